Source: an optimization exercise on an open RTL-to-GDS flow (aim: small area). Production flows keep margins and buffers that such runs may drop. Only simulation tests tie the RTL to the original design; equivalence was not proved. The runs stand in the order in which they began. Some may have run side by side, so a run need not build on the results above it, and the first need not be the original design. Some runs may be left out. An edit can pass the tests and still lose a function that they never use.

File: design/flow/config.mk
export PLATFORM = sky130hd
export DESIGN_NAME = lm15_lge
export DESIGN_NICKNAME = lm15_lge
export VERILOG_FILES = /design/flow/design.v
export SDC_FILE = /design/flow/constraint.sdc
export NUM_CORES = 4
export LEC_CHECK = 0
export CAP_MARGIN = 20
export CORE_MARGIN = 2
export CORE_UTILIZATION = 40
export SLEW_MARGIN = 20
File: design/flow/constraint.sdc
create_clock -name core_clock -period 10.0 [get_ports {clk}]
set_input_delay 2.0000 -clock core_clock [delete_from_list [all_inputs] [get_ports {clk}]]
set_output_delay 2.0000 -clock core_clock [all_outputs]
set_load 0.01 [all_outputs]
File: design/flow/design.v
module lm15_lge (
    input  wire        clk,
    input  wire        rst,
    input  wire        cmd_valid,
    input  wire [87:0] cmd_word,
    output wire        busy,
    output reg         ill,
    output wire        lcd_ce,
    output wire        lcd_rs,
    output wire        tx_valid,
    output reg  [7:0]  tx_data,
    input  wire        tx_ready,
    output reg         mem_re,
    output reg  [1:0]  mem_space,
    output wire [15:0] mem_addr,
    input  wire [15:0] mem_rdata
);
    localparam [3:0] K_WIN = 4'd0, K_CON = 4'd1, K_LCD = 4'd2, K_INV = 4'd3,
                     K_STL = 4'd4, K_INL = 4'd5, K_PIX = 4'd6, K_HV  = 4'd7,
                     K_BRS = 4'd8, K_FIL = 4'd9, K_RCT = 4'd10, K_BMB = 4'd11,
                     K_BMT = 4'd12, K_STR = 4'd13;
    localparam [4:0]
        S_IDLE = 5'd0,  S_CTX  = 5'd1,  S_GAP  = 5'd2,  S_DRD  = 5'd3,
        S_DTX  = 5'd4,  S_DSE  = 5'd5,  S_DECC = 5'd6,  S_DECD = 5'd7,
        S_DECB = 5'd8,  S_L1   = 5'd9,  S_L2   = 5'd10, S_L2B  = 5'd11,
        S_L3   = 5'd12, S_L4   = 5'd13, S_L5   = 5'd14, S_L6   = 5'd15,
        S_B1   = 5'd16, S_B2   = 5'd17, S_B3   = 5'd18, S_B4   = 5'd19,
        S_B5   = 5'd20, S_B6   = 5'd21, S_T0   = 5'd22, S_T1   = 5'd23,
        S_T2   = 5'd24, S_T3   = 5'd25, S_T4   = 5'd26, S_T5   = 5'd27,
        S_T6   = 5'd28;
    reg [4:0]  st;
    reg [3:0]  k;
    reg [7:0]  A, B, C, D, I, J;
    reg [15:0] FG, BG, P;
    reg        hl;        
    reg        f0, f1;    
    reg        sy;        
    reg [1:0]  pass;      
    assign busy     = (st != S_IDLE);
    assign lcd_ce   = (st == S_CTX) | (st == S_DRD) | (st == S_DTX);
    assign lcd_rs   = (st != S_CTX);
    assign tx_valid = (st == S_CTX) | (st == S_DTX);
    wire [3:0] idx = I[3:0];
    wire [9:0] err = P[9:0];
    wire fil_like = (k == K_WIN) | (k == K_FIL) | (k == K_HV) | (k == K_BMB) | (k == K_BMT);
    wire rct      = (k == K_RCT);
    wire [7:0] ox0 = (rct & pass == 2'd3) ? C : 8'd0;
    wire [7:0] ox1 = (fil_like | (rct & pass != 2'd2)) ? C : 8'd0;
    wire [7:0] oy0 = (rct & pass == 2'd1) ? D : 8'd0;
    wire [7:0] oy1 = (fil_like | (rct & pass != 2'd0)) ? D : (k == K_STR) ? 8'd7 : 8'd0;
    wire [7:0] lin  = (fil_like | (rct & ~pass[1])) ? C : 8'd0;
    wire [7:0] lout = (fil_like | (rct & pass[1])) ? D : (k == K_STR) ? 8'd7 : 8'd0;
    wire cff = (C == 8'hFF), dff = (D == 8'hFF);
    wire empty = ((k == K_FIL) | (k == K_BMB) | (k == K_BMT)) & (cff | dff)
               | rct & (pass[1] ? dff : cff);
    wire xbyte  = (idx == 4'd1) | (idx == 4'd2) | (idx == 4'd6) | (idx == 4'd7);
    wire second = (idx >= 4'd6);
    reg  [9:0] ax, ay;
    reg        inv, cin;
    wire [9:0] R = ax + (ay ^ {10{inv}}) + {9'd0, cin};
    wire       rzero = (R == 10'd0);
    always @(*) begin
        ax = 10'd0; ay = 10'd0; inv = 1'b0; cin = 1'b0;
        case (st)
            S_DECC: begin ax = {2'b0, C}; inv = 1'b1; end
            S_DECD: begin ax = {2'b0, D}; inv = 1'b1; end
            S_DECB: begin ax = {2'b0, B}; inv = 1'b1; end
            S_CTX: if (k == K_INL) begin
                ax = {2'b0, A}; ay = {2'b0, B};
            end else begin
                ax = {2'b0, xbyte ? A : B};
                ay = {2'b0, xbyte ? (second ? ox1 : ox0) : (second ? oy1 : oy0)};
            end
            S_DTX:  begin ax = {2'b0, (I == 8'd0) ? J : I}; inv = 1'b1; end
            S_L1:   begin ax = {2'b0, C}; ay = {2'b0, A}; inv = 1'b1; cin = 1'b1; end
            S_L2:   begin ax = {2'b0, D}; ay = {2'b0, B}; inv = 1'b1; cin = 1'b1; end
            S_L2B:  begin ax = {2'b0, B}; ay = {2'b0, D}; inv = 1'b1; cin = 1'b1; end
            S_L4:   begin ax = {2'b0, D}; ay = {2'b0, C}; inv = 1'b1; cin = 1'b1; end
            S_L5:   begin ax = {2'b0, f1 ? C : D}; end
            S_L6:   begin ax = err; inv = 1'b1; end
            S_B1:   begin ax = err; ay = {2'b0, C}; end
            S_B2:   begin ax = err; ay = {2'b0, D}; inv = 1'b1; cin = 1'b1; end
            S_B3:   begin ax = err; ay = {2'b0, C}; end
            S_B4:   begin ax = {2'b0, A}; cin = 1'b1; end
            S_B5:   begin ax = {2'b0, B}; inv = sy; cin = ~sy; end
            S_B6:   begin ax = {2'b0, BG[7:0]}; inv = 1'b1; end
            S_T2:   begin ax = {2'b0, C}; ay = {2'b0, mem_rdata[7:0]}; inv = 1'b1; cin = 1'b1; end
            S_DSE:  begin ax = {2'b0, A}; cin = 1'b1; end
            S_T6:   begin ax = {2'b0, C}; cin = 1'b1; end
            default: ;
        endcase
    end
    wire [7:0] V = R[7:0];
    wire [7:0] T = xbyte ? {V[6:0] + 7'd3, second} : V;
    wire       hinib = (idx == 4'd2) | (idx == 4'd4) | (idx == 4'd7) | (idx == 4'd9);
    wire [3:0] nib = hinib ? T[7:4] : T[3:0];
    wire [1:0] tag = second ? idx[1:0] - 2'd2 : idx[1:0] - 2'd1;
    reg [7:0] cbyte;
    reg [3:0] clast;
    always @(*) begin
        clast = 4'd9;
        case (k)
            K_CON: begin
                clast = 4'd2;
                cbyte = (idx == 4'd0) ? 8'hF4 : (idx == 4'd1) ? {4'hB, A[7:4]} : {4'hA, A[3:0]};
            end
            K_LCD: begin
                clast = 4'd1;
                cbyte = (idx == 4'd0) ? 8'hF0 : {7'b1000_000, A[0]};
            end
            K_INV: begin
                clast = 4'd1;
                cbyte = (idx == 4'd0) ? 8'hF0 : (A[0] ? 8'h99 : 8'h91);
            end
            K_STL: begin
                clast = 4'd2;
                cbyte = (idx == 4'd0) ? 8'hF0 : (idx == 4'd1) ? {4'h4, A[3:0]} : {4'h5, A[7:4]};
            end
            K_INL: begin
                clast = 4'd7;
                case (idx[2:0])
                    3'd1: cbyte = {4'h4, A[3:0]};
                    3'd2: cbyte = {4'h5, A[7:4]};
                    3'd4: cbyte = {4'h6, V[3:0]};
                    3'd5: cbyte = {4'h7, V[7:4]};
                    3'd7: cbyte = {6'b1000_00, C[1:0]};
                    default: cbyte = 8'hF5;
                endcase
            end
            default:
                cbyte = (idx == 4'd0) ? 8'hF0 : (idx == 4'd5) ? 8'hF5 : {2'b00, tag, nib};
        endcase
    end
    wire bm = (k == K_BMB) | (k == K_BMT);
    wire [15:0] color = bm ? mem_rdata
                      : ((k == K_STR) & (f0 | ~D[7])) ? BG : FG;
    always @(*) begin
        if (st == S_CTX) tx_data = cbyte;
        else             tx_data = hl ? color[7:0] : color[15:8];
    end
    wire [7:0]  ch = mem_rdata[7:0];
    wire [10:0] gbase = ({3'b0, ch} - 11'd32) * 11'd6;
    wire [10:0] faddr = gbase + ((st == S_T4) ? {3'b0, C} + 11'd1 : 11'd0);
    wire        rd_font = (st == S_T1) | (st == S_T4);
    assign mem_addr = rd_font ? {5'b0, faddr} : P;
    always @(*) begin
        mem_re = 1'b0;
        mem_space = {1'b1, k == K_BMT};
        case (st)
            S_DRD: mem_re = 1'b1;
            S_T0, S_T3: begin mem_re = 1'b1; mem_space = 2'd1; end
            S_T1, S_T4: begin mem_re = 1'b1; mem_space = 2'd0; end
            default: ;
        endcase
    end
    wire [7:0] op = cmd_word[87:80];
    always @(posedge clk) begin
        if (rst) begin
            st  <= S_IDLE;
            ill <= 1'b0;
        end else begin
            if (st != S_CTX && st != S_GAP && st != S_DRD && st != S_DTX)
                I <= 8'd0;
            case (st)
                S_IDLE: begin
                    A  <= (op == 8'h14) ? 8'd0 : cmd_word[79:72];
                    B  <= (op == 8'h14) ? 8'd0 : cmd_word[71:64];
                    C  <= (op == 8'h14) ? 8'd101 : (op == 8'h20) ? 8'd0 : cmd_word[63:56];
                    D  <= (op == 8'h14) ? 8'd80 : cmd_word[55:48];
                    FG <= cmd_word[47:32];
                    BG <= cmd_word[31:16];
                    P  <= cmd_word[15:0];
                    pass <= 2'd0;
                    if (cmd_valid) begin
                        case (op)
                            8'h01: begin k <= K_WIN; st <= S_DECC; end
                            8'h02: begin k <= K_CON; st <= S_CTX; end
                            8'h03: begin k <= K_LCD; st <= S_CTX; end
                            8'h04: begin k <= K_INV; st <= S_CTX; end
                            8'h05: begin k <= K_STL; st <= S_CTX; end
                            8'h06: begin k <= K_INL; st <= S_DECB; end
                            8'h10: begin k <= K_PIX; st <= S_CTX; end
                            8'h11: begin k <= K_HV;  st <= S_L1; end
                            8'h12, 8'h14: begin k <= K_FIL; st <= S_DECC; end
                            8'h13: begin k <= K_RCT; st <= S_DECC; end
                            8'h15: begin k <= K_BMB; st <= S_DECC; end
                            8'h16: begin k <= K_BMT; st <= S_DECC; end
                            8'h20: begin k <= K_STR; st <= S_T0; end
                            default: ill <= 1'b1;
                        endcase
                    end
                end
                S_DECC: begin C <= R[7:0]; st <= S_DECD; end
                S_DECD: begin D <= R[7:0]; st <= S_CTX; end
                S_DECB: begin B <= R[7:0]; st <= S_CTX; end
                S_CTX: if (tx_ready) begin
                    I <= I + 8'd1;
                    if (idx == clast)
                        st <= (k <= K_INL) ? S_IDLE : S_GAP;
                end
                S_GAP: begin
                    I <= lin; J <= lout; hl <= 1'b0;
                    st <= S_DRD;
                end
                S_DRD: st <= empty ? S_DSE : S_DTX;
                S_DTX: begin
                    st <= S_DRD;
                    if (tx_ready) begin
                        hl <= ~hl;
                        if (hl) begin
                            if (bm) P <= P + 16'd1;
                            if (k == K_STR) D <= {D[6:0], 1'b0};
                            if (I == 8'd0) begin
                                if (J == 8'd0) st <= S_DSE;
                                J <= R[7:0];
                                I <= lin;
                            end else
                                I <= R[7:0];
                        end
                    end
                end
                S_DSE: begin
                    case (k)
                        K_RCT: begin
                            pass <= pass + 2'd1;
                            st <= (pass == 2'd3) ? S_IDLE : S_CTX;
                        end
                        K_BRS: st <= (BG[7:0] == 8'd0) ? S_IDLE : S_B1;
                        K_STR: begin
                            A <= R[7:0];
                            if (f0) begin
                                C <= 8'd0;
                                P <= P + 16'd1;
                                st <= S_T0;
                            end else
                                st <= S_T6;
                        end
                        default: st <= S_IDLE;
                    endcase
                end
                S_L1: if (R[9]) begin             
                    A <= C; C <= A; B <= D; D <= B;
                end else begin
                    C <= R[7:0];                  
                    st <= S_L2;
                end
                S_L2: if (R[9]) begin
                    sy <= 1'b1; st <= S_L2B;
                end else begin
                    sy <= 1'b0; D <= R[7:0]; st <= S_L3;
                end
                S_L2B: begin
                    D <= R[7:0];                  
                    if (C == 8'd0) B <= D;        
                    st <= S_L3;
                end
                S_L3: if (D == 8'd0 || C == 8'd0) st <= S_CTX;    
                      else begin k <= K_BRS; st <= S_L4; end
                S_L4: begin f1 <= R[9]; st <= S_L5; end           
                S_L5: begin
                    P[9:0]  <= {3'b0, R[7:1]};
                    BG[7:0] <= R[7:0];
                    st <= f1 ? S_CTX : S_L6;
                end
                S_L6: begin P[9:0] <= ~R; st <= S_CTX; end
                S_B1: begin f0 <= ~R[9] & ~rzero; st <= S_B2; end
                S_B2: begin f1 <= R[9]; if (f0) P[9:0] <= R; st <= S_B3; end
                S_B3: begin if (f1) P[9:0] <= R; st <= S_B4; end
                S_B4: begin if (f0) A <= R[7:0]; st <= S_B5; end
                S_B5: begin if (f1) B <= R[7:0]; st <= S_B6; end
                S_B6: begin BG[7:0] <= R[7:0]; st <= S_CTX; end
                S_T0: st <= S_T1;
                S_T1: st <= (ch == 8'd0) ? S_IDLE : S_T2;
                S_T2: begin f0 <= rzero; st <= rzero ? S_CTX : S_T3; end
                S_T3: st <= S_T4;
                S_T4: st <= S_T5;
                S_T5: begin D <= ch; st <= S_CTX; end
                S_T6: begin C <= R[7:0]; st <= S_T0; end
                default: st <= S_IDLE;
            endcase
        end
    end
endmodule
File: design/flow/run.sh
#!/bin/bash
# synth_recipe.tcl (not shown) runs the flow's synth.tcl, then flattens the netlist and writes it again
# the make line also repeats each setting of config.mk as NAME=value (left out here)
make -C /OpenROAD-flow-scripts/flow DESIGN_CONFIG=/design/flow/config.mk WORK_HOME=/design/flow/orfs CLKGATE_MAP_FILE= SYNTH_SCRIPT=/design/flow/synth_recipe.tcl finish
==> flow_summary.yaml, run 1 <==
run_status:
  status: "complete, no violations"
die:
  num_io_pins: 140
  core_region_area_um2: 27600
  die_y_um: 171
  start_util: 0.404
  dieArea_um2: 29200
  rows: 61
  die_x_um: 171
worst_setup_path:
  endpoint_kind: "primary output"
  start_kind: "register"
  startpoint: "I[1]$_DFFE_PN_"
  cp.arrival_ns: 6.60
  required_ns: 8.00
  crit_fanout: 15
  ff2ff_setup_slack_ns: 3.56
  worst-setup-path-type: "register to primary output"
  reg2reg_depth: 15
  r2r-end: "D[0]$_DFFE_PP_"
  timing.rr.start: "st[1]$_SDFFE_PP0P_"
final_layout:
  nets: 1596
  layout_common_cells: "clkdlybuf4s50_1, nand2_1, nor2_1, edfxtp_1"
  finalNonFillerCells: 1828
  mostFrequentLayoutCell: "clkdlybuf4s50_1"
  drive_gt1_frac: 0.0704
  utilization: 0.480
  area_delta_synth_final_pct: 18.7
  fillers: 2740
hold_path:
  min_path_type: "register to register"
  worstHoldEndpoint: "ill$_SDFFE_PP0P_"
  holdPathStages: 2
  hold_path_startpoint: "ill$_SDFFE_PP0P_"
place:
  port_buffers: 139
  place.gp.congestion: 1.02
  place_inst: 1811
  dp_hpwl_mm: 40.7
drt:
  drt_first_iter_violations: 2297
  drt_pass1_iterations: 8
  drcViolationCount: 0
  totalWireLength_mm: 53.5
  vias: 12369
  wl_per_cell_um: 29.3
  antenna_left: 0
  wl_met2_mm: 23.2
  via_per_inst: 6.77
  maxUsedRoutingLayer: "met5"
  met3WireLength_mm: 6.01
  wl_met1_mm: 21.5
logic_synthesis:
  async_flop_share: 0
  synthMuxAreaShare: 0.0415
  synth.area.top_cells: "edfxtp_1, ha_1, o21ai_0"
  synthSimpleGateAreaFrac: 0.205
  synth_nets: 1512
  synthCells: 1360
  synthesis.area_um2: 11100
  synth_edf_count: 106
  synth_compound_area_frac: 0.309
  ys_warn_count: 1
  synth_top_cell_area_share: 0.286
  synth_seq_cells: 112
  synth_cell_types: 86
  synth_comb_area_leader: "compound AO/OA/AOI/OAI gates"
  seq_area_frac_synth: 0.297
  synth_fa_ha_area_frac: 0.0522
  synthFlopType: "edfxtp_1"
  avgSynthCellArea_um2: 8.18
  synth-xor-area-share: 0.0431
  synth_top_cell_by_area: "edfxtp_1"
global_routing:
  grt_pass1_vias: 11519
  grt.overflow.total: 0
  grt_pass1_wl_mm: 77.4
  antenna_found_initial: 2
  grt_util_all_layers: 0.364
  grt_max_degree: 39
sta:
  hold_slack_ns: 0.483
  slew_headroom: 0.226
  setup_violations: 0
  fmaxAchievable_ghz: 0.116
  drv_slew: 0
  hold_viol: 0
  fin_setup_tns_ns: 0
  clock-skew-final_ns: 0.0249
  tightestPinTransition_ns: 1.16
  rsz0062_at_grt: "no"
  period_share: 0.860
  fin_crit_ns: 8.60
clock_tree:
  cts_buffers: 9
  clock_path_buffers: 2
  cts.clk_slew.worst_paths_ns: 0.09
  cts_hold_buf: 0
  cts-resized-gates: 0
  tritoncts: "built"
  cts_root_buffer: "clkbuf_16"
  cts.sinks: 112
  cts_setup_buffers: 0
  cts_max_level: 3
  clock_latency_ns: 0.38
flow_run:
  maxCapViolations: 0
==> critical path, stage by stage, from the launching register on <==
cell             delay, ns
edfxtp_1              0.57
inv_1                 0.19
ha_1                  0.54
nor2b_1               0.26
a211oi_1              0.07
nor2_1                0.35
nor2_1                0.08
buf_4                 0.22
a31o_2                0.32
a221oi_1              0.56
xnor2_1               0.14
ha_1                  0.48
or3b_2                0.47
o211ai_1              0.15
or3b_1                0.57
nand3_1               0.20
mux2i_1               0.20
o211ai_1              0.11
a21oi_1               0.17
clkdlybuf4s50_1       0.56
==> stage by stage <==
step                setup WS (ns)  instance area, um2
CTS                          1.55               13200
floorplan                    2.88               11100
global route                 1.00               13200
detailed placement           1.57               12900
global placement             1.56               12900
finish                       1.40               13200
==> worst max path at each step <==
stage	end	slack, ns	depth (start not counted)
2_1_floorplan	tx_data[1]	2.88	15
3_3_place_gp	tx_data[1]	1.56	17
3_5_place_dp	tx_data[1]	1.57	17
4_1_cts	tx_data[1]	1.55	20
5_1_grt	tx_data[3]	1.0	17
6_report	tx_data[3]	1.40	19
==> synthesized netlist by cell type (20+ instances only) <==
| cell type | number |
|---|---|
| nand2_1 | 131 |
| nor2_1 | 122 |
| edfxtp_1 | 106 |
| o21ai_0 | 99 |
| a21oi_1 | 98 |
| clkbuf_1 | 84 |
| inv_1 | 47 |
| nand3_1 | 45 |
| ha_1 | 40 |
| nor3_1 | 34 |
| a22oi_1 | 32 |
| o211ai_1 | 31 |
| a222oi_1 | 30 |
| xnor2_1 | 29 |
| a211oi_1 | 23 |
| a221oi_1 | 23 |
| nand2b_1 | 22 |
| xor2_1 | 22 |
| a31oi_1 | 20 |
==> routing by layer <==
| layer | vias to the layer above | GRT usage |
|---|---|---|
| met1 | 5889 | 0.496 |
| met4 | 2 | 0.166 |
| li1 | 5422 | - |
| met2 | 906 | 0.556 |
| met3 | 150 | 0.0740 |
| met5 | - | 0 |
==> area by class of cell <==
cell class | count | area, um2 | share of cell area
timing repair buffer | 176 | 1670 | 0.126
sequential | 112 | 3300 | 0.250
clock buffer | 9 | 225 | 0.0170
tap | 378 | 473 | 0.0358
antenna | 1 | 2.50 | 0.000189
multi-input combinational | 1096 | 7300 | 0.553
inverter | 49 | 184 | 0.0139
clock inverter | 7 | 53.8 | 0.00407
==> flip-flops by register name (all words and copies together) (netlist names), 2 cells and up <==
signal and flops:
B 8, P 16, I 8, pass 2, BG 16, D 8, FG 16, st 5
C 8, A 8, k 4, J 8
==> cell families (layout without fill, tap and decap cells) <==
group	Yosys count	after routing
other cells	0	1
xor+xnor	53	53
buf+inv	152	241
compound gates	497	497
simple gates	469	469
fa+ha+maj	44	44
flops	112	112
mux	33	33
Power of run 1 is not shown: the default activity estimate is doubtful for this run.
==> run 2: changes to the inputs <==
--- a/design/flow/design.v
+++ b/design/flow/design.v
@@ -28,8 +28,8 @@
         S_B5   = 5'd20, S_B6   = 5'd21, S_T0   = 5'd22, S_T1   = 5'd23,
         S_T2   = 5'd24, S_T3   = 5'd25, S_T4   = 5'd26, S_T5   = 5'd27,
-        S_T6   = 5'd28;
+        S_T6   = 5'd28, S_ADD3 = 5'd29;
     reg [4:0]  st;
     reg [3:0]  k;
-    reg [7:0]  A, B, C, D, I, J;
+    reg [7:0]  A, B, C, D, I;
     reg [15:0] FG, BG, P;
     reg        hl;        
@@ -49,6 +49,5 @@
     wire [7:0] oy0 = (rct & pass == 2'd1) ? D : 8'd0;
     wire [7:0] oy1 = (fil_like | (rct & pass != 2'd0)) ? D : (k == K_STR) ? 8'd7 : 8'd0;
-    wire [7:0] lin  = (fil_like | (rct & ~pass[1])) ? C : 8'd0;
-    wire [7:0] lout = (fil_like | (rct & pass[1])) ? D : (k == K_STR) ? 8'd7 : 8'd0;
+    wire [7:0] lin  = (fil_like | (rct & ~pass[1])) ? C : rct ? D : (k == K_STR) ? 8'd7 : 8'd0;
     wire cff = (C == 8'hFF), dff = (D == 8'hFF);
     wire empty = ((k == K_FIL) | (k == K_BMB) | (k == K_BMT)) & (cff | dff)
@@ -56,41 +55,47 @@
     wire xbyte  = (idx == 4'd1) | (idx == 4'd2) | (idx == 4'd6) | (idx == 4'd7);
     wire second = (idx >= 4'd6);
-    reg  [9:0] ax, ay;
-    reg        inv, cin;
-    wire [9:0] R = ax + (ay ^ {10{inv}}) + {9'd0, cin};
-    wire       rzero = (R == 10'd0);
-    always @(*) begin
-        ax = 10'd0; ay = 10'd0; inv = 1'b0; cin = 1'b0;
+    reg  [10:0] ax, ay;
+    reg         inv, cin;
+    wire [10:0] R = ax + (ay ^ {11{inv}}) + {10'd0, cin};
+    wire        rzero = (R == 11'd0);
+    wire        neg = R[10];
+    wire [7:0]  ch = mem_rdata[7:0];
+    wire [10:0] gbase = ({3'b0, ch} - 11'd32) * 11'd6;
+    always @(*) begin
+        ax = 11'd0; ay = 11'd0; inv = 1'b0; cin = 1'b0;
         case (st)
-            S_DECC: begin ax = {2'b0, C}; inv = 1'b1; end
-            S_DECD: begin ax = {2'b0, D}; inv = 1'b1; end
-            S_DECB: begin ax = {2'b0, B}; inv = 1'b1; end
+            S_DECC: begin ax = {3'b0, C}; inv = 1'b1; end
+            S_DECD: begin ax = {3'b0, D}; inv = 1'b1; end
+            S_DECB: begin ax = {3'b0, B}; inv = 1'b1; end
             S_CTX: if (k == K_INL) begin
-                ax = {2'b0, A}; ay = {2'b0, B};
+                ax = {3'b0, A}; ay = {3'b0, B};
             end else begin
-                ax = {2'b0, xbyte ? A : B};
-                ay = {2'b0, xbyte ? (second ? ox1 : ox0) : (second ? oy1 : oy0)};
-            end
-            S_DTX:  begin ax = {2'b0, (I == 8'd0) ? J : I}; inv = 1'b1; end
-            S_L1:   begin ax = {2'b0, C}; ay = {2'b0, A}; inv = 1'b1; cin = 1'b1; end
-            S_L2:   begin ax = {2'b0, D}; ay = {2'b0, B}; inv = 1'b1; cin = 1'b1; end
-            S_L2B:  begin ax = {2'b0, B}; ay = {2'b0, D}; inv = 1'b1; cin = 1'b1; end
-            S_L4:   begin ax = {2'b0, D}; ay = {2'b0, C}; inv = 1'b1; cin = 1'b1; end
-            S_L5:   begin ax = {2'b0, f1 ? C : D}; end
-            S_L6:   begin ax = err; inv = 1'b1; end
-            S_B1:   begin ax = err; ay = {2'b0, C}; end
-            S_B2:   begin ax = err; ay = {2'b0, D}; inv = 1'b1; cin = 1'b1; end
-            S_B3:   begin ax = err; ay = {2'b0, C}; end
-            S_B4:   begin ax = {2'b0, A}; cin = 1'b1; end
-            S_B5:   begin ax = {2'b0, B}; inv = sy; cin = ~sy; end
-            S_B6:   begin ax = {2'b0, BG[7:0]}; inv = 1'b1; end
-            S_T2:   begin ax = {2'b0, C}; ay = {2'b0, mem_rdata[7:0]}; inv = 1'b1; cin = 1'b1; end
-            S_DSE:  begin ax = {2'b0, A}; cin = 1'b1; end
-            S_T6:   begin ax = {2'b0, C}; cin = 1'b1; end
+                ax = {3'b0, xbyte ? A : B};
+                ay = {3'b0, xbyte ? (second ? ox1 : ox0) : (second ? oy1 : oy0)};
+            end
+            S_DTX:  begin ax = {3'b0, (I == 8'd0) ? B : I}; inv = 1'b1; end
+            S_T1:   begin ax = gbase; end
+            S_T4:   begin ax = gbase; ay = {3'b0, C}; cin = 1'b1; end
+            S_L1:   begin ax = {3'b0, C}; ay = {3'b0, A}; inv = 1'b1; cin = 1'b1; end
+            S_L2:   begin ax = {3'b0, D}; ay = {3'b0, B}; inv = 1'b1; cin = 1'b1; end
+            S_L2B:  begin ax = {3'b0, B}; ay = {3'b0, D}; inv = 1'b1; cin = 1'b1; end
+            S_L4:   begin ax = {3'b0, D}; ay = {3'b0, C}; inv = 1'b1; cin = 1'b1; end
+            S_L5:   begin ax = {3'b0, f1 ? C : D}; end
+            S_L6:   begin ax = {err[9], err}; inv = 1'b1; end
+            S_B1:   begin ax = {err[9], err}; ay = {3'b0, C}; end
+            S_B2:   begin ax = {err[9], err}; ay = {3'b0, D}; inv = 1'b1; cin = 1'b1; end
+            S_B3:   begin ax = {err[9], err}; ay = {3'b0, C}; end
+            S_B4:   begin ax = {3'b0, A}; cin = 1'b1; end
+            S_B5:   begin ax = {3'b0, B}; inv = sy; cin = ~sy; end
+            S_B6:   begin ax = {3'b0, BG[7:0]}; inv = 1'b1; end
+            S_T2:   begin ax = {3'b0, C}; ay = {3'b0, mem_rdata[7:0]}; inv = 1'b1; cin = 1'b1; end
+            S_DSE:  begin ax = {3'b0, A}; cin = 1'b1; end
+            S_T6:   begin ax = {3'b0, C}; cin = 1'b1; end
+            S_ADD3: begin ax = {3'b0, A}; ay = 11'd3; end
             default: ;
         endcase
     end
     wire [7:0] V = R[7:0];
-    wire [7:0] T = xbyte ? {V[6:0] + 7'd3, second} : V;
+    wire [7:0] T = xbyte ? {V[6:0], second} : V;      
     wire       hinib = (idx == 4'd2) | (idx == 4'd4) | (idx == 4'd7) | (idx == 4'd9);
     wire [3:0] nib = hinib ? T[7:4] : T[3:0];
@@ -139,9 +144,6 @@
         else             tx_data = hl ? color[7:0] : color[15:8];
     end
-    wire [7:0]  ch = mem_rdata[7:0];
-    wire [10:0] gbase = ({3'b0, ch} - 11'd32) * 11'd6;
-    wire [10:0] faddr = gbase + ((st == S_T4) ? {3'b0, C} + 11'd1 : 11'd0);
     wire        rd_font = (st == S_T1) | (st == S_T4);
-    assign mem_addr = rd_font ? {5'b0, faddr} : P;
+    assign mem_addr = rd_font ? {5'b0, R} : P;
     always @(*) begin
         mem_re = 1'b0;
@@ -180,5 +182,5 @@
                             8'h05: begin k <= K_STL; st <= S_CTX; end
                             8'h06: begin k <= K_INL; st <= S_DECB; end
-                            8'h10: begin k <= K_PIX; st <= S_CTX; end
+                            8'h10: begin k <= K_PIX; st <= S_ADD3; end
                             8'h11: begin k <= K_HV;  st <= S_L1; end
                             8'h12, 8'h14: begin k <= K_FIL; st <= S_DECC; end
@@ -186,5 +188,5 @@
                             8'h15: begin k <= K_BMB; st <= S_DECC; end
                             8'h16: begin k <= K_BMT; st <= S_DECC; end
-                            8'h20: begin k <= K_STR; st <= S_T0; end
+                            8'h20: begin k <= K_STR; st <= S_ADD3; end
                             default: ill <= 1'b1;
                         endcase
@@ -192,5 +194,6 @@
                 end
                 S_DECC: begin C <= R[7:0]; st <= S_DECD; end
-                S_DECD: begin D <= R[7:0]; st <= S_CTX; end
+                S_DECD: begin D <= R[7:0]; st <= S_ADD3; end
+                S_ADD3: begin A <= R[7:0]; st <= (k == K_STR) ? S_T0 : S_CTX; end
                 S_DECB: begin B <= R[7:0]; st <= S_CTX; end
                 S_CTX: if (tx_ready) begin
@@ -200,5 +203,6 @@
                 end
                 S_GAP: begin
-                    I <= lin; J <= lout; hl <= 1'b0;
+                    I <= lin; hl <= 1'b0;
+                    if (fil_like) B <= D;        
                     st <= S_DRD;
                 end
@@ -212,6 +216,6 @@
                             if (k == K_STR) D <= {D[6:0], 1'b0};
                             if (I == 8'd0) begin
-                                if (J == 8'd0) st <= S_DSE;
-                                J <= R[7:0];
+                                if (~fil_like | (B == 8'd0)) st <= S_DSE;
+                                if (fil_like) B <= R[7:0];
                                 I <= lin;
                             end else
@@ -239,5 +243,5 @@
                     endcase
                 end
-                S_L1: if (R[9]) begin             
+                S_L1: if (neg) begin             
                     A <= C; C <= A; B <= D; D <= B;
                 end else begin
@@ -245,5 +249,5 @@
                     st <= S_L2;
                 end
-                S_L2: if (R[9]) begin
+                S_L2: if (neg) begin
                     sy <= 1'b1; st <= S_L2B;
                 end else begin
@@ -255,16 +259,16 @@
                     st <= S_L3;
                 end
-                S_L3: if (D == 8'd0 || C == 8'd0) st <= S_CTX;    
+                S_L3: if (D == 8'd0 || C == 8'd0) st <= S_ADD3;    
                       else begin k <= K_BRS; st <= S_L4; end
-                S_L4: begin f1 <= R[9]; st <= S_L5; end           
+                S_L4: begin f1 <= neg; st <= S_L5; end           
                 S_L5: begin
                     P[9:0]  <= {3'b0, R[7:1]};
                     BG[7:0] <= R[7:0];
-                    st <= f1 ? S_CTX : S_L6;
-                end
-                S_L6: begin P[9:0] <= ~R; st <= S_CTX; end
-                S_B1: begin f0 <= ~R[9] & ~rzero; st <= S_B2; end
-                S_B2: begin f1 <= R[9]; if (f0) P[9:0] <= R; st <= S_B3; end
-                S_B3: begin if (f1) P[9:0] <= R; st <= S_B4; end
+                    st <= f1 ? S_ADD3 : S_L6;
+                end
+                S_L6: begin P[9:0] <= ~R[9:0]; st <= S_ADD3; end
+                S_B1: begin f0 <= ~neg & ~rzero; st <= S_B2; end
+                S_B2: begin f1 <= neg; if (f0) P[9:0] <= R[9:0]; st <= S_B3; end
+                S_B3: begin if (f1) P[9:0] <= R[9:0]; st <= S_B4; end
                 S_B4: begin if (f0) A <= R[7:0]; st <= S_B5; end
                 S_B5: begin if (f1) B <= R[7:0]; st <= S_B6; end
==> design/flow/flow/run.sh (new file) <==
#!/bin/bash
# Standard ORFS layout with three changes to how it is built:
#  - synthesis maps the logic with an area-oriented ABC script (flow/area.abc)
#    instead of ORFS's abc_area.script; everything else in synthesis is the
#    standard script (synth_recipe.tcl, ORFS synth.tcl);
#  - port buffers use sky130_fd_sc_hd__buf_1;
#  - CTS does not add dummy loads.
set -euo pipefail
here=$(pwd)
sed 's|^source $::env(SCRIPTS_DIR)/synth_preamble.tcl$|&\nset abc_args [lreplace $abc_args 1 1 '"$here"'/flow/area.abc]|' \
    "$FLOW_HOME/scripts/synth.tcl" > "$here/my_synth_core.tcl"
grep -q "flow/area.abc" "$here/my_synth_core.tcl"
sed "s|source \$::env(SCRIPTS_DIR)/synth.tcl|source $here/my_synth_core.tcl|" synth_recipe.tcl > "$here/my_synth.tcl"
grep -q my_synth_core "$here/my_synth.tcl"
bash standard.sh SYNTH_SCRIPT="$here/my_synth.tcl" \
    "BUFFER_PORTS_ARGS=-buffer_cell sky130_fd_sc_hd__buf_1" \
    "CTS_ARGS=-sink_clustering_enable -repair_clock_nets -dont_use_dummy_load" \
    finish > "$here/flow_make.log" 2>&1
==> design/flow/flow/area.abc (new file) <==
strash
&get -n
&fraig -x
&put
scorr
dc2
strash
&get -n
&dch -f
&nf -R 1000
&put
==> design/flow/standard.sh (new file) <==
#!/bin/bash
# synth_recipe.tcl (not shown) runs the flow's synth.tcl, then flattens the netlist and writes it again
# the make line also repeats each setting of config.mk as NAME=value (left out here)
make -C /OpenROAD-flow-scripts/flow DESIGN_CONFIG=/design/flow/config.mk WORK_HOME=/design/flow/orfs CLKGATE_MAP_FILE= SYNTH_SCRIPT=/design/flow/synth_recipe.tcl "${@:-finish}"
removed: design/flow/run.sh
==> flow_summary.yaml, run 2 <==
clock_tree:
  cts_buffers: 9
  cts.clk_slew.worst_paths_ns: 0.07
  cts_root_buffer: "clkbuf_16"
  cts.sinks: 104
  cts-resized-gates: 0
  cts_max_level: 3
  cts_hold_buf: 0
  cts_setup_buffers: 0
  tritoncts: "built"
  clock_latency_ns: 0.37
  clock_path_buffers: 2
logic_synthesis:
  synthFlopType: "edfxtp_1"
  synth.area.top_cells: "edfxtp_1, nand2_1, o21ai_0"
  async_flop_share: 0
  synth_top_cell_area_share: 0.323
  synth_nets: 1238
  synth_edf_count: 98
  synthesis.area_um2: 9120
  seq_area_frac_synth: 0.336
  synth.most_common_cell: "nand2_1"
  avgSynthCellArea_um2: 8.31
  synth_top_cell_by_area: "edfxtp_1"
  synth_seq_cells: 104
  synth_cell_types: 57
  ys_warn_count: 1
  yosys-top-cells-count: "nand2_1, o21ai_0, nor2_1"
  synthCells: 1097
place:
  dp_hpwl_mm: 33.7
  place_inst: 1551
  port_buffers: 139
  place.gp.congestion: 1.05
drt:
  via_per_inst: 6.91
  totalWireLength_mm: 44.5
  drt_first_iter_violations: 1894
  vias: 10782
  antenna_left: 0
  drt_pass1_iterations: 9
  wl_per_cell_um: 28.5
  drcViolationCount: 0
sta:
  hold_viol: 0
  clock-skew-final_ns: 0.0208
  fmaxAchievable_ghz: 0.118
  setup_violations: 0
  rsz0062_at_grt: "no"
  fin_crit_ns: 8.50
  drv_slew: 0
  period_share: 0.850
  tightestPinTransition_ns: 1.25
  fin_setup_tns_ns: 0
  slew_headroom: 0.158
global_routing:
  grt_pass1_vias: 9796
  grt_max_degree: 31
  grt.overflow.total: 0
  grt_util_all_layers: 0.365
  grt_pass1_wl_mm: 64.7
  antenna_found_initial: 0
worst_setup_path:
  endpoint_kind: "primary output"
  crit_fanout: 11
  worst-setup-path-type: "register to primary output"
  cp.arrival_ns: 6.50
  start_kind: "register"
  required_ns: 8.00
final_layout:
  area_delta_synth_final_pct: 14.9
  drive_gt1_frac: 0.0416
  num_antenna_cells: 0
  finalNonFillerCells: 1560
  mostFrequentLayoutCell: "nand2_1"
  reg.largest.list: "BG (16), FG (16), P (16)"
  nets: 1418
  fillers: 2295
  regArea_um2: 3060
  layout_common_cells: "nand2_1, buf_1, o21ai_0, edfxtp_1, nor2_1"
  multi_input_area_um2: 5920
run_status:
  status: "complete, no violations"
die:
  die_y_um: 155
  dieArea_um2: 24000
  rows: 55
  start_util: 0.405
  core_region_area_um2: 22500
  num_io_pins: 140
  die_x_um: 155
flow_run:
  maxCapViolations: 0
hold_path:
  min_path_type: "register to register"
## run 2: cell count changes after synthesis, moves of 14 or more
cell,change
a211oi_1,-14
a31oi_1,+20
and2_0,+16
and2_1,-15
clkbuf_1,-84
clkinv_1,+42
inv_1,-47
nand2_1,+15
nor2_1,-22
o211ai_1,-18
## run 2: path summary, 6_finish.rpt
kind / startpoint / endpoint / slack (ns) / cells after the start
worst min register to register: ill$_SDFFE_PP0P_ / ill$_SDFFE_PP0P_ / 0.47 / 2
worst max-delay path: k[0]$_SDFFCE_PP0P_ / tx_data[3] / 1.50 / 26
worst max register to register: k[0]$_SDFFCE_PP0P_ / C[7]$_DFFE_PP_ / 2.59 / 28
worst min-delay path: ill$_SDFFE_PP0P_ / ill$_SDFFE_PP0P_ / 0.47 / 2
## run 2: cell type report
class                   count  area share
well taps                 285      0.0340
multi-input cells         950       0.565
flip-flops and latches    104       0.292
repair buffers            169      0.0713
clock buffers               9      0.0215
inverters                  43      0.0154
## run 2: critical path, stage by stage, from the launching register on
cell and delay, ns:
edfxtp_1 0.65, nor2_1 0.22, and3_1 0.31, a21o_1 0.21, a31oi_1 0.13, nand2_1 0.18, a21oi_1 0.25, o21ai_0 0.39
a31oi_1 0.30, a211o_1 0.13, nand4_1 0.10, xnor2_1 0.23, fa_1 0.22, clkinv_1 0.10, fa_1 0.45, a21o_1 0.19
a21oi_1 0.32, o21bai_1 0.10, a21oi_1 0.31, xnor2_1 0.16, buf_4 0.22, nor2_1 0.06, a211oi_1 0.21, o21ai_0 0.11
and4b_1 0.21, o21ai_0 0.17, buf_1 0.20
## run 2: cell families after synthesis
kind of cell | synth area share
xor gates and xnor gates | 0.0365
DFF | 0.336
buffers and inverters | 0.0177
AOI/OAI and AO/OA | 0.301
muxes | 0.0324
adders and majority gates | 0.0477
and+or+nand+nor | 0.229
## run 2: per-layer routing
metal | vias up | part of all wire | global-route usage
li1 | 4726 | - | -
met1 | 5117 | 0.40 | 0.508
met2 | 799 | 0.42 | 0.541
met3 | 140 | 0.12 | 0.0713
met4 | 0 | 0.057 | 0.180
met5 | - | 0 | 0
## run 2: stage by stage
| stage | setup WS [ns] | cell area, um2 | hold slack (ns) | util |
|---|---|---|---|---|
| 6_report | 1.50 | 10500 | 0.469 | 0.466 |
| 5_1_grt | 1.21 | 10500 | 0.492 | 0.466 |
| 4_1_cts | 1.77 | 10500 | 0.477 | 0.465 |
| 3_5_place_dp | 1.92 | 10200 | 0.461 | 0.455 |
| 3_3_place_gp | 2.01 | 10200 | 0.462 | 0.455 |
| 2_1_floorplan | 2.66 | 9120 | 0.502 | - |
Power of run 2 is not shown: the default activity estimate is doubtful for this run.
==> run 3: changes to the inputs <==
--- a/design/flow/flow/run.sh
+++ b/design/flow/flow/run.sh
@@ -15,4 +15,5 @@
 bash standard.sh SYNTH_SCRIPT="$here/my_synth.tcl" \
     "BUFFER_PORTS_ARGS=-buffer_cell sky130_fd_sc_hd__buf_1" \
-    "CTS_ARGS=-sink_clustering_enable -repair_clock_nets -dont_use_dummy_load" \
+    "CTS_ARGS=-sink_clustering_enable -repair_clock_nets -dont_use_dummy_load -buf_list sky130_fd_sc_hd__clkbuf_8" \
+    CAP_MARGIN=0 SLEW_MARGIN=0 GPL_TIMING_DRIVEN=0 \
     finish > "$here/flow_make.log" 2>&1
==> flow_summary.yaml, run 3 <==
place:
  place.gp.congestion: 1.03
  port_buffers: 139
  place_inst: 1528
  dp_hpwl_mm: 31.9
  dpl_cell_area_um2: 10100
  dp_slack_ns: 1.11
clock_tree:
  clock_latency_ns: 0.40
  clock_path_buffers: 2
  cts.clk_slew.worst_paths_ns: 0.12
  cts_root_buffer: "clkbuf_8"
  cts_setup_buffers: 0
  cts_max_level: 3
  cts_hold_buf: 0
  cts.sinks: 104
  cts_buffers: 9
  cts-resized-gates: 0
  tritoncts: "built"
global_routing:
  grt.overflow.total: 0
  grt_pass1_wl_mm: 62.6
  grt_pass1_vias: 9777
  grt_util_all_layers: 0.350
  antenna_found_initial: 0
  grt_max_degree: 26
run_status:
  violatedChecks: "capacitance limit, slew limit"
  status: "failed layout checks"
worst_setup_path:
  required_ns: 8.00
  path_cells: "or3_1 > nor2_2 > buf_8 > clkinv_1 > o21ai_0 > a221oi_1 > fa_1 > clkinv_1 > fa_1 > a21o_1 > a21oi_1 > o21bai_1 > a21oi_1 > xnor2_1 > nor2_1 > a211oi_1 > o21ai_0 > and4b_1 > o21ai_0 > buf_1"
  worst-setup-path-type: "register to primary output"
  crit_family: "compound AO/OA/AOI/OAI gates"
  cp.arrival_ns: 7.61
  cpMostUsedCell: "o21ai_0"
  critPathBufInv: 4
  slowest_stage: "o21ai_0"
  crit_fanout: 21
  endpoint_kind: "primary output"
  crit_path_max_incr_delay_ns: 1.19
  start_kind: "register"
logic_synthesis:
  synth.most_common_cell: "nand2_1"
  synth_top_cell_area_share: 0.323
  synth-xor-area-share: 0.0365
  synth_seq_cells: 104
  synth_cell_types: 57
  synth_compound_area_frac: 0.301
  synth_fa_ha_area_frac: 0.0477
  seq_area_frac_synth: 0.336
  synthSimpleGateAreaFrac: 0.229
  synthMuxAreaShare: 0.0324
  synth_edf_count: 98
  synth_top_cell_by_area: "edfxtp_1"
  synth.area.top_cells: "edfxtp_1, nand2_1, o21ai_0"
  yosys-top-cells-count: "nand2_1, o21ai_0, nor2_1"
  synthesis.area_um2: 9120
  async_flop_share: 0
  synth_comb_area_leader: "compound AO/OA/AOI/OAI gates"
  ys_warn_count: 1
  synthFlopType: "edfxtp_1"
  synth_nets: 1238
  avgSynthCellArea_um2: 8.31
  synthCells: 1097
final_layout:
  layout_common_cells: "nand2_1, buf_1, o21ai_0, edfxtp_1, nor2_1"
  final_area_um2: 10300
  regArea_um2: 3060
  nets: 1397
  num_antenna_cells: 0
  area_delta_synth_final_pct: 12.7
  finalNonFillerCells: 1539
  fillers: 2310
  multi_input_area_um2: 5950
  utilization: 0.457
  drive_gt1_frac: 0.0303
  reg.largest.list: "BG (16), FG (16), P (16)"
  mostFrequentLayoutCell: "nand2_1"
sta:
  fin_ws_ns: 0.392
  period_share: 0.961
  slew_headroom: -0.0290
  tightestPinTransition_ns: 1.53
  clock-skew-final_ns: 0.0295
  hold_viol: 0
  setup_violations: 0
  drv_slew: 8
  rsz0062_at_grt: "no"
  fin_crit_ns: 9.61
  fmaxAchievable_ghz: 0.104
drt:
  vias: 10607
  maxUsedRoutingLayer: "met4"
  wl_per_cell_um: 27.8
  totalWireLength_mm: 42.8
  drt_pass1_iterations: 8
  wl_met1_mm: 17.1
  wl_met2_mm: 18.5
  via_per_inst: 6.89
  met3WireLength_mm: 5.43
  drcViolationCount: 0
  antenna_left: 0
  drt_first_iter_violations: 2034
die:
  core_region_area_um2: 22500
  die_y_um: 155
  start_util: 0.405
  num_io_pins: 140
  dieArea_um2: 24000
  die_x_um: 155
  rows: 55
flow_run:
  maxCapViolations: 2
hold_path:
  min_path_type: "register to register"
[run 3: cell counts after synthesis]
No cell type changed its count.
[run 3: cell type report]
class                      count  area share
inverter                      43      0.0157
sequential                   104       0.298
multi-input combinational    950       0.579
tap                          285      0.0347
clock buffer                   9      0.0120
timing repair buffer         148      0.0610
[run 3: stage by stage]
stage,setup TNS [ns],hold WS (ns)
after detailed placement,0,0.470
final,0,0.498
after floorplan,0,0.502
after global routing,0,0.578
after global placement,-3.91,0.461
after CTS,0,0.501
[run 3: per-layer routing]
layer	vias to the layer above	track usage
met3	110	0.0772
met2	797	0.519
met1	5009	0.491
li1	4691	-
met5	-	0
met4	0	0.152
[run 3: final timing paths]
path | slack (ns) | startpoint | endpoint | cells after the start
max | 0.39 | st[4]$_SDFFE_PP0P_ | tx_data[3] | 20
min | 0.50 | ill$_SDFFE_PP0P_ | ill$_SDFFE_PP0P_ | 2
max reg2reg | 1.72 | st[4]$_SDFFE_PP0P_ | C[5]$_DFFE_PP_ | 21
min reg2reg | 0.50 | ill$_SDFFE_PP0P_ | ill$_SDFFE_PP0P_ | 2
[run 3: cells by family after synthesis]
group	after synthesis
and+or+nand+nor	439
AOI/OAI and AO/OA	421
xor gates and xnor gates	38
muxes	19
DFF	104
adders and majority gates	33
buffers and inverters	43
[run 3: worst register-to-register path, cell delays in order, from the launching register on]
cell and delay (ns):
dfxtp_1 0.56, or3_1 0.53, nor2_2 0.39, buf_8 0.22, clkinv_1 0.57, o21ai_0 1.19
a22oi_1 0.23, nand2_1 0.13, ha_1 0.30, a21o_1 0.20, a21oi_1 0.29, o21bai_1 0.10
a21oi_1 0.32, o21bai_1 0.12, a21oi_1 0.37, o21bai_1 0.11, a21oi_1 0.18, xor2_1 0.88
clkinv_1 0.53, nor2_1 0.42, nor2_1 0.23, o221ai_1 0.23
Power of run 3 is not shown: the default activity estimate is doubtful for this run.
==> run 4: changes to the inputs <==
--- a/design/flow/design.v
+++ b/design/flow/design.v
@@ -42,5 +42,5 @@
     assign tx_valid = (st == S_CTX) | (st == S_DTX);
     wire [3:0] idx = I[3:0];
-    wire [9:0] err = P[9:0];
+    wire [9:0] err = BG[9:0];
     wire fil_like = (k == K_WIN) | (k == K_FIL) | (k == K_HV) | (k == K_BMB) | (k == K_BMT);
     wire rct      = (k == K_RCT);
@@ -81,6 +81,6 @@
             S_L2B:  begin ax = {3'b0, B}; ay = {3'b0, D}; inv = 1'b1; cin = 1'b1; end
             S_L4:   begin ax = {3'b0, D}; ay = {3'b0, C}; inv = 1'b1; cin = 1'b1; end
-            S_L5:   begin ax = {3'b0, f1 ? C : D}; end
-            S_L6:   begin ax = {err[9], err}; inv = 1'b1; end
+            S_L5:   begin ay = {4'b0, f1 ? C[7:1] : D[7:1]}; inv = ~f1; cin = ~f1; end
+            S_L6:   begin ay = {3'b0, f1 ? C : D}; inv = 1'b1; cin = 1'b1; end
             S_B1:   begin ax = {err[9], err}; ay = {3'b0, C}; end
             S_B2:   begin ax = {err[9], err}; ay = {3'b0, D}; inv = 1'b1; cin = 1'b1; end
@@ -88,5 +88,4 @@
             S_B4:   begin ax = {3'b0, A}; cin = 1'b1; end
             S_B5:   begin ax = {3'b0, B}; inv = sy; cin = ~sy; end
-            S_B6:   begin ax = {3'b0, BG[7:0]}; inv = 1'b1; end
             S_T2:   begin ax = {3'b0, C}; ay = {3'b0, mem_rdata[7:0]}; inv = 1'b1; cin = 1'b1; end
             S_DSE:  begin ax = {3'b0, A}; cin = 1'b1; end
@@ -230,5 +229,5 @@
                             st <= (pass == 2'd3) ? S_IDLE : S_CTX;
                         end
-                        K_BRS: st <= (BG[7:0] == 8'd0) ? S_IDLE : S_B1;
+                        K_BRS: st <= (P[7:0] == 8'd0) ? S_IDLE : S_B1;
                         K_STR: begin
                             A <= R[7:0];
@@ -262,16 +261,11 @@
                       else begin k <= K_BRS; st <= S_L4; end
                 S_L4: begin f1 <= neg; st <= S_L5; end           
-                S_L5: begin
-                    P[9:0]  <= {3'b0, R[7:1]};
-                    BG[7:0] <= R[7:0];
-                    st <= f1 ? S_ADD3 : S_L6;
-                end
-                S_L6: begin P[9:0] <= ~R[9:0]; st <= S_ADD3; end
-                S_B1: begin f0 <= ~neg & ~rzero; st <= S_B2; end
-                S_B2: begin f1 <= neg; if (f0) P[9:0] <= R[9:0]; st <= S_B3; end
-                S_B3: begin if (f1) P[9:0] <= R[9:0]; st <= S_B4; end
+                S_L5: begin BG[9:0] <= R[9:0]; st <= S_L6; end    
+                S_L6: begin P[7:0] <= R[7:0]; st <= S_ADD3; end    
+                S_B1: begin f0 <= ~neg & ~rzero; P <= P + 16'd1; st <= S_B2; end
+                S_B2: begin f1 <= neg; if (f0) BG[9:0] <= R[9:0]; st <= S_B3; end
+                S_B3: begin if (f1) BG[9:0] <= R[9:0]; st <= S_B4; end
                 S_B4: begin if (f0) A <= R[7:0]; st <= S_B5; end
-                S_B5: begin if (f1) B <= R[7:0]; st <= S_B6; end
-                S_B6: begin BG[7:0] <= R[7:0]; st <= S_CTX; end
+                S_B5: begin if (f1) B <= R[7:0]; st <= S_CTX; end
                 S_T0: st <= S_T1;
                 S_T1: st <= (ch == 8'd0) ? S_IDLE : S_T2;
--- a/design/flow/flow/run.sh
+++ b/design/flow/flow/run.sh
@@ -15,5 +15,4 @@
 bash standard.sh SYNTH_SCRIPT="$here/my_synth.tcl" \
     "BUFFER_PORTS_ARGS=-buffer_cell sky130_fd_sc_hd__buf_1" \
-    "CTS_ARGS=-sink_clustering_enable -repair_clock_nets -dont_use_dummy_load -buf_list sky130_fd_sc_hd__clkbuf_8" \
-    CAP_MARGIN=0 SLEW_MARGIN=0 GPL_TIMING_DRIVEN=0 \
+    "CTS_ARGS=-sink_clustering_enable -repair_clock_nets -dont_use_dummy_load -buf_list sky130_fd_sc_hd__clkbuf_4 -root_buf sky130_fd_sc_hd__clkbuf_16" \
     finish > "$here/flow_make.log" 2>&1
==> design/flow/flow/area.abc (replaced) <==
strash
&get -n
&fraig -x
&put
scorr
dc2
strash
&get -n
&deepsyn -T 60
&dch -f
&nf -R 1000 -p -C 32 -F 8 -A 4
&put
==> flow_summary.yaml, run 4 <==
drt:
  antenna_left: 0
  drcViolationCount: 0
  vias: 9511
  totalWireLength_mm: 37.7
  drt_pass1_iterations: 10
  wl_per_cell_um: 26.6
  drt_first_iter_violations: 1710
  via_per_inst: 6.71
hold_path:
  min_path_type: "register to register"
  holdPathStages: 2
  hold_path_startpoint: "ill$_SDFFE_PP0P_"
  worstHoldEndpoint: "ill$_SDFFE_PP0P_"
place:
  place.gp.congestion: 1.08
  dp_hpwl_mm: 29.1
  dp_slack_ns: 1.05
  port_buffers: 139
final_layout:
  num_antenna_cells: 0
  mostFrequentLayoutCell: "buf_1"
  area_delta_synth_final_pct: 16.6
  drive_gt1_frac: 0.0444
  layout_common_cells: "buf_1, nand2_1, edfxtp_1, nor2_1, a21oi_1"
  nets: 1292
  reg.largest.list: "BG (16), FG (16), P (16)"
worst_setup_path:
  crit_path_max_incr_delay_ns: 0.65
  ff2ff_setup_slack_ns: 2.17
  crit_family: "compound AO/OA/AOI/OAI gates"
  start_kind: "register"
  worst-setup-path-type: "register to primary output"
  required_ns: 8.00
  slowest_stage: "o31ai_1"
  crit_fanout: 15
  endpoint_kind: "primary output"
  critPathBufInv: 4
  path_cells: "nor3_1 > nor2_1 > o31ai_1 > clkinv_1 > a21oi_1 > o311ai_0 > buf_4 > a221oi_1 > a21oi_1 > fa_1 > fa_1 > nor2b_1 > o21ai_0 > nand2b_1 > a21o_1 > a21o_1 > xor2_1 > clkinv_1 > a221o_1 > o21ai_0 > a221oi_1 > nor4_1 > buf_1"
  cp.arrival_ns: 7.21
  timing.rr.start: "k[0]$_SDFFCE_PP0P_"
  path_depth: 23
  reg2reg_depth: 26
  r2r-end: "C[2]$_DFFE_PP_"
clock_tree:
  cts.sinks: 104
  tritoncts: "built"
  cts_max_level: 3
  clock_latency_ns: 0.37
  cts_setup_buffers: 0
  cts_buffers: 9
  cts.clk_slew.worst_paths_ns: 0.06
  clock_path_buffers: 2
  cts_root_buffer: "clkbuf_16"
sta:
  fmaxAchievable_ghz: 0.109
  clock-skew-final_ns: 0.0219
  fin_ws_ns: 0.788
  fin_crit_ns: 9.21
  rsz0062_at_grt: "no"
  tightestPinTransition_ns: 1.06
  fin_setup_tns_ns: 0
  slew_headroom: 0.285
  drv_slew: 0
  period_share: 0.921
  setup_violations: 0
  hold_viol: 0
logic_synthesis:
  synth_nets: 1106
  seq_area_frac_synth: 0.368
  synth_top_cell_by_area: "edfxtp_1"
  synth_cell_types: 56
  avgSynthCellArea_um2: 8.64
  yosys-top-cells-count: "nand2_1, edfxtp_1, nor2_1"
  synth_seq_cells: 104
  ys_warn_count: 1
  synthFlopType: "edfxtp_1"
  synthesis.area_um2: 8320
  synthCells: 964
  synth.most_common_cell: "nand2_1"
  synth_top_cell_area_share: 0.354
  async_flop_share: 0
  synth_edf_count: 98
  synth.area.top_cells: "edfxtp_1, a222oi_1, nand2_1"
flow_run:
  maxCapViolations: 0
run_status:
  status: "complete, no violations"
die:
  num_io_pins: 140
  start_util: 0.410
  die_x_um: 148
  dieArea_um2: 22000
  die_y_um: 148
  core_region_area_um2: 20300
  rows: 52
global_routing:
  grt.overflow.total: 0
  grt_pass1_wl_mm: 55.7
  grt_pass1_vias: 8846
  grt_util_all_layers: 0.340
  antenna_found_initial: 1
  grt_max_degree: 29
run 4: area by class of cell:
type / count / area [um2]
Clock buffer: 9 / 225
Fill cell: 2077 / 10600
Inverter: 57 / 214
Multi-Input combinational cell: 803 / 5080
Sequential cell: 104 / 3060
Tap cell: 270 / 338
Timing Repair Buffer: 175 / 792
run 4: cells by family after synthesis:
kind of cell               after synthesis  share of synthesized area
DFF                                    104                      0.368
muxes                                   13                     0.0170
AOI/OAI and AO/OA                      334                      0.281
xor gates and xnor gates                20                     0.0210
buffers and inverters                   57                     0.0257
and+or+nand+nor                        402                      0.234
adders and majority gates               34                     0.0538
run 4: repair_timing:
item                                    4_1_cts  5_1_grt
hold endpoints to repair                      0        0
hold buffers                                  0        0
endpoints found under the setup margin        0        3
resized for setup                             0        1
run 4: how the worst max path moves through the flow:
stage	from	to	slack [ns]
after floorplan	st[1]$_SDFFE_PP0P_	tx_data[3]	1.36
after global placement	k[0]$_SDFFCE_PP0P_	tx_data[3]	1.14
after detailed placement	st[0]$_SDFFE_PP0P_	mem_addr[10]	1.05
after CTS	st[0]$_SDFFE_PP0P_	mem_addr[10]	0.62
after global routing	k[0]$_SDFFCE_PP0P_	tx_data[3]	0.14
final	k[0]$_SDFFCE_PP0P_	tx_data[3]	0.79
run 4: per-layer routing:
metal | vias to the layer above | wire length (um) | share of wire | track usage
li1 | 4224 | - | - | -
met5 | - | 13 | 0.00034 | 0
met3 | 116 | 4960 | 0.13 | 0.0929
met2 | 724 | 15900 | 0.42 | 0.495
met4 | 2 | 1590 | 0.042 | 0.132
met1 | 4445 | 15200 | 0.40 | 0.479
run 4: stage by stage:
stage	util	instances	cell area [um2]	hold WS [ns]
2_1_floorplan	-	964	8320	0.502
3_3_place_gp	0.467	1409	9480	0.447
3_5_place_dp	0.467	1409	9480	0.468
4_1_cts	0.478	1418	9700	0.482
5_1_grt	0.478	1418	9710	0.571
6_report	0.478	1418	9710	0.495
run 4: tightest hold or removal path: cells and delay by family, from the launching register on:
| kind | cells | cell delay (ns) |
|---|---|---|
| AO/OA/AOI/OAI | 1 | 0.04 |
| flip-flops | 1 | 0.34 |
| AND/OR/NAND/NOR | 1 | 0.08 |
Power of run 4 is not shown: the default activity estimate is doubtful for this run.
==> run 5: changes to the inputs <==
--- a/design/flow/flow/run.sh
+++ b/design/flow/flow/run.sh
@@ -16,3 +16,4 @@
     "BUFFER_PORTS_ARGS=-buffer_cell sky130_fd_sc_hd__buf_1" \
     "CTS_ARGS=-sink_clustering_enable -repair_clock_nets -dont_use_dummy_load -buf_list sky130_fd_sc_hd__clkbuf_4 -root_buf sky130_fd_sc_hd__clkbuf_16" \
+    GPL_TIMING_DRIVEN=0 CORE_UTILIZATION=55 \
     finish > "$here/flow_make.log" 2>&1
==> flow_summary.yaml, run 5 <==
global_routing:
  grt_max_degree: 26
  grt.overflow.total: 0
  grt_pass1_wl_mm: 51.1
  grt_util_all_layers: 0.418
  grt_pass1_vias: 8758
  antenna_found_initial: 0
logic_synthesis:
  synthFlopType: "edfxtp_1"
  synth.most_common_cell: "nand2_1"
  ys_warn_count: 1
  avgSynthCellArea_um2: 8.64
  synthCells: 964
  synth_top_cell_by_area: "edfxtp_1"
  synth_cell_types: 56
  synth_edf_count: 98
  synth_seq_cells: 104
  synthesis.area_um2: 8320
  async_flop_share: 0
  seq_area_frac_synth: 0.368
  synth.area.top_cells: "edfxtp_1, a222oi_1, nand2_1"
  synth_top_cell_area_share: 0.354
  yosys-top-cells-count: "nand2_1, edfxtp_1, nor2_1"
  synth_nets: 1106
sta:
  period_share: 0.945
  clock-skew-final_ns: 0.0236
  setup_violations: 0
  fmaxAchievable_ghz: 0.106
  fin_crit_ns: 9.45
  hold_viol: 0
  tightestPinTransition_ns: 1.05
  rsz0062_at_grt: "no"
  fin_ws_ns: 0.554
  slew_headroom: 0.297
  drv_slew: 0
die:
  num_io_pins: 140
  die_y_um: 127
  rows: 44
  core_region_area_um2: 14600
  dieArea_um2: 16100
  die_x_um: 127
  start_util: 0.568
clock_tree:
  clock_path_buffers: 2
  cts.clk_slew.worst_paths_ns: 0.06
  cts_buffers: 9
  cts_root_buffer: "clkbuf_16"
  cts_max_level: 3
  clock_latency_ns: 0.36
  cts.sinks: 104
  cts_hold_buf: 0
  tritoncts: "built"
final_layout:
  area_delta_synth_final_pct: 14.8
  reg.largest.list: "BG (16), FG (16), P (16)"
  finalNonFillerCells: 1308
  nets: 1268
  final_area_um2: 9560
  utilization: 0.653
  mostFrequentLayoutCell: "buf_1"
  num_antenna_cells: 0
  drive_gt1_frac: 0.0445
  layout_common_cells: "buf_1, nand2_1, edfxtp_1, nor2_1, a21oi_1"
worst_setup_path:
  required_ns: 8.00
  start_kind: "register"
  cp.arrival_ns: 7.45
  timing.rr.start: "st[1]$_SDFFE_PP0P_"
  endpoint_kind: "primary output"
  worst-setup-path-type: "register to primary output"
  crit_fanout: 25
  startpoint: "st[1]$_SDFFE_PP0P_"
place:
  dp_slack_ns: -0.874
  place_inst: 1299
  place.gp.congestion: 1.08
  dpl_cell_area_um2: 9270
  dp_hpwl_mm: 25.7
  port_buffers: 139
hold_path:
  hold_path_startpoint: "ill$_SDFFE_PP0P_"
  min_path_type: "register to register"
flow_run:
  maxCapViolations: 0
drt:
  vias: 9576
  drt_pass1_iterations: 10
  drcViolationCount: 0
  wl_per_cell_um: 26.0
  via_per_inst: 7.32
  antenna_left: 0
  drt_first_iter_violations: 1938
  totalWireLength_mm: 34.0
run_status:
  status: "complete, no violations"
## run 5: cell counts after synthesis
Identical to the previous run, type by type.
## run 5: what timing repair did
action                     in CTS  in global routing
setup buffers                   0                  0
setup endpoints to repair       5                  2
gates resized for setup         5                 10
hold endpoints to repair        0                  0
## run 5: per-layer routing
layer | share of wire | wire [um] | global-route usage | up-vias
met1 | 0.37 | 12600 | 0.575 | 4377
met4 | 0.066 | 2240 | 0.230 | 0
met2 | 0.41 | 13800 | 0.592 | 855
met3 | 0.16 | 5340 | 0.123 | 165
li1 | - | - | - | 4179
met5 | 0 | 0 | 0 | -
## run 5: logic make-up after synthesis
logic type,Yosys count,share of synthesized area
adders and majority gates,34,0.0538
DFF,104,0.368
and+or+nand+nor,402,0.234
muxes,13,0.0170
xor gates and xnor gates,20,0.0210
buffers and inverters,57,0.0257
AOI/OAI and AO/OA,334,0.281
## run 5: stage by stage
stage / hold WS, ns / setup TNS [ns]
2_1_floorplan: 0.502 / 0
3_3_place_gp: 0.449 / -39.88
3_5_place_dp: 0.459 / -1.11
4_1_cts: 0.471 / 0
5_1_grt: 0.542 / 0
6_report: 0.470 / 0
## run 5: final timing paths
path	end	slack, ns	depth (start not counted)
worst max register to register	B[2]$_DFFE_PP_	1.49	24
worst min register to register	ill$_SDFFE_PP0P_	0.47	2
worst max-delay path	tx_data[3]	0.55	20
worst min-delay path	ill$_SDFFE_PP0P_	0.47	2
## run 5: cell type report
| class | instances | area (um2) |
|---|---|---|
| Inverter | 57 | 215 |
| Fill cell | 1295 | 5090 |
| Tap cell | 184 | 230 |
| Clock buffer | 9 | 225 |
| Timing Repair Buffer | 151 | 619 |
| Multi-Input combinational cell | 803 | 5200 |
| Sequential cell | 104 | 3070 |
## run 5: critical path, stage by stage (launching register included)
cell	delay, ns
dfxtp_2	0.48
nor2_1	0.61
mux2i_1	0.22
nor3_2	0.74
o21ai_0	0.32
o22ai_1	0.74
a221oi_1	0.25
fa_1	0.52
fa_1	0.48
nor2b_1	0.12
o21ai_0	0.08
nand2b_1	0.18
a21o_1	0.15
a21o_1	0.20
xor2_4	0.40
clkinv_1	0.36
a221o_1	0.41
o21ai_0	0.17
a221oi_1	0.08
nor4_1	0.38
buf_1	0.19
Power of run 5 is not shown: the default activity estimate is doubtful for this run.
==> run 6: changes to the inputs <==
--- a/design/flow/flow/run.sh
+++ b/design/flow/flow/run.sh
@@ -1,9 +1,11 @@
 #!/bin/bash
-# Standard ORFS layout with three changes to how it is built:
+# Standard ORFS layout with these changes to how it is built:
 #  - synthesis maps the logic with an area-oriented ABC script (flow/area.abc)
 #    instead of ORFS's abc_area.script; everything else in synthesis is the
 #    standard script (synth_recipe.tcl, ORFS synth.tcl);
 #  - port buffers use sky130_fd_sc_hd__buf_1;
-#  - CTS does not add dummy loads.
+#  - synthesis does not extract half/full adder cells (ADDER_MAP_FILE empty),
+#    so ABC maps the adders together with the rest of the logic;
+#  - CTS does not add dummy loads and uses clkbuf_4 below the root buffer.
 set -euo pipefail
 here=$(pwd)
@@ -16,4 +18,4 @@
     "BUFFER_PORTS_ARGS=-buffer_cell sky130_fd_sc_hd__buf_1" \
     "CTS_ARGS=-sink_clustering_enable -repair_clock_nets -dont_use_dummy_load -buf_list sky130_fd_sc_hd__clkbuf_4 -root_buf sky130_fd_sc_hd__clkbuf_16" \
-    GPL_TIMING_DRIVEN=0 CORE_UTILIZATION=55 \
+    ADDER_MAP_FILE= \
     finish > "$here/flow_make.log" 2>&1
==> design/flow/flow/area.abc (replaced) <==
strash
&get -n
&fraig -x
&put
scorr
dc2
strash
&get -n
&deepsyn -T 150
&dch -f
&nf -R 1000 -p -C 32 -F 8 -A 4
&put
==> flow_summary.yaml, run 6 <==
run_status:
  status: "complete, no violations"
logic_synthesis:
  synth_cell_types: 57
  ys_warn_count: 1
  synth.most_common_cell: "nand2_1"
  async_flop_share: 0
  synthesis.area_um2: 7920
  avgSynthCellArea_um2: 8.52
  synth_top_cell_area_share: 0.371
  synthFlopType: "edfxtp_1"
  synth_edf_count: 98
  seq_area_frac_synth: 0.387
  yosys-top-cells-count: "nand2_1, edfxtp_1, nor2_1"
  synth.area.top_cells: "edfxtp_1, nand2_1, a222oi_1"
  synthCells: 930
  synth_seq_cells: 104
  synth_top_cell_by_area: "edfxtp_1"
  synth_nets: 1038
global_routing:
  grt_pass1_vias: 8869
  antenna_found_initial: 1
  grt_pass1_wl_mm: 56.9
  grt.overflow.total: 0
  grt_util_all_layers: 0.370
  grt_max_degree: 32
die:
  start_util: 0.407
  num_io_pins: 140
  dieArea_um2: 21000
  die_y_um: 145
  core_region_area_um2: 19500
  die_x_um: 145
  rows: 51
clock_tree:
  clock_path_buffers: 2
  cts.sinks: 104
  cts_max_level: 3
  clock_latency_ns: 0.37
  cts_root_buffer: "clkbuf_16"
  cts_buffers: 9
  cts.clk_slew.worst_paths_ns: 0.08
  tritoncts: "built"
  cts_hold_buf: 0
worst_setup_path:
  ff2ff_setup_slack_ns: 1.68
  critPathBufInv: 1
  cpMostUsedCell: "maj3_1"
  endpoint_kind: "primary output"
  start_kind: "register"
  crit_family: "adder cells"
  crit_fanout: 9
  r2r-end: "C[7]$_DFFE_PP_"
  crit_path_max_incr_delay_ns: 0.51
  cp.arrival_ns: 7.47
  required_ns: 8.00
  slowest_stage: "maj3_1"
  worst-setup-path-type: "register to primary output"
  timing.rr.start: "st[4]$_SDFFE_PP0P_"
  reg2reg_depth: 29
hold_path:
  worstHoldEndpoint: "ill$_SDFFE_PP0P_"
  min_path_type: "register to register"
  holdPathStages: 1
  hold_path_startpoint: "ill$_SDFFE_PP0P_"
drt:
  drcViolationCount: 0
  totalWireLength_mm: 38.6
  antenna_left: 0
  drt_pass1_iterations: 12
  via_per_inst: 6.79
  drt_first_iter_violations: 1900
  wl_per_cell_um: 27.4
  vias: 9555
place:
  dp_hpwl_mm: 29.0
  port_buffers: 139
  dpl_cell_area_um2: 9230
  place.gp.congestion: 1.02
final_layout:
  drive_gt1_frac: 0.0693
  area_delta_synth_final_pct: 19.8
  nets: 1250
  final_area_um2: 9490
  mostFrequentLayoutCell: "buf_1"
  reg.largest.list: "BG (16), FG (16), P (16)"
  layout_common_cells: "buf_1, nand2_1, edfxtp_1, nor2_1, a21oi_1"
sta:
  drv_slew: 0
  period_share: 0.947
  clock-skew-final_ns: 0.0244
  fin_setup_tns_ns: 0
  fin_crit_ns: 9.47
  setup_violations: 0
  tightestPinTransition_ns: 1.11
  slew_headroom: 0.257
  hold_slack_ns: 0.474
  fmaxAchievable_ghz: 0.106
  hold_viol: 0
  rsz0062_at_grt: "no"
flow_run:
  maxCapViolations: 0
run 6: cell type report:
class,instances,area [um2]
fillers,1977,9970
multi-input cells,785,4730
flip-flops and latches,104,3060
repair buffers,201,987
well taps,265,332
clock buffers,9,225
inverters,41,154
diodes,2,5.00
run 6: what timing repair did:
item,4_1_cts,5_1_grt
setup endpoints to repair,0,4
gates resized for setup,0,6
setup buffers,0,3
run 6: worst max-delay path by stage:
| stage | to | start | cells after the start | slack, ns |
|---|---|---|---|---|
| finish | mem_addr[10] | st[4]$_SDFFE_PP0P_ | 26 | 0.53 |
| global route | mem_addr[10] | I[2]$_DFFE_PN_ | 25 | 0.03 |
| CTS | mem_addr[10] | I[0]$_DFFE_PN_ | 25 | 0.31 |
| detailed placement | mem_addr[10] | I[0]$_DFFE_PN_ | 25 | 0.72 |
| global placement | mem_addr[10] | st[3]$_SDFFE_PP0P_ | 25 | 0.78 |
| floorplan | mem_addr[10] | st[1]$_SDFFE_PP0P_ | 26 | 1.08 |
run 6: stage by stage:
step,util,std cells,setup WS [ns]
after global routing,0.488,1405,0.0296
after CTS,0.486,1402,0.309
after detailed placement,0.474,1393,0.717
after floorplan,-,930,1.08
final,0.488,1407,0.530
after global placement,0.474,1393,0.781
run 6: cells by family (layout without fill, tap and decap cells):
logic type / count (synthesis) / count (layout) / synth area share
XOR/XNOR: 40 / 40 / 0.0442
AND/OR/NAND/NOR: 417 / 417 / 0.247
buffers and inverters: 41 / 251 / 0.0194
other: 0 / 2 / 0
multiplexers: 17 / 17 / 0.0240
adder cells (fa/ha/maj): 6 / 6 / 0.00758
flip-flops: 104 / 104 / 0.387
AO/OA/AOI/OAI: 305 / 305 / 0.272
run 6: routing by layer:
metal,up-vias,wire (um),GRT usage,share of wire
met5,-,0,0,0
met4,0,1780,0.165,0.046
met3,137,4400,0.0829,0.11
met2,706,16900,0.550,0.44
met1,4571,15500,0.514,0.40
li1,4141,-,-,-
Power of run 6 is not shown: the default activity estimate is doubtful for this run.
==> run 7: changes to the inputs <==
--- a/design/flow/design.v
+++ b/design/flow/design.v
@@ -74,5 +74,5 @@
                 ay = {3'b0, xbyte ? (second ? ox1 : ox0) : (second ? oy1 : oy0)};
             end
-            S_DTX:  begin ax = {3'b0, (I == 8'd0) ? B : I}; inv = 1'b1; end
+            S_DTX:  begin ax = {3'b0, B}; inv = 1'b1; end
             S_T1:   begin ax = gbase; end
             S_T4:   begin ax = gbase; ay = {3'b0, C}; cin = 1'b1; end
@@ -91,4 +91,5 @@
             S_DSE:  begin ax = {3'b0, A}; cin = 1'b1; end
             S_T6:   begin ax = {3'b0, C}; cin = 1'b1; end
+            S_T5:   begin ay = {3'b0, mem_rdata[7:0]}; end
             S_ADD3: begin ax = {3'b0, A}; ay = 11'd3; end
             default: ;
@@ -161,5 +162,5 @@
             ill <= 1'b0;
         end else begin
-            if (st != S_CTX && st != S_GAP && st != S_DRD && st != S_DTX)
+            if (st != S_CTX && st != S_DRD && st != S_DTX)
                 I <= 8'd0;
             case (st)
@@ -202,5 +203,5 @@
                 end
                 S_GAP: begin
-                    I <= lin; hl <= 1'b0;
+                    hl <= 1'b0;
                     if (fil_like) B <= D;        
                     st <= S_DRD;
@@ -214,10 +215,10 @@
                             if (bm) P <= P + 16'd1;
                             if (k == K_STR) D <= {D[6:0], 1'b0};
-                            if (I == 8'd0) begin
+                            if (I == lin) begin
                                 if (~fil_like | (B == 8'd0)) st <= S_DSE;
                                 if (fil_like) B <= R[7:0];
-                                I <= lin;
+                                I <= 8'd0;
                             end else
-                                I <= R[7:0];
+                                I <= I + 8'd1;
                         end
                     end
@@ -233,5 +234,4 @@
                             A <= R[7:0];
                             if (f0) begin
-                                C <= 8'd0;
                                 P <= P + 16'd1;
                                 st <= S_T0;
@@ -268,10 +268,10 @@
                 S_B4: begin if (f0) A <= R[7:0]; st <= S_B5; end
                 S_B5: begin if (f1) B <= R[7:0]; st <= S_CTX; end
-                S_T0: st <= S_T1;
+                S_T0: begin if (f0) C <= R[7:0]; st <= S_T1; end    
                 S_T1: st <= (ch == 8'd0) ? S_IDLE : S_T2;
                 S_T2: begin f0 <= rzero; st <= rzero ? S_CTX : S_T3; end
                 S_T3: st <= S_T4;
                 S_T4: st <= S_T5;
-                S_T5: begin D <= ch; st <= S_CTX; end
+                S_T5: begin D <= R[7:0]; st <= S_CTX; end
                 S_T6: begin C <= R[7:0]; st <= S_T0; end
                 default: st <= S_IDLE;
==> flow_summary.yaml, run 7 <==
run_status:
  status: "complete, no violations"
logic_synthesis:
  synth.area.top_cells: "edfxtp_1, nand2_1, a222oi_1"
  async_flop_share: 0
  synth_nets: 1004
  avgSynthCellArea_um2: 8.76
  ys_warn_count: 1
  synth_compound_area_frac: 0.279
  synth_fa_ha_area_frac: 0.00765
  synthCells: 896
  seq_area_frac_synth: 0.390
  synth_comb_area_leader: "compound AO/OA/AOI/OAI gates"
  synthFlopType: "edfxtp_1"
  yosys-top-cells-count: "nand2_1, nor2_1, edfxtp_1"
  synth_cell_types: 57
  synth_top_cell_area_share: 0.375
  synth_top_cell_by_area: "edfxtp_1"
  synthesis.area_um2: 7850
  synth.most_common_cell: "nand2_1"
  synth_seq_cells: 104
  synthSimpleGateAreaFrac: 0.236
  synth_edf_count: 98
  synthMuxAreaShare: 0.0285
  synth-xor-area-share: 0.0421
worst_setup_path:
  path_cells: "nor2_1 > nor2_1 > a32oi_1 > o21ai_1 > a22o_1 > a221o_1 > a221oi_1 > xnor2_1 > maj3_1 > maj3_1 > maj3_1 > maj3_1 > maj3_1 > maj3_1 > nor2_1 > nor2_1 > o21bai_1 > o21ai_0 > o21ai_0 > nand3b_1 > mux2_1 > buf_1"
  crit_fanout: 9
  cp.arrival_ns: 7.49
  ff2ff_setup_slack_ns: 1.54
  cpMostUsedCell: "maj3_1"
  endpoint_kind: "primary output"
  worst-setup-path-type: "register to primary output"
  crit_path_max_incr_delay_ns: 0.56
  required_ns: 8.00
  slowest_stage: "edfxtp_1"
  start_kind: "register"
drt:
  totalWireLength_mm: 35.4
  wl_per_cell_um: 26.1
  drcViolationCount: 0
  drt_pass1_iterations: 10
  vias: 9091
  via_per_inst: 6.69
  drt_first_iter_violations: 1754
  antenna_left: 0
die:
  rows: 51
  die_x_um: 144
  num_io_pins: 140
  dieArea_um2: 20800
  start_util: 0.406
  die_y_um: 144
  core_region_area_um2: 19300
sta:
  hold_slack_ns: 0.472
  setup_violations: 0
  rsz0062_at_grt: "no"
  fin_crit_ns: 9.49
  clock-skew-final_ns: 0.0181
  hold_viol: 0
  period_share: 0.949
  fmaxAchievable_ghz: 0.105
  fin_setup_tns_ns: 0
  slew_headroom: 0.216
  tightestPinTransition_ns: 1.17
  drv_slew: 0
clock_tree:
  clock_latency_ns: 0.37
  cts_hold_buf: 0
  cts_setup_buffers: 0
  clock_path_buffers: 2
  cts_max_level: 3
  tritoncts: "built"
  cts_root_buffer: "clkbuf_16"
  cts.sinks: 104
  cts.clk_slew.worst_paths_ns: 0.07
  cts_buffers: 9
  cts-resized-gates: 0
global_routing:
  grt_max_degree: 33
  grt.overflow.total: 0
  antenna_found_initial: 2
  grt_util_all_layers: 0.339
  grt_pass1_wl_mm: 51.6
  grt_pass1_vias: 8297
final_layout:
  area_delta_synth_final_pct: 19.0
  nets: 1203
  fillers: 1973
  mostFrequentLayoutCell: "buf_1"
  layout_common_cells: "buf_1, nand2_1, nor2_1, edfxtp_1, o21ai_0"
  final_area_um2: 9340
  reg.largest.list: "BG (16), FG (16), P (16)"
  drive_gt1_frac: 0.0604
hold_path:
  min_path_type: "register to register"
place:
  dp_hpwl_mm: 27.0
  place.gp.congestion: 1.04
  port_buffers: 139
  dpl_cell_area_um2: 9090
flow_run:
  maxCapViolations: 0
-- run 7: metrics by stage --
stage,setup slack (ns),std cells,util
after floorplan,0.609,896,-
after global placement,0.961,1348,0.470
after detailed placement,0.928,1348,0.470
after CTS,0.531,1357,0.482
after global routing,0.0949,1358,0.483
final,0.510,1359,0.483
-- run 7: logic make-up after synthesis --
logic type / count (synthesis)
flip-flops: 104
XOR/XNOR: 36
adder cells (fa/ha/maj): 6
buffers and inverters: 35
AND/OR/NAND/NOR: 390
multiplexers: 20
AO/OA/AOI/OAI: 305
-- run 7: area by class of cell --
type,count,area (um2),share of cell area
Multi-Input combinational cell,757,4700,0.503
Timing Repair Buffer,188,890,0.0953
Sequential cell,104,3060,0.328
Inverter,35,131,0.0141
Clock buffer,9,225,0.0241
Antenna cell,1,2.50,0.000268
Tap cell,265,332,0.0355
-- run 7: worst paths after layout --
kind,start,endpoint,depth (start not counted)
max,k[3]$_SDFFCE_PP1P_,mem_addr[10],22
max reg2reg,k[3]$_SDFFCE_PP1P_,D[7]$_DFFE_PP_,24
min reg2reg,ill$_SDFFE_PP0P_,ill$_SDFFE_PP0P_,2
min,ill$_SDFFE_PP0P_,ill$_SDFFE_PP0P_,2
-- run 7: layer usage --
metal	share of wire	wire length (um)	global-route usage	up-vias
met2	0.45	15900	0.531	675
met4	0.052	1830	0.162	0
met5	0	0	0	-
met3	0.12	4250	0.0861	142
met1	0.38	13500	0.438	4281
li1	-	-	-	3993
-- run 7: worst max-delay path, delay by kind of cell, from the launching register on --
family          cells  cell delay, ns
simple gates        5            0.91
mux                 1            0.33
xor+xnor            1            0.15
compound gates      8            2.60
flops               1            0.56
fa+ha+maj           6            2.44
buf+inv             1            0.14
Power of run 7 is not shown: the default activity estimate is doubtful for this run.
==> run 8: changes to the inputs <==
--- a/design/flow/flow/run.sh
+++ b/design/flow/flow/run.sh
@@ -5,7 +5,8 @@
 #    standard script (synth_recipe.tcl, ORFS synth.tcl);
 #  - port buffers use sky130_fd_sc_hd__buf_1;
+#  - repair aims 10% (not 20%) below the max-slew and max-capacitance limits;
 #  - synthesis does not extract half/full adder cells (ADDER_MAP_FILE empty),
 #    so ABC maps the adders together with the rest of the logic;
-#  - CTS does not add dummy loads and uses clkbuf_4 below the root buffer.
+#  - CTS does not add dummy loads.
 set -euo pipefail
 here=$(pwd)
@@ -18,4 +19,4 @@
     "BUFFER_PORTS_ARGS=-buffer_cell sky130_fd_sc_hd__buf_1" \
     "CTS_ARGS=-sink_clustering_enable -repair_clock_nets -dont_use_dummy_load -buf_list sky130_fd_sc_hd__clkbuf_4 -root_buf sky130_fd_sc_hd__clkbuf_16" \
-    ADDER_MAP_FILE= \
+    ADDER_MAP_FILE= CAP_MARGIN=10 SLEW_MARGIN=10 \
     finish > "$here/flow_make.log" 2>&1
==> flow_summary.yaml, run 8 <==
run_status:
  status: "complete, no violations"
logic_synthesis:
  async_flop_share: 0
  seq_area_frac_synth: 0.390
  synth_edf_count: 98
  synth_top_cell_area_share: 0.375
  synthFlopType: "edfxtp_1"
  yosys-top-cells-count: "nand2_1, nor2_1, edfxtp_1"
  synth_cell_types: 57
  synthCells: 896
  avgSynthCellArea_um2: 8.76
  synth_nets: 1004
  synthesis.area_um2: 7850
  synth.most_common_cell: "nand2_1"
  synth_top_cell_by_area: "edfxtp_1"
  synth_seq_cells: 104
  ys_warn_count: 1
  synth.area.top_cells: "edfxtp_1, nand2_1, a222oi_1"
worst_setup_path:
  crit_fanout: 9
  path_cells: "nor2_1 > nor2_1 > a32oi_1 > o21ai_1 > a22o_1 > a221o_1 > a221oi_1 > xnor2_1 > maj3_1 > maj3_1 > maj3_1 > maj3_1 > maj3_1 > maj3_1 > nor2_1 > nor2_1 > o21bai_1 > o21ai_0 > o21ai_0 > nand3b_1 > mux2_1 > buf_1"
  critPathBufInv: 1
  cp.arrival_ns: 7.52
  endpoint_kind: "primary output"
  slowest_stage: "edfxtp_1"
  worst-setup-path-type: "register to primary output"
  cpMostUsedCell: "maj3_1"
  required_ns: 8.00
  crit_path_max_incr_delay_ns: 0.55
  start_kind: "register"
  crit_family: "compound AO/OA/AOI/OAI gates"
global_routing:
  use_met3: 0.0861
  grt_use_met2: 0.531
  grt_pass1_wl_mm: 51.6
  antenna_found_initial: 2
  grt_pass1_vias: 8297
  grt_max_degree: 33
  grt_util_all_layers: 0.339
  top_usage_layer: "met2"
  grt.overflow.total: 0
  use_met1: 0.438
sta:
  rsz0062_at_grt: "no"
  hold_viol: 0
  drv_slew: 0
  fmaxAchievable_ghz: 0.105
  clock-skew-final_ns: 0.0180
  fin_crit_ns: 9.52
  setup_violations: 0
  fin_setup_tns_ns: 0
  slew_headroom: 0.166
  period_share: 0.952
  tightestPinTransition_ns: 1.25
die:
  die_x_um: 144
  start_util: 0.406
  die_y_um: 144
  dieArea_um2: 20800
  rows: 51
  core_region_area_um2: 19300
  num_io_pins: 140
clock_tree:
  cts.sinks: 104
  cts_buffers: 9
  clock_path_buffers: 2
  clock_latency_ns: 0.37
  cts_root_buffer: "clkbuf_16"
  cts_max_level: 3
  tritoncts: "built"
  cts.clk_slew.worst_paths_ns: 0.07
  cts_setup_buffers: 0
drt:
  via_per_inst: 6.65
  wl_per_cell_um: 26.0
  antenna_left: 0
  vias: 9030
  drt_first_iter_violations: 1658
  drt_pass1_iterations: 9
  drcViolationCount: 0
  totalWireLength_mm: 35.4
final_layout:
  reg.largest.list: "BG (16), FG (16), P (16)"
  nets: 1202
  layout_common_cells: "buf_1, nand2_1, nor2_1, edfxtp_1, o21ai_0"
  drive_gt1_frac: 0.0586
  mostFrequentLayoutCell: "buf_1"
  area_delta_synth_final_pct: 18.8
hold_path:
  min_path_type: "register to register"
flow_run:
  maxCapViolations: 0
place:
  dp_hpwl_mm: 27.0
  port_buffers: 139
  place.gp.congestion: 1.04
==> run 8: cell count changes in the layout (fill, tap and decap cells not counted), sizes merged <==
cell and change:
clkbuf -1
==> run 8: per-layer routing <==
metal / vias up / part of all wire
met5: - / 0.00093
met3: 125 / 0.12
li1: 3983 / -
met4: 2 / 0.049
met2: 669 / 0.45
met1: 4251 / 0.39
==> run 8: per-stage QoR <==
step                       util  cell area [um2]  cells  hold WS, ns  worst slack (ns)
after floorplan               -             7850    896        0.502             0.609
after global placement    0.470             9090   1348        0.453             0.961
after detailed placement  0.470             9090   1348        0.466             0.928
after CTS                 0.482             9320   1357        0.483             0.531
after global routing      0.482             9320   1357        0.497            0.0949
final                     0.482             9320   1358        0.472             0.484
==> run 8: area by class of cell <==
cell class / count / area (um2)
Tap cell: 265 / 332
Fill cell: 1974 / 10000
Inverter: 35 / 131
Timing Repair Buffer: 187 / 882
Antenna cell: 1 / 2.50
Multi-Input combinational cell: 757 / 4690
Clock buffer: 9 / 225
Sequential cell: 104 / 3060
==> run 8: cell families (layout without fill, tap and decap cells) <==
| logic type | after synthesis | in the layout | share of synthesized area |
|---|---|---|---|
| xor gates and xnor gates | 36 | 36 | 0.0421 |
| AOI/OAI and AO/OA | 305 | 305 | 0.279 |
| muxes | 20 | 20 | 0.0285 |
| DFF | 104 | 104 | 0.390 |
| adders and majority gates | 6 | 6 | 0.00765 |
| and+or+nand+nor | 390 | 390 | 0.236 |
| other | 0 | 1 | 0 |
| buffers and inverters | 35 | 231 | 0.0167 |
==> run 8: worst paths after layout <==
check                                   startpoint                to  slack (ns)  depth (start not counted)
worst max-delay path            k[3]$_SDFFCE_PP1P_      mem_addr[10]        0.48                         22
worst max register to register  k[3]$_SDFFCE_PP1P_    D[7]$_DFFE_PP_        1.21                         24
worst min register to register    ill$_SDFFE_PP0P_  ill$_SDFFE_PP0P_        0.47                          2
worst min-delay path              ill$_SDFFE_PP0P_  ill$_SDFFE_PP0P_        0.47                          2
==> run 8: timing repair <==
action | in CTS | in global routing
hold buffers | 0 | 0
setup endpoints to repair | 0 | 1
resized for setup | 0 | 1
==> run 8: worst min-delay path: stages (launching register included) <==
cell and delay, ns:
dfxtp_1 0.33, a21oi_1 0.04, nor2_1 0.07
Power of run 8 is not shown: the default activity estimate is doubtful for this run.
==> run 9: changes to the inputs <==
--- a/design/flow/flow/run.sh
+++ b/design/flow/flow/run.sh
@@ -5,5 +5,5 @@
 #    standard script (synth_recipe.tcl, ORFS synth.tcl);
 #  - port buffers use sky130_fd_sc_hd__buf_1;
-#  - repair aims 10% (not 20%) below the max-slew and max-capacitance limits;
+#  - global placement is not timing-driven (the design has ample slack);
 #  - synthesis does not extract half/full adder cells (ADDER_MAP_FILE empty),
 #    so ABC maps the adders together with the rest of the logic;
@@ -19,4 +19,4 @@
     "BUFFER_PORTS_ARGS=-buffer_cell sky130_fd_sc_hd__buf_1" \
     "CTS_ARGS=-sink_clustering_enable -repair_clock_nets -dont_use_dummy_load -buf_list sky130_fd_sc_hd__clkbuf_4 -root_buf sky130_fd_sc_hd__clkbuf_16" \
-    ADDER_MAP_FILE= CAP_MARGIN=10 SLEW_MARGIN=10 \
+    ADDER_MAP_FILE= GPL_TIMING_DRIVEN=0 \
     finish > "$here/flow_make.log" 2>&1
==> flow_summary.yaml, run 9 <==
run_status:
  status: "complete, no violations"
place:
  port_buffers: 139
  dp_hpwl_mm: 25.1
  place.gp.congestion: 1.02
final_layout:
  fillers: 1940
  layout_common_cells: "buf_1, nand2_1, nor2_1, edfxtp_1, o21ai_0"
  area_delta_synth_final_pct: 19.1
  reg.largest.list: "BG (16), FG (16), P (16)"
  drive_gt1_frac: 0.0663
  utilization: 0.484
  num_antenna_cells: 0
  mostFrequentLayoutCell: "buf_1"
  nets: 1181
clock_tree:
  cts_buffers: 9
  cts_hold_buf: 0
  tritoncts: "built"
  cts.sinks: 104
  cts_root_buffer: "clkbuf_16"
  clock_latency_ns: 0.36
  cts_max_level: 3
  cts.clk_slew.worst_paths_ns: 0.07
  clock_path_buffers: 2
worst_setup_path:
  endpoint_kind: "primary output"
  crit_family: "adder cells"
  required_ns: 8.00
  crit_fanout: 20
  timing.rr.start: "st[3]$_SDFFE_PP0P_"
  crit_path_max_incr_delay_ns: 0.60
  worst-setup-path-type: "register to primary output"
  slowest_stage: "and2_1"
  reg2reg_depth: 25
  cp.arrival_ns: 7.76
  path_cells: "nor3_2 > and2_1 > clkinvlp_4 > o21ai_2 > nand2_1 > nand3_1 > a221o_1 > a221oi_1 > xnor2_1 > maj3_1 > maj3_1 > maj3_1 > maj3_1 > maj3_1 > maj3_1 > nor2_1 > nor2_1 > o21bai_1 > o21ai_0 > o21ai_0 > nand3b_1 > mux2_1 > buf_1"
  ff2ff_setup_slack_ns: 1.02
  critPathBufInv: 2
  r2r-end: "D[4]$_DFFE_PP_"
  start_kind: "register"
  cpMostUsedCell: "maj3_1"
drt:
  wl_per_cell_um: 25.1
  drcViolationCount: 0
  drt_pass1_iterations: 6
  antenna_left: 0
  via_per_inst: 6.67
  drt_first_iter_violations: 1673
  totalWireLength_mm: 33.5
  vias: 8911
logic_synthesis:
  synth_top_cell_by_area: "edfxtp_1"
  avgSynthCellArea_um2: 8.76
  synth.most_common_cell: "nand2_1"
  synth_top_cell_area_share: 0.375
  synth.area.top_cells: "edfxtp_1, nand2_1, a222oi_1"
  synth_cell_types: 57
  synth_nets: 1004
  synthFlopType: "edfxtp_1"
  async_flop_share: 0
  synth_seq_cells: 104
  synthesis.area_um2: 7850
  ys_warn_count: 1
  synthCells: 896
  seq_area_frac_synth: 0.390
  synth_edf_count: 98
  yosys-top-cells-count: "nand2_1, nor2_1, edfxtp_1"
die:
  dieArea_um2: 20800
  core_region_area_um2: 19300
  die_y_um: 144
  start_util: 0.406
  die_x_um: 144
  rows: 51
  num_io_pins: 140
global_routing:
  grt_util_all_layers: 0.322
  antenna_found_initial: 0
  grt.overflow.total: 0
  grt_max_degree: 29
  grt_pass1_vias: 8257
  grt_pass1_wl_mm: 49.7
sta:
  fmaxAchievable_ghz: 0.103
  tightestPinTransition_ns: 1.21
  hold_viol: 0
  setup_violations: 0
  fin_crit_ns: 9.76
  clock-skew-final_ns: 0.0137
  period_share: 0.976
  drv_slew: 0
  hold_slack_ns: 0.490
  slew_headroom: 0.185
flow_run:
  maxCapViolations: 0
hold_path:
  worstHoldEndpoint: "ill$_SDFFE_PP0P_"
  min_path_type: "register to register"
  hold_path_startpoint: "ill$_SDFFE_PP0P_"
  holdPathStages: 2
==> run 9: metrics by stage <==
step | std cells | TNS [ns] | setup WS (ns) | cell area, um2
floorplan | 896 | 0 | 0.609 | 7850
global placement | 1300 | -61.20 | -2.36 | 8700
detailed placement | 1318 | -2.70 | -0.961 | 8990
CTS | 1328 | 0 | 0.0143 | 9260
global route | 1336 | -0.0124 | -0.0124 | 9350
finish | 1336 | 0 | 0.244 | 9350
==> run 9: cell type report <==
type | instances | area [um2] | share of cell area
multi-input cells | 757 | 4830 | 0.516
well taps | 265 | 332 | 0.0355
inverters | 35 | 135 | 0.0145
clock buffers | 9 | 225 | 0.0241
flip-flops and latches | 104 | 3070 | 0.329
repair buffers | 166 | 757 | 0.0809
==> run 9: cell families (layout without fill, tap and decap cells) <==
| logic type | count (synthesis) | in the layout | synth area share |
|---|---|---|---|
| simple gates | 390 | 390 | 0.236 |
| compound gates | 305 | 305 | 0.279 |
| flops | 104 | 104 | 0.390 |
| xor+xnor | 36 | 36 | 0.0421 |
| buf+inv | 35 | 210 | 0.0167 |
| mux | 20 | 20 | 0.0285 |
| fa+ha+maj | 6 | 6 | 0.00765 |
==> run 9: layer usage <==
metal | up-vias | global-route usage | share of wire
met5 | - | 0 | 0
met4 | 0 | 0.152 | 0.051
met3 | 110 | 0.0752 | 0.11
met2 | 602 | 0.492 | 0.44
met1 | 4240 | 0.430 | 0.40
li1 | 3959 | - | -
==> run 9: timing repair <==
item                                   4_1_cts  5_1_grt
gates resized for setup                     12       11
pin swaps                                    1        2
endpoints found under the hold margin        0        0
gates cloned                                 0        0
setup endpoints to repair                   17        4
setup buffers                                1        8
==> run 9: worst max-delay path by stage <==
stage / from / end / slack [ns] / cells after the start
after global placement: st[2]$_SDFFE_PP0P_ / A[1]$_DFFE_PP_ / -2.36 / 24
after CTS: st[2]$_SDFFE_PP0P_ / mem_addr[10] / 0.01 / 24
after floorplan: st[0]$_SDFFE_PP0P_ / mem_addr[10] / 0.61 / 22
after detailed placement: st[4]$_SDFFE_PP0P_ / mem_addr[10] / -0.96 / 23
final: st[3]$_SDFFE_PP0P_ / mem_addr[10] / 0.24 / 23
after global routing: st[1]$_SDFFE_PP0P_ / mem_addr[10] / -0.01 / 23
==> run 9: worst register-to-register path: stages, from the launching register on <==
cell and delay (ns):
dfxtp_2 0.46, nor3_2 0.57, and2_1 0.60, clkinvlp_4 0.50, o21ai_2 0.49, nand2_1 0.10, nand3_1 0.09, a221o_1 0.12
a221oi_1 0.06, xnor2_1 0.21, maj3_1 0.45, maj3_1 0.48, maj3_1 0.45, maj3_1 0.42, maj3_1 0.40, maj3_1 0.42
nor2_1 0.12, nor2_1 0.10, o21bai_1 0.29, o21ai_0 0.23, nor3_1 0.19, nand3b_1 0.19, buf_4 0.25, and2_0 0.42
nor2b_1 0.31, nor3_2 0.69
Power of run 9 is not shown: the default activity estimate is doubtful for this run.
==> run 10: changes to the inputs <==
--- a/design/flow/design.v
+++ b/design/flow/design.v
@@ -16,8 +16,8 @@
     input  wire [15:0] mem_rdata
 );
-    localparam [3:0] K_WIN = 4'd0, K_CON = 4'd1, K_LCD = 4'd2, K_INV = 4'd3,
-                     K_STL = 4'd4, K_INL = 4'd5, K_PIX = 4'd6, K_HV  = 4'd7,
-                     K_BRS = 4'd8, K_FIL = 4'd9, K_RCT = 4'd10, K_BMB = 4'd11,
-                     K_BMT = 4'd12, K_STR = 4'd13;
+    localparam [3:0] K_PIX = 4'b0000, K_BRS = 4'b0001, K_RCT = 4'b0010, K_STR = 4'b0011,
+                     K_CON = 4'b0100, K_LCD = 4'b0101, K_INV = 4'b0110, K_STL = 4'b0111,
+                     K_FIL = 4'b1000, K_HV  = 4'b1001, K_BMB = 4'b1010, K_BMT = 4'b1011,
+                     K_WIN = 4'b1100, K_INL = 4'b1101;
     localparam [4:0]
         S_IDLE = 5'd0,  S_CTX  = 5'd1,  S_GAP  = 5'd2,  S_DRD  = 5'd3,
@@ -43,5 +43,5 @@
     wire [3:0] idx = I[3:0];
     wire [9:0] err = BG[9:0];
-    wire fil_like = (k == K_WIN) | (k == K_FIL) | (k == K_HV) | (k == K_BMB) | (k == K_BMT);
+    wire fil_like = (k[3:2] == 2'b10) | (k == K_WIN);
     wire rct      = (k == K_RCT);
     wire [7:0] ox0 = (rct & pass == 2'd3) ? C : 8'd0;
@@ -51,5 +51,5 @@
     wire [7:0] lin  = (fil_like | (rct & ~pass[1])) ? C : rct ? D : (k == K_STR) ? 8'd7 : 8'd0;
     wire cff = (C == 8'hFF), dff = (D == 8'hFF);
-    wire empty = ((k == K_FIL) | (k == K_BMB) | (k == K_BMT)) & (cff | dff)
+    wire empty = (k[3:2] == 2'b10) & (k != K_HV) & (cff | dff)
                | rct & (pass[1] ? dff : cff);
     wire xbyte  = (idx == 4'd1) | (idx == 4'd2) | (idx == 4'd6) | (idx == 4'd7);
@@ -137,5 +137,5 @@
         endcase
     end
-    wire bm = (k == K_BMB) | (k == K_BMT);
+    wire bm = (k[3:1] == 3'b101);
     wire [15:0] color = bm ? mem_rdata
                       : ((k == K_STR) & (f0 | ~D[7])) ? BG : FG;
@@ -148,5 +148,5 @@
     always @(*) begin
         mem_re = 1'b0;
-        mem_space = {1'b1, k == K_BMT};
+        mem_space = {1'b1, k[0]};
         case (st)
             S_DRD: mem_re = 1'b1;
@@ -200,5 +200,5 @@
                     I <= I + 8'd1;
                     if (idx == clast)
-                        st <= (k <= K_INL) ? S_IDLE : S_GAP;
+                        st <= k[2] ? S_IDLE : S_GAP;
                 end
                 S_GAP: begin
--- a/design/flow/flow/run.sh
+++ b/design/flow/flow/run.sh
@@ -5,5 +5,5 @@
 #    standard script (synth_recipe.tcl, ORFS synth.tcl);
 #  - port buffers use sky130_fd_sc_hd__buf_1;
-#  - global placement is not timing-driven (the design has ample slack);
+#  - repair aims 10% (not 20%) below the max-slew and max-capacitance limits;
 #  - synthesis does not extract half/full adder cells (ADDER_MAP_FILE empty),
 #    so ABC maps the adders together with the rest of the logic;
@@ -19,4 +19,4 @@
     "BUFFER_PORTS_ARGS=-buffer_cell sky130_fd_sc_hd__buf_1" \
     "CTS_ARGS=-sink_clustering_enable -repair_clock_nets -dont_use_dummy_load -buf_list sky130_fd_sc_hd__clkbuf_4 -root_buf sky130_fd_sc_hd__clkbuf_16" \
-    ADDER_MAP_FILE= GPL_TIMING_DRIVEN=0 \
+    ADDER_MAP_FILE= CAP_MARGIN=10 SLEW_MARGIN=10 \
     finish > "$here/flow_make.log" 2>&1
==> flow_summary.yaml, run 10 <==
logic_synthesis:
  synth_seq_cells: 104
  ys_warn_count: 1
  async_flop_share: 0
  yosys-top-cells-count: "nand2_1, edfxtp_1, o21ai_0"
  synth_top_cell_area_share: 0.381
  synth_nets: 1024
  synth.most_common_cell: "nand2_1"
  synth.area.top_cells: "edfxtp_1, o21ai_0, nand2_1"
  seq_area_frac_synth: 0.396
  synthesis.area_um2: 7730
  synthCells: 916
  avgSynthCellArea_um2: 8.44
  synth_cell_types: 58
  synthFlopType: "edfxtp_1"
  synth_edf_count: 98
  synth_top_cell_by_area: "edfxtp_1"
die:
  die_y_um: 143
  num_io_pins: 140
  core_region_area_um2: 18800
  die_x_um: 143
  dieArea_um2: 20500
  rows: 50
  start_util: 0.410
worst_setup_path:
  startpoint: "st[1]$_SDFFE_PP0P_"
  worst-setup-path-type: "register to primary output"
  crit_fanout: 14
  required_ns: 8.00
  timing.rr.start: "st[1]$_SDFFE_PP0P_"
  start_kind: "register"
  cp.arrival_ns: 6.95
  endpoint_kind: "primary output"
  ff2ff_setup_slack_ns: 2.02
clock_tree:
  cts.sinks: 104
  cts-resized-gates: 0
  cts_max_level: 3
  cts_setup_buffers: 0
  tritoncts: "built"
  cts_root_buffer: "clkbuf_16"
  cts_buffers: 9
  cts_hold_buf: 0
  clock_latency_ns: 0.38
  clock_path_buffers: 2
  cts.clk_slew.worst_paths_ns: 0.06
flow_run:
  maxCapViolations: 0
final_layout:
  finalNonFillerCells: 1359
  num_antenna_cells: 0
  nets: 1209
  layout_common_cells: "buf_1, nand2_1, edfxtp_1, o21ai_0, a21oi_1"
  reg.largest.list: "BG (16), FG (16), P (16)"
  fillers: 1916
  drive_gt1_frac: 0.0446
  mostFrequentLayoutCell: "buf_1"
  area_delta_synth_final_pct: 17.6
drt:
  vias: 8950
  antenna_left: 0
  met3WireLength_mm: 3.50
  wl_met2_mm: 14.4
  wl_met1_mm: 13.8
  drt_pass1_iterations: 9
  via_per_inst: 6.59
  wl_per_cell_um: 24.6
  totalWireLength_mm: 33.5
  drcViolationCount: 0
  drt_first_iter_violations: 1251
  maxUsedRoutingLayer: "met4"
global_routing:
  grt_pass1_wl_mm: 49.6
  grt_pass1_vias: 8262
  antenna_found_initial: 0
  grt_max_degree: 33
  grt_util_all_layers: 0.325
  grt.overflow.total: 0
sta:
  tightestPinTransition_ns: 1.18
  fin_setup_tns_ns: 0
  clock-skew-final_ns: 0.0259
  rsz0062_at_grt: "no"
  drv_slew: 0
  setup_violations: 0
  hold_viol: 0
  fmaxAchievable_ghz: 0.112
  fin_crit_ns: 8.95
  slew_headroom: 0.213
  period_share: 0.895
  hold_slack_ns: 0.467
place:
  port_buffers: 139
  place.gp.congestion: 1.01
  dp_hpwl_mm: 24.6
  place_inst: 1350
hold_path:
  hold_path_startpoint: "ill$_SDFFE_PP0P_"
  min_path_type: "register to register"
run_status:
  status: "complete, no violations"
run 10: changes by cell type in the layout (fill, tap and decap cells not counted), sizes merged, moves of 7 or more:
| cell | change |
|---|---|
| a21oi | +39 |
| a221o | -12 |
| a222oi | -19 |
| a22oi | +19 |
| buf | +8 |
| clkinv | -15 |
| mux2 | -17 |
| nand4 | -7 |
| nor2 | -17 |
| nor4 | +9 |
| o211ai | +8 |
| o21ai | +31 |
| o221ai | -10 |
| xor2 | +12 |
run 10: stage by stage:
stage               area [um2]   util  worst slack (ns)
finish                    9090  0.483              1.05
global route              9090  0.483             0.438
CTS                       9090  0.483              1.20
detailed placement        8860  0.471              1.23
global placement          8860  0.471              1.32
floorplan                 7730      -              1.40
run 10: kinds of logic (layout without fill, tap and decap cells):
logic type,after synthesis,in the layout,synth area share
buf+inv,19,202,0.00923
fa+ha+maj,1,1,0.00129
xor+xnor,42,42,0.0476
flops,104,104,0.396
simple gates,391,391,0.244
mux,7,7,0.00939
compound gates,352,352,0.292
run 10: area by class of cell:
class,instances,area [um2],share of cell area
Timing Repair Buffer,174,785,0.0863
Tap cell,260,325,0.0358
Clock buffer,9,225,0.0248
Inverter,19,71.3,0.00785
Multi-Input combinational cell,793,4620,0.508
Sequential cell,104,3060,0.337
run 10: worst max-delay path, cell delays in order, from the launching register on:
cell and delay (ns):
dfxtp_1 0.61, buf_4 0.28, and2_0 0.55, nor2_1 0.41, o31ai_1 0.64, nand2b_1 0.14
xnor2_1 0.15, a21oi_1 0.23, mux2i_1 0.32, clkinv_1 0.11, maj3_1 0.40, a21o_1 0.20
nor2b_1 0.13, a21oi_1 0.20, a21oi_1 0.14, clkinv_1 0.06, o21ai_0 0.12, o21ai_0 0.30
nand2_1 0.08, o21ai_0 0.19, mux2i_1 0.32, nand2b_1 0.14, o21ai_0 0.29, xnor2_1 0.26
a21oi_1 0.17, buf_1 0.18
run 10: layer usage:
metal | global-route usage | vias to the layer above
met5 | 0 | -
met4 | 0.165 | 0
met3 | 0.0768 | 133
met2 | 0.481 | 623
met1 | 0.444 | 4198
li1 | - | 3996
run 10: path summary, 6_finish.rpt:
path	depth (start not counted)	to
worst min-delay path	2	ill$_SDFFE_PP0P_
worst max register to register	27	A[0]$_DFFE_PP_
worst min register to register	2	ill$_SDFFE_PP0P_
worst max-delay path	25	mem_addr[10]
Power of run 10 is not shown: the default activity estimate is doubtful for this run.

## separate check: timing with driven ports
How much do the figures lean on ideal ports? The routed layouts below were timed once more, with nothing changed but the port constraints. Step 1 sets driving cells, clkbuf_16 on the clock port and buf_2 on the other inputs (assumed; they add their load-dependent delay and slew). Step 2 times the ports against the registers' clock, not the clock port: input delays grow and output delays shrink by t, the midpoint of the rising clock arrivals with the driver on. a / b / c = ideal ports / drivers / drivers and shift; a / b = the first two.
run	shift t [ns]	setup WS [ns]	worst data-port slew with drivers (ns)
run 1	0.420	1.397 / 1.345 / 1.486	0.08
run 2	0.408	1.496 / 1.447 / 1.725	0.05
run 3	0.435	0.392 / 0.346 / 0.782	0.04
run 4	0.404	0.788 / 0.739 / 1.143	0.05
run 5	0.398	0.554 / 0.509 / 0.907	0.05
run 6	0.405	0.530 / 0.483 / 0.775	0.06
run 7	0.404	0.510 / 0.462 / 0.820	0.05
run 8	0.405	0.484 / 0.437 / 0.793	0.05
run 9	0.404	0.244 / 0.195 / 0.428	0.04
run 10	0.411	1.045 / 0.996 / 1.098	0.05
